Source: an optimization exercise on an open RTL-to-GDS flow (aim: a short achievable clock period and few clock cycles). Production flows keep margins and buffers that such runs may drop.
Where RTL was checked, it was by simulation tests only, not by an equivalence proof against the original.
The runs stand in the order in which they began. Some may have run side by side, so a run need not build on the results above it, and the first need not be the original design.
Not every run is shown, and edits may drop behaviour that the tests do not exercise.
Function not checked in runs 2 and 3: the RTL went through the layout flow alone.

`flow/run.sh`:
```
#!/bin/bash
# synth_recipe.tcl (not shown) runs the flow's synth.tcl, then flattens the netlist and writes it again
# the make line also repeats each setting of config.mk as NAME=value (left out here)
make -C /OpenROAD-flow-scripts/flow DESIGN_CONFIG=/design/flow/config.mk WORK_HOME=/design/flow/orfs CLKGATE_MAP_FILE= SYNTH_SCRIPT=/design/flow/synth_recipe.tcl finish
```
`flow/config.mk`:
```
export PLATFORM = sky130hd
export DESIGN_NAME = pentaur_core
export DESIGN_NICKNAME = pentaur_core
export VERILOG_FILES = /design/flow/design.v
export SDC_FILE = /design/flow/constraint.sdc
export NUM_CORES = 4
export LEC_CHECK = 0
export CAP_MARGIN = 20
export CORE_MARGIN = 2
export CORE_UTILIZATION = 40
export PLACE_DENSITY = 0.6
export SLEW_MARGIN = 20
```
`flow/constraint.sdc`:
```
create_clock -name core_clock -period 10.0 [get_ports {clk}]
set_input_delay 2.0000 -clock core_clock [delete_from_list [all_inputs] [get_ports {clk}]]
set_output_delay 2.0000 -clock core_clock [all_outputs]
set_load 0.01 [all_outputs]
```
`flow/design.v`:
```
`default_nettype none
module pentaur_core (
    input  wire        clk,
    input  wire        rst,
    input  wire [31:0] prog_len,
    output wire [31:0] imem_addr,
    input  wire [95:0] imem_rdata,
    output reg         dmem_en,
    output reg         dmem_we,
    output reg  [16:0] dmem_addr,
    output reg  [31:0] dmem_wdata,
    input  wire [31:0] dmem_rdata,
    output reg         io_en,
    output reg         io_we,
    output reg  [31:0] io_addr,
    output reg  [31:0] io_wdata,
    input  wire [31:0] io_rdata,
    output wire        halted,
    output wire [2:0]  err,
    output wire [31:0] halt_pc,
    output wire [3:0]  flags
);
    localparam OP_MOV    = 5'd0,  OP_MOVSEG = 5'd1,  OP_ADD  = 5'd2,  OP_SUB  = 5'd3,
               OP_AND    = 5'd4,  OP_OR     = 5'd5,  OP_XOR  = 5'd6,  OP_NOT  = 5'd7,
               OP_SHL    = 5'd8,  OP_SHR    = 5'd9,  OP_ROL  = 5'd10, OP_ROR  = 5'd11,
               OP_INC    = 5'd12, OP_DEC    = 5'd13, OP_CMP  = 5'd14, OP_LOAD = 5'd15,
               OP_STORE  = 5'd16, OP_PUSH   = 5'd17, OP_POP  = 5'd18, OP_IN   = 5'd19,
               OP_OUT    = 5'd20, OP_JMP    = 5'd21, OP_JE   = 5'd22, OP_JNE  = 5'd23,
               OP_JG     = 5'd24, OP_JL     = 5'd25;
    localparam E_NONE = 3'd0, E_ADDR = 3'd1, E_DEST = 3'd2, E_SEG = 3'd3,
               E_SRC  = 3'd4, E_OP   = 3'd5;
    localparam S_FETCH = 3'd0, S_DECODE = 3'd1, S_EXEC = 3'd2, S_MEM = 3'd3,
               S_WB    = 3'd4, S_HALT   = 3'd5;
    localparam SEG_DS = 3'd1, SEG_SS = 3'd3;
    localparam REG_SP = 4'd8;
    localparam [31:0] MEM_WORDS = 32'd131072;
    reg [2:0]  state;
    reg [31:0] pc;
    reg [2:0]  err_q;
    reg [95:0] ir;
    reg [31:0] rf  [0:8];    
    reg [31:0] seg [0:5];    
    reg        zf, sf, cf, of;
    reg [31:0] p_result;
    reg [31:0] p_addr;
    reg [31:0] p_mem;
    assign imem_addr = pc;
    assign halted    = (state == S_HALT);
    assign err       = err_q;
    assign halt_pc   = pc;
    assign flags     = {zf, sf, cf, of};
    wire [4:0]  op     = ir[4:0];
    wire [3:0]  dest   = ir[8:5];
    wire        s1_imm = ir[9];
    wire [3:0]  s1_reg = ir[13:10];
    wire        s2_imm = ir[14];
    wire [3:0]  s2_reg = ir[18:15];
    wire [31:0] imm1   = ir[63:32];
    wire [31:0] imm2   = ir[95:64];
    wire is_dss  = (op >= OP_ADD && op <= OP_ROR && op != OP_NOT);
    wire is_ds   = (op == OP_MOV || op == OP_NOT || op == OP_INC || op == OP_DEC);
    wire is_alu  = is_dss || is_ds || (op == OP_CMP);
    wire is_jump = (op >= OP_JMP && op <= OP_JL);
    wire uses_s1 = is_alu || op == OP_MOVSEG || op == OP_STORE || op == OP_PUSH || op == OP_OUT;
    wire uses_s2 = is_dss || op == OP_CMP;
    wire [31:0] val1 = s1_imm ? imm1 : (s1_reg <= 4'd8 ? rf[s1_reg] : 32'd0);
    wire [31:0] val2 = s2_imm ? imm2 : (s2_reg <= 4'd8 ? rf[s2_reg] : 32'd0);
    wire src_bad = (uses_s1 && !s1_imm && s1_reg > 4'd8) ||
                   (uses_s2 && !s2_imm && s2_reg > 4'd8);
    wire [31:0] alu_a = (op == OP_MOV) ? 32'd0 : val1;
    wire [31:0] alu_b = is_dss || op == OP_CMP ? val2 :
                        (op == OP_MOV) ? val1 : 32'd0;
    wire [31:0] b_eff = (op == OP_INC || op == OP_DEC) ? 32'd1 : alu_b;
    wire [32:0] sum  = {1'b0, alu_a} + {1'b0, b_eff};
    wire [32:0] diff = {1'b0, alu_a} - {1'b0, b_eff};
    wire [4:0]  rot  = alu_b[4:0];
    wire        big  = |alu_b[31:5];
    wire [31:0] shl_r = big ? 32'd0 : (alu_a << alu_b[4:0]);
    wire [31:0] shr_r = big ? 32'd0 : (alu_a >> alu_b[4:0]);
    wire [63:0] rol_w = {alu_a, alu_a} << rot;
    wire [63:0] ror_w = {alu_a, alu_a} >> rot;
    wire [31:0] rol_r = rol_w[63:32];
    wire [31:0] ror_r = ror_w[31:0];
    reg  [31:0] alu_r;
    reg         alu_cf, alu_of;
    always @(*) begin
        alu_r  = 32'd0;
        alu_cf = 1'b0;
        alu_of = 1'b0;
        case (op)
            OP_MOV: alu_r = alu_b;
            OP_ADD, OP_INC: begin
                alu_r  = sum[31:0];
                alu_cf = sum[32];
                alu_of = (alu_a[31] == b_eff[31]) && (sum[31] != alu_a[31]);
            end
            OP_SUB, OP_DEC, OP_CMP: begin
                alu_r  = diff[31:0];
                alu_cf = diff[32];
                alu_of = (alu_a[31] != b_eff[31]) && (diff[31] != alu_a[31]);
            end
            OP_AND: alu_r = alu_a & alu_b;
            OP_OR:  alu_r = alu_a | alu_b;
            OP_XOR: alu_r = alu_a ^ alu_b;
            OP_NOT: alu_r = ~alu_a;
            OP_SHL: begin alu_r = shl_r; alu_cf = alu_a[31]; end
            OP_SHR: begin alu_r = shr_r; alu_cf = alu_a[0];  end
            OP_ROL: begin alu_r = rol_r; alu_cf = rol_r[0];  end
            OP_ROR: begin alu_r = ror_r; alu_cf = ror_r[0];  end
            default: ;
        endcase
    end
    reg take;
    always @(*) begin
        case (op)
            OP_JMP:  take = 1'b1;
            OP_JE:   take = zf;
            OP_JNE:  take = !zf;
            OP_JG:   take = !cf && !zf;
            OP_JL:   take = cf;
            default: take = 1'b0;
        endcase
    end
    wire [31:0] sp_dec = rf[REG_SP] - 32'd1;
    wire [31:0] sp_inc = rf[REG_SP] + 32'd1;
    wire        addr_ok = (p_addr < MEM_WORDS);
    wire has_mem = (op == OP_LOAD || op == OP_STORE || op == OP_PUSH ||
                    op == OP_POP  || op == OP_OUT);
    wire has_wb  = (is_alu && op != OP_CMP) || op == OP_MOVSEG || op == OP_LOAD ||
                   op == OP_POP || op == OP_IN;
    integer i;
    always @(posedge clk) begin
        if (rst) begin
            state    <= S_FETCH;
            pc       <= 32'd0;
            err_q    <= E_NONE;
            ir       <= 96'd0;
            for (i = 0; i < 9; i = i + 1) rf[i]  <= 32'd0;
            for (i = 0; i < 6; i = i + 1) seg[i] <= 32'd0;
            zf       <= 1'b0;
            sf       <= 1'b0;
            cf       <= 1'b0;
            of       <= 1'b0;
            p_result <= 32'd0;
            p_addr   <= 32'd0;
            p_mem    <= 32'd0;
        end else begin
            case (state)
                S_FETCH: begin
                    if (pc >= prog_len) state <= S_HALT;
                    else                state <= S_DECODE;
                end
                S_DECODE: begin
                    ir <= imem_rdata;
                    if (imem_rdata[4:0] > OP_JL) begin
                        err_q <= E_OP;
                        state <= S_HALT;
                    end else begin
                        state <= S_EXEC;
                    end
                end
                S_EXEC: begin
                    if (src_bad) begin
                        err_q <= E_SRC;
                        state <= S_HALT;
                    end else begin
                        if (is_alu) begin
                            zf       <= (alu_r == 32'd0);
                            sf       <= alu_r[31];
                            cf       <= alu_cf;
                            of       <= alu_of;
                            p_result <= alu_r;
                        end
                        case (op)
                            OP_MOVSEG: p_result <= val1;
                            OP_LOAD:   p_addr   <= seg[SEG_DS] + imm2;
                            OP_STORE: begin
                                p_mem  <= val1;
                                p_addr <= seg[SEG_DS] + imm2;
                            end
                            OP_PUSH: begin
                                p_mem      <= val1;
                                rf[REG_SP] <= sp_dec;
                                p_addr     <= seg[SEG_SS] + sp_dec;
                            end
                            OP_POP: begin
                                p_addr     <= seg[SEG_SS] + rf[REG_SP];
                                rf[REG_SP] <= sp_inc;
                            end
                            default: ;
                        endcase
                        if (has_mem)      state <= S_MEM;
                        else if (has_wb)  state <= S_WB;
                        else begin
                            pc    <= (is_jump && take) ? imm2 : pc + 32'd1;
                            state <= S_FETCH;
                        end
                    end
                end
                S_MEM: begin
                    if (op != OP_OUT && !addr_ok) begin
                        err_q <= E_ADDR;
                        state <= S_HALT;
                    end else if (has_wb) begin
                        state <= S_WB;
                    end else begin
                        pc    <= pc + 32'd1;
                        state <= S_FETCH;
                    end
                end
                S_WB: begin
                    if (op == OP_MOVSEG) begin
                        if (dest > 4'd5) begin
                            err_q <= E_SEG;
                            state <= S_HALT;
                        end else begin
                            seg[dest[2:0]] <= p_result;
                            pc    <= pc + 32'd1;
                            state <= S_FETCH;
                        end
                    end else if (dest > 4'd8) begin
                        err_q <= E_DEST;
                        state <= S_HALT;
                    end else begin
                        if (op == OP_LOAD || op == OP_POP) rf[dest] <= dmem_rdata;
                        else if (op == OP_IN)              rf[dest] <= io_rdata;
                        else                               rf[dest] <= p_result;
                        pc    <= pc + 32'd1;
                        state <= S_FETCH;
                    end
                end
                default: ;  
            endcase
        end
    end
    always @(*) begin
        dmem_en    = 1'b0;
        dmem_we    = 1'b0;
        dmem_addr  = 17'd0;
        dmem_wdata = 32'd0;
        io_en      = 1'b0;
        io_we      = 1'b0;
        io_addr    = 32'd0;
        io_wdata   = 32'd0;
        if (state == S_MEM && addr_ok &&
            (op == OP_LOAD || op == OP_STORE || op == OP_PUSH || op == OP_POP)) begin
            dmem_en    = 1'b1;
            dmem_we    = (op == OP_STORE || op == OP_PUSH);
            dmem_addr  = p_addr[16:0];
            dmem_wdata = p_mem;
        end
        if (state == S_EXEC && !src_bad && (op == OP_IN || op == OP_OUT)) begin
            io_en    = 1'b1;
            io_we    = (op == OP_OUT);
            io_addr  = imm2;
            io_wdata = val1;
        end
    end
endmodule
`default_nettype wire
```
==> flow_metrics.tcl, run 1 <==
set metrics [dict create \
    period_needed_ns 8.25 \
    rows 142 \
    fmax_mhz 121 \
    maxSlewHeadroom 0.160 \
    synth_edf_count 576 \
    drive_gt1_frac 0.128 \
    clkSinkCount 805 \
    synthMuxAreaShare 0.165 \
    ys_ff_latch 805 \
    syn_inst 6271 \
    postCtsSetupBuffers 0 \
    core_um2 149000 \
    synthTopCellsByArea "edfxtp_1 (29%), mux4_2 (11%), dfxtp_1 (7.6%), mux2i_1 (5.3%), nor2_1 (4.8%)" \
    cts_tree "done" \
    die_y_um 391 \
    status "complete, no violations" \
    drt_iter0_drc 8400 \
    grt_pass1_vias 53600 \
    hold_viol 0 \
    rr_worst_depth 22 \
    crit_slowest_cell "a2111oi_0" \
    clock_latency_ns 0.74 \
    wirelength_um 300000 \
    crit_end "of$_SDFFE_PP0P_" \
    area_delta_synth_final_pct 16.6 \
    drv_cap 0 \
    finalWorstSetupSlack_ns 1.75 \
    design_area_um2 70000 \
    required_ns 10.62 \
    synth_top_area_share 0.288 \
    skew_ns 0.0592 \
    synth_top_area_cell "edfxtp_1" \
    synthXorXnorAreaFrac 0.0166 \
    drc 0 \
    end_kind "flop" \
    dieArea_um2 153000 \
    crit_fanout 30 \
    r2r_end "of$_SDFFE_PP0P_" \
    dp_cells 8615 \
    clk_pin_slew_ns 0.06 \
    start_util 0.402 \
    cts.path.max_buffers 3 \
    final_common_cell "nor2_1" \
    syn-cell-area_um2 60000 \
    track_usage 0.382 \
    max_slew.worst_pin.slew_ns 1.26 \
    synthFlopType "edfxtp_1" \
    die_x_um 391 \
    synthArstFlopShare 0 \
    synth_comb_area_leader "compound AO/OA/AOI/OAI gates" \
    antenna_found_initial 29 \
    fin_cells 8808 \
    crit_path_frequent_cell "nor2_1" \
    vias_per_cell 6.56 \
    firstDrtPassIters 6 \
    critPathLaunchType "flop" \
    grt_pass1_wl_um 413000 \
    wl_per_cell_um 34.1 \
    ys_seq_area_frac 0.364 \
    grt.overflow.total 0 \
    place_hpwl_um 223000 \
    io_buffer_count 369 \
    final_cell_mix "nor2_1 (757), edfxtp_1 (576), nand2_1 (571)" \
    root_buffer "clkbuf_16" \
    io_pins 383 \
    finalSetupViolations 0 \
    gp_congestion 1.04 \
    htree_num_levels 3 \
    postRouteAntennaNets 0 \
    cts_inserted_buffers 89 \
    yosys.area_share.simple 0.161 \
    reg2reg_setup_slack_ns 1.75 \
    synth_compound_area_frac 0.186 \
    fin_crit_sh 0.825 \
    crit_type "reg2reg" \
    avgSynthCellArea_um2 9.57 \
    rsz0062_at_grt "false" \
    placed_cell_area_um2 66700 \
    crit_chain "buf_4 > and2_1 > a22oi_1 > nand3_1 > nand3_1 > a211oi_1 > ha_1 > inv_1 > o21ai_0 > nor2_1 > o31a_1 > o21ai_0 > o41a_1 > a41oi_1 > a2111o_1 > nand3b_1 > a2111oi_0 > nor2_1 > xnor2_1 > o32ai_1 > mux2i_1 > nor2_1" \
    slowest_delay_ns 0.95 \
    synth_warnings 1 \
    yosys.area_share.adder 0.0488 \
    cts_resized 0 \
    critPathArrivalTime_ns 8.88 \
    ctsHoldBuffers 0 \
    drv_slew 0 \
    hold_path.class "reg2reg" \
    nNetsFinal 7118 \
    dr_total_vias 57800 \
    preCtsSetupSlack_ns 2.04 \
    grt_max_degree 125 \
    finalSetupTns_ns 0 \
    synth_cell_type_count 117 \
]
-- state kept, by name, indices dropped and copies added, names as in the netlist, named ones only --
register	flops
err_q	3
rf	512
ir	83
p_mem	32
sf	1
zf	1
cf	1
seg	64
p_addr	32
state	3
of	1
p_result	32
pc	32
-- cell type report --
class | count | area, µm²
fillers | 14200 | 79400
multi-input cells | 4940 | 35800
flip-flops and latches | 805 | 21900
repair buffers | 623 | 5660
well taps | 2016 | 2520
clock buffers | 117 | 2500
inverters | 234 | 883
clock inverters | 50 | 626
diodes | 23 | 57.6
-- worst min-delay path by stage --
| stage | slack [ns] | to | from | cells past startpoint |
|---|---|---|---|---|
| 3_3_place_gp | 0.44 | p_addr[2]$_SDFFE_PP0P_ | p_addr[2]$_SDFFE_PP0P_ | 2 |
| 3_5_place_dp | 0.45 | p_addr[10]$_SDFFE_PP0P_ | p_addr[10]$_SDFFE_PP0P_ | 2 |
| 6_report | 0.45 | p_addr[4]$_SDFFE_PP0P_ | p_addr[4]$_SDFFE_PP0P_ | 2 |
| 2_1_floorplan | 0.43 | p_addr[10]$_SDFFE_PP0P_ | p_addr[10]$_SDFFE_PP0P_ | 2 |
| 4_1_cts | 0.45 | p_addr[10]$_SDFFE_PP0P_ | p_addr[10]$_SDFFE_PP0P_ | 2 |
| 5_1_grt | 0.48 | p_addr[4]$_SDFFE_PP0P_ | p_addr[4]$_SDFFE_PP0P_ | 2 |
-- cells by family (layout without fill, tap and decap cells) --
logic type,Yosys count,count (layout)
DFF,805,805
AOI/OAI and AO/OA,1640,1640
and+or+nand+nor,2099,2099
other,1,247
xor gates and xnor gates,114,114
buffers and inverters,749,1024
adders and majority gates,232,232
muxes,631,631
-- cells in the mapped netlist, types with 151 or more instances --
| library cell | n |
|---|---|
| edfxtp_1 | 576 |
| inv_1 | 226 |
| nand2_1 | 580 |
| mux2i_1 | 319 |
| clkbuf_1 | 279 |
| ha_1 | 227 |
| a22oi_1 | 151 |
| o21ai_0 | 261 |
| a21oi_1 | 346 |
| dfxtp_1 | 229 |
| and2_1 | 172 |
| mux4_2 | 281 |
| nor2_1 | 765 |
-- per-stage QoR --
| step | util | hold slack, ns |
|---|---|---|
| after global routing | 0.468 | 0.475 |
| final | 0.468 | 0.454 |
| after global placement | 0.447 | 0.445 |
| after floorplan | - | 0.432 |
| after detailed placement | 0.447 | 0.445 |
| after CTS | 0.468 | 0.454 |
-- metal layers --
| layer | up-vias | track usage | wire, µm |
|---|---|---|---|
| met5 | - | 0 | 178 |
| met4 | 24 | 0.229 | 21200 |
| met3 | 923 | 0.130 | 40800 |
| met2 | 4109 | 0.557 | 125000 |
| met1 | 28400 | 0.487 | 113000 |
| li1 | 24400 | - | - |
-- critical path: cells and delay by family (launching register included) --
kind	cells	cell delay, ns
flip-flops	1	0.73
multiplexers	1	0.13
adder cells (fa/ha/maj)	1	0.42
buffers and inverters	2	0.65
AND/OR/NAND/NOR	7	1.97
XOR/XNOR	1	0.17
AO/OA/AOI/OAI	10	4.02
Testbench counts, summed over its fixed seeds: cycles 146,459.
Power of run 1 is not shown: the default activity estimate is doubtful for this run.
==> run 2: changes to the inputs <==
==> flow/design.v (replaced) <==
`default_nettype none
module pentaur_core (
    input  wire        clk,
    input  wire        rst,
    input  wire [31:0] prog_len,
    output wire [31:0] imem_addr,
    input  wire [95:0] imem_rdata,
    output reg         dmem_en,
    output reg         dmem_we,
    output reg  [16:0] dmem_addr,
    output reg  [31:0] dmem_wdata,
    input  wire [31:0] dmem_rdata,
    output reg         io_en,
    output reg         io_we,
    output reg  [31:0] io_addr,
    output reg  [31:0] io_wdata,
    input  wire [31:0] io_rdata,
    output wire        halted,
    output wire [2:0]  err,
    output wire [31:0] halt_pc,
    output wire [3:0]  flags
);
    localparam OP_MOV    = 5'd0,  OP_MOVSEG = 5'd1,  OP_ADD  = 5'd2,  OP_SUB  = 5'd3,
               OP_AND    = 5'd4,  OP_OR     = 5'd5,  OP_XOR  = 5'd6,  OP_NOT  = 5'd7,
               OP_SHL    = 5'd8,  OP_SHR    = 5'd9,  OP_ROL  = 5'd10, OP_ROR  = 5'd11,
               OP_INC    = 5'd12, OP_DEC    = 5'd13, OP_CMP  = 5'd14, OP_LOAD = 5'd15,
               OP_STORE  = 5'd16, OP_PUSH   = 5'd17, OP_POP  = 5'd18, OP_IN   = 5'd19,
               OP_OUT    = 5'd20, OP_JMP    = 5'd21, OP_JE   = 5'd22, OP_JNE  = 5'd23,
               OP_JG     = 5'd24, OP_JL     = 5'd25;
    localparam E_NONE = 3'd0, E_ADDR = 3'd1, E_DEST = 3'd2, E_SEG = 3'd3,
               E_SRC  = 3'd4, E_OP   = 3'd5;
    integer i;
    localparam PW = 96 + 36;
    localparam K_WRR = 96, K_MSEG = 97, K_LOAD = 98, K_STORE = 99, K_PUSH = 100,
               K_POP = 101, K_IN = 102, K_OUT = 103, K_JMP = 104, K_JE = 105,
               K_JNE = 106, K_JG = 107, K_JL = 108, K_R1 = 109, K_R2 = 110,
               K_FL = 111, K_BONE = 112, K_MDS = 113, K_MSS = 114,
               K_PRE = 115,             
               K_POST = 118,            
               K_C = 121;               
    function automatic [PW-1:0] predecode(input [95:0] w);
        reg [4:0] op;
        reg [3:0] dest;
        reg       use1, use2, r1, r2, wrr, alu, fsrc;
        begin
            op   = w[4:0];
            dest = w[8:5];
            alu  = (op <= OP_CMP) && (op != OP_MOVSEG);
            wrr  = alu && (op != OP_CMP);
            use1 = (op <= OP_CMP) || op == OP_STORE || op == OP_PUSH || op == OP_OUT;
            use2 = (op >= OP_ADD && op <= OP_ROR && op != OP_NOT) || op == OP_CMP;
            r1   = use1 && !w[9];
            r2   = use2 && !w[14];
            fsrc = (r1 && w[13:10] > 4'd8) || (r2 && w[18:15] > 4'd8);
            predecode = {PW{1'b0}};
            predecode[95:0]    = w;
            predecode[K_WRR]   = wrr;
            predecode[K_MSEG]  = op == OP_MOVSEG;
            predecode[K_LOAD]  = op == OP_LOAD;
            predecode[K_STORE] = op == OP_STORE;
            predecode[K_PUSH]  = op == OP_PUSH;
            predecode[K_POP]   = op == OP_POP;
            predecode[K_IN]    = op == OP_IN;
            predecode[K_OUT]   = op == OP_OUT;
            predecode[K_JMP]   = op == OP_JMP;
            predecode[K_JE]    = op == OP_JE;
            predecode[K_JNE]   = op == OP_JNE;
            predecode[K_JG]    = op == OP_JG;
            predecode[K_JL]    = op == OP_JL;
            predecode[K_R1]    = r1;
            predecode[K_R2]    = r2;
            predecode[K_FL]    = alu;
            predecode[K_BONE]  = op == OP_INC || op == OP_DEC;
            predecode[K_MDS]   = op == OP_MOVSEG && dest == 4'd1;
            predecode[K_MSS]   = op == OP_MOVSEG && dest == 4'd3;
            predecode[K_PRE+2:K_PRE] = (op > OP_JL) ? E_OP : fsrc ? E_SRC : E_NONE;
            predecode[K_POST+2:K_POST] =
                (op == OP_MOVSEG && dest > 4'd5) ? E_SEG :
                ((wrr || op == OP_LOAD || op == OP_POP || op == OP_IN) && dest > 4'd8) ? E_DEST :
                E_NONE;
            predecode[K_C+10:K_C] = {
                op == OP_MOV,
                op == OP_ADD || op == OP_INC,
                op == OP_SUB || op == OP_DEC || op == OP_CMP,
                op == OP_AND, op == OP_OR, op == OP_XOR, op == OP_NOT,
                op == OP_SHL, op == OP_SHR, op == OP_ROL, op == OP_ROR};
        end
    endfunction
    reg [31:0] rf [0:8];         
    reg [31:0] ds, ss, ssm1;     
    reg        zf_q, sf_q, cf_q, of_q;
    reg        zf_pend;          
    reg [31:0] r_q;
    reg        run;              
    reg        halted_q;
    reg [2:0]  err_q;
    reg [31:0] hpc_q;
    reg [31:0] plen;
    assign halted  = halted_q;
    assign err     = err_q;
    assign halt_pc = hpc_q;
    assign flags   = {zf_q, sf_q, cf_q, of_q};
    reg [31:0] pc_f;
    reg        btb_v;
    reg [31:0] btb_pc, btb_tg;
    wire       btb_hit = btb_v && (pc_f == btb_pc);
    assign imem_addr = pc_f;
    reg        v_i, bh_i, end_i;
    reg [31:0] pc_i, pn_i;
    reg          v_s, pr_s, end_s;
    reg [PW-1:0] ir_s;
    reg [31:0]   pc_s, pn_s;
    reg          v_d, pr_d, end_d;
    reg [PW-1:0] ir_d;
    reg [31:0]   pc_d, pn_d;
    reg        e_wr, e_fl, e_ds, e_ss;
    reg [3:0]  e_dst;
    reg [8:0]  e_wm;             
    reg [31:0] e_a, e_b;         
    reg [31:0] e_r;              
    reg [4:0]  e_sh;             
    reg        c_mov, c_add, c_sub, c_and, c_or, c_xor, c_not, c_shl, c_shr, c_rol, c_ror;
    reg        e_ld;             
    reg [3:0]  e_ldst;
    reg [8:0]  e_lm;
    reg        e_lio;
    reg        m_ld;
    reg [3:0]  m_ldst;
    reg [8:0]  m_lm;
    reg        m_lio;
    wire [32:0] sum  = {1'b0, e_a} + {1'b0, e_b};
    wire [32:0] diff = {1'b0, e_a} - {1'b0, e_b};
    wire [31:0] rl0 = e_sh[0] ? {e_r[30:0], e_r[31]}    : e_r;
    wire [31:0] rl1 = e_sh[1] ? {rl0[29:0], rl0[31:30]} : rl0;
    wire [31:0] rl2 = e_sh[2] ? {rl1[27:0], rl1[31:28]} : rl1;
    wire [31:0] rl3 = e_sh[3] ? {rl2[23:0], rl2[31:24]} : rl2;
    wire [31:0] rol = e_sh[4] ? {rl3[15:0], rl3[31:16]} : rl3;
    wire [31:0] rr0 = e_sh[0] ? {e_r[0],    e_r[31:1]}  : e_r;
    wire [31:0] rr1 = e_sh[1] ? {rr0[1:0],  rr0[31:2]}  : rr0;
    wire [31:0] rr2 = e_sh[2] ? {rr1[3:0],  rr1[31:4]}  : rr1;
    wire [31:0] rr3 = e_sh[3] ? {rr2[7:0],  rr2[31:8]}  : rr2;
    wire [31:0] ror = e_sh[4] ? {rr3[15:0], rr3[31:16]} : rr3;
    wire        e_big = |e_b[31:5];    
    wire [31:0] mskl = {32{1'b1}} << e_sh;
    wire [31:0] mskr = {32{1'b1}} >> e_sh;
    wire [31:0] shl  = rol & mskl & {32{~e_big}};
    wire [31:0] shr  = ror & mskr & {32{~e_big}};
    wire [31:0] res = ({32{c_mov}} & e_a)
                    | ({32{c_add}} & sum[31:0])
                    | ({32{c_sub}} & diff[31:0])
                    | ({32{c_and}} & (e_a & e_b))
                    | ({32{c_or }} & (e_a | e_b))
                    | ({32{c_xor}} & (e_a ^ e_b))
                    | ({32{c_not}} & ~e_a)
                    | ({32{c_shl}} & shl)
                    | ({32{c_shr}} & shr)
                    | ({32{c_rol}} & rol)
                    | ({32{c_ror}} & ror);
    wire z_a   = (e_a == 32'd0);
    wire z_eq  = (e_a == e_b);
    wire z_sum = ((e_a ^ e_b) ^ {(e_a[30:0] | e_b[30:0]), 1'b0}) == 32'd0;
    wire f_zf  = (c_mov & z_a) | (c_add & z_sum) | (c_sub & z_eq)
               | (c_and & ((e_a & e_b) == 32'd0)) | (c_or & ((e_a | e_b) == 32'd0))
               | (c_xor & z_eq) | (c_not & (e_a == 32'hFFFFFFFF))
               | ((c_rol | c_ror) & (e_r == 32'd0));
    wire f_cfq = (c_shl & e_r[31]) | (c_shr & e_r[0]);
    wire f_cf  = (c_add & sum[32]) | (c_sub & diff[32]) | f_cfq
               | (c_rol & rol[0]) | (c_ror & ror[0]);
    wire f_of  = (c_add & (e_a[31] == e_b[31]) & (sum[31]  != e_a[31]))
               | (c_sub & (e_a[31] != e_b[31]) & (diff[31] != e_a[31]));
    wire e_shift = c_shl | c_shr;
    wire [3:0]  dest   = ir_d[8:5];
    wire        s1_imm = ir_d[9];
    wire [3:0]  s1_reg = ir_d[13:10];
    wire        s2_imm = ir_d[14];
    wire [3:0]  s2_reg = ir_d[18:15];
    wire [31:0] imm1   = ir_d[63:32];
    wire [31:0] imm2   = ir_d[95:64];
    wire d_wrr   = ir_d[K_WRR],  d_mseg = ir_d[K_MSEG], d_load = ir_d[K_LOAD];
    wire d_store = ir_d[K_STORE], d_push = ir_d[K_PUSH], d_pop = ir_d[K_POP];
    wire d_in    = ir_d[K_IN],   d_out  = ir_d[K_OUT],  d_jmp  = ir_d[K_JMP];
    wire d_je    = ir_d[K_JE],   d_jne  = ir_d[K_JNE],  d_jg   = ir_d[K_JG];
    wire d_jl    = ir_d[K_JL],   r1     = ir_d[K_R1],   r2     = ir_d[K_R2];
    wire d_alu   = ir_d[K_FL],   d_bone = ir_d[K_BONE];
    wire [2:0]  pre_err  = ir_d[K_PRE+2:K_PRE];
    wire [2:0]  post_err = ir_d[K_POST+2:K_POST];
    wire [10:0] d_c      = ir_d[K_C+10:K_C];
    wire d_sp    = d_push | d_pop;
    wire d_mem   = d_load | d_store | d_push | d_pop;
    wire pre_ok  = pre_err == E_NONE;
    wire post_ok = post_err == E_NONE;
    wire d_shift = d_c[3] | d_c[2];
    wire l1 = e_ld && e_ldst == s1_reg, l2 = e_ld && e_ldst == s2_reg;
    wire st_reg = (r1 & l1) | (r2 & l2);
    wire st_sp  = d_sp & (e_wm[8] | e_lm[8] | m_lm[8]);
    wire st_seg = ((d_load | d_store) & e_ds) | (d_sp & e_ss);
    wire st_fl  = e_fl & (((d_je | d_jne | d_jg) & e_shift) |
                          ((d_jg | d_jl) & (c_add | c_sub | c_rol | c_ror)));
    wire stall  = v_d & ~end_d & (st_reg | st_sp | st_seg | st_fl);
    wire [31:0] ldata = m_lio ? io_rdata : dmem_rdata;
    wire [31:0] rf1 = (s1_reg <= 4'd8) ? rf[s1_reg] : 32'd0;
    wire [31:0] rf2 = (s2_reg <= 4'd8) ? rf[s2_reg] : 32'd0;
    wire [31:0] b1  = s1_imm ? imm1 : rf1;
    wire [31:0] b2  = s2_imm ? imm2 : rf2;
    wire se1 = !s1_imm && e_wr && e_dst == s1_reg, se2 = !s2_imm && e_wr && e_dst == s2_reg;
    wire sm1 = !s1_imm && m_ld && m_ldst == s1_reg, sm2 = !s2_imm && m_ld && m_ldst == s2_reg;
    wire [31:0] v1 = se1 ? res : sm1 ? ldata : b1;
    wire [31:0] v2 = se2 ? res : sm2 ? ldata : b2;
    wire [31:0] sp    = rf[8];
    wire [31:0] abase = d_push ? ssm1 : d_pop ? ss : ds;
    wire [31:0] aoff  = d_sp ? sp : imm2;
    wire [31:0] addr  = abase + aoff;
    wire        a_ok  = addr[31:17] == 15'd0;
    wire [2:0] d_err = end_d ? E_NONE :
                       !pre_ok ? pre_err :
                       (d_mem & ~a_ok) ? E_ADDR : post_err;
    wire go     = run & v_d & ~stall;                     
    wire g_n    = go & ~end_d;
    wire g_ok   = g_n & pre_ok & post_ok;                 
    wire d_stop = go & (end_d | ~pre_ok | ~post_ok | (d_mem & ~a_ok));
    wire d_flw  = g_n & d_alu & pre_ok;
    wire zf_c = e_fl ? f_zf : zf_pend ? (r_q == 32'd0) : zf_q;
    wire cf_c = e_fl ? f_cfq : cf_q;
    wire take = d_jmp | (d_je & zf_c) | (d_jne & ~zf_c) | (d_jg & ~cf_c & ~zf_c) | (d_jl & cf_c);
    wire misp = g_n & (take != pr_d);
    wire [PW-1:0] pd_i  = predecode(imem_rdata);
    wire [4:0]  op_i    = imem_rdata[4:0];
    wire [31:0] imm2_i  = imem_rdata[95:64];
    wire        pt_i    = v_i & ~bh_i & ((op_i == OP_JMP) |
                          ((op_i >= OP_JE) & (op_i <= OP_JL) & (imm2_i <= pc_i)));
    wire        redir_i = run & pt_i & ~misp;
    wire adv_d = ~v_d | ~stall;
    wire kill  = misp | ~run;
    wire nv_s  = ~kill & (adv_d ? (v_s & v_i) : (v_s | v_i));
    wire fetch = run & ~nv_s;
    wire halt_now = (d_stop & ~(d_flw & ~post_ok) & ~(e_fl & e_shift)) |
                    (~run & ~e_fl & ~zf_pend);
    always @(posedge clk) begin
        plen <= prog_len;
        if (adv_d == v_s) begin
            ir_s  <= pd_i;
            pc_s  <= pc_i;
            pn_s  <= pn_i;
            pr_s  <= bh_i | pt_i;
            end_s <= end_i;
        end
        if (adv_d) begin
            if (v_s) begin
                ir_d  <= ir_s;
                pc_d  <= pc_s;
                pn_d  <= pn_s;
                pr_d  <= pr_s;
                end_d <= end_s;
            end else begin
                ir_d  <= pd_i;
                pc_d  <= pc_i;
                pn_d  <= pn_i;
                pr_d  <= bh_i | pt_i;
                end_d <= end_i;
            end
        end
        pc_i  <= pc_f;
        pn_i  <= pc_f + 32'd1;
        bh_i  <= btb_hit;
        end_i <= pc_f >= plen;
        e_dst  <= dest;
        e_ldst <= dest;
        e_lio  <= d_in;
        e_a    <= v1;
        e_b    <= d_bone ? 32'd1 : v2;
        e_r    <= d_shift | d_c[1] | d_c[0] ? v1 : 32'd0;
        e_sh   <= d_bone ? 5'd0 : v2[4:0];
        {c_mov, c_add, c_sub, c_and, c_or, c_xor, c_not, c_shl, c_shr, c_rol, c_ror} <= d_c;
        m_ldst <= e_ldst;
        m_lio  <= e_lio;
        dmem_we    <= d_store | d_push;
        dmem_addr  <= addr[16:0];
        dmem_wdata <= v1;
        io_we      <= d_out;
        io_addr    <= imm2;
        io_wdata   <= v1;
        if (rst) begin
            run      <= 1'b1;
            halted_q <= 1'b0;
            err_q    <= E_NONE;
            hpc_q    <= 32'd0;
            for (i = 0; i < 9; i = i + 1) rf[i] <= 32'd0;
            ds       <= 32'd0;
            ss       <= 32'd0;
            ssm1     <= 32'hFFFFFFFF;
            zf_q     <= 1'b0;
            sf_q     <= 1'b0;
            cf_q     <= 1'b0;
            of_q     <= 1'b0;
            zf_pend  <= 1'b0;
            r_q      <= 32'd0;
            pc_f     <= 32'd0;
            btb_v    <= 1'b0;
            btb_pc   <= 32'd0;
            btb_tg   <= 32'd0;
            v_i      <= 1'b0;
            v_s      <= 1'b0;
            v_d      <= 1'b0;
            e_wr     <= 1'b0;
            e_wm     <= 9'd0;
            e_fl     <= 1'b0;
            e_ds     <= 1'b0;
            e_ss     <= 1'b0;
            e_ld     <= 1'b0;
            e_lm     <= 9'd0;
            m_ld     <= 1'b0;
            m_lm     <= 9'd0;
            dmem_en  <= 1'b0;
            io_en    <= 1'b0;
        end else begin
            if (misp)                 pc_f <= take ? imm2 : pn_d;
            else if (redir_i)         pc_f <= imm2_i;
            else if (fetch)           pc_f <= btb_hit ? btb_tg : pc_f + 32'd1;
            v_i <= fetch & ~misp & ~redir_i;
            v_s <= nv_s;
            if (kill)       v_d <= 1'b0;
            else if (adv_d) v_d <= v_s | v_i;
            if (go) begin
                err_q <= d_err;
                hpc_q <= pc_d;
            end
            if (d_stop) run <= 1'b0;
            if (halt_now) halted_q <= 1'b1;
            if (g_n && take) begin
                btb_v  <= 1'b1;
                btb_pc <= pc_d;
                btb_tg <= imm2;
            end
            e_wr    <= g_ok & d_wrr;
            for (i = 0; i < 9; i = i + 1) e_wm[i] <= g_ok & d_wrr & (dest == i);
            e_fl    <= d_flw;
            e_ds    <= g_ok & ir_d[K_MDS];
            e_ss    <= g_ok & ir_d[K_MSS];
            e_ld    <= g_ok & ((d_load | d_pop) & a_ok | d_in);
            for (i = 0; i < 9; i = i + 1)
                e_lm[i] <= g_ok & ((d_load | d_pop) & a_ok | d_in) & (dest == i);
            dmem_en <= g_ok & d_mem & a_ok;
            io_en   <= g_ok & (d_in | d_out);
            m_ld <= e_ld;
            m_lm <= e_lm;
            if (e_fl) begin
                zf_q    <= f_zf;
                zf_pend <= e_shift;
                r_q     <= res;
                sf_q    <= res[31];
                cf_q    <= f_cf;
                of_q    <= f_of;
            end else if (zf_pend) begin
                zf_q    <= r_q == 32'd0;
                zf_pend <= 1'b0;
            end
            if (e_ds) ds <= e_a;
            if (e_ss) begin
                ss   <= e_a;
                ssm1 <= e_a - 32'd1;
            end
            for (i = 0; i < 9; i = i + 1) begin
                if (e_wm[i])      rf[i] <= res;
                else if (m_lm[i]) rf[i] <= ldata;
            end
            if (g_n && d_push) rf[8] <= sp - 32'd1;
            if (g_n && d_pop)  rf[8] <= sp + 32'd1;
        end
    end
endmodule
`default_nettype wire
--- a/flow/config.mk
+++ b/flow/config.mk
@@ -6,7 +6,9 @@
 export NUM_CORES = 4
 export LEC_CHECK = 0
+export ABC_CLOCK_PERIOD_IN_PS = 2500
 export CAP_MARGIN = 20
 export CORE_MARGIN = 2
 export CORE_UTILIZATION = 40
 export PLACE_DENSITY = 0.6
+export SETUP_SLACK_MARGIN = 5
 export SLEW_MARGIN = 20
==> run 2 against run 1 <==
Clock-buffer cell count rose by 65. Maximum frequency rose by 63%. Setup slack improved by 3.2 ns. Clock skew fell by 0.028 ns. Critical path type unchanged. Highest routed layer unchanged. Utilization fell by 0.47 points.
==> flow_metrics.tcl, run 2 <==
set metrics [dict create \
    status "complete, no violations" \
    core_um2 170000 \
    dp_cells 9717 \
    skew_ns 0.0310 \
    grt_max_degree 158 \
    fmax_mhz 198 \
    rr_worst_depth 14 \
    dr_total_vias 63700 \
    firstDrtPassIters 9 \
    synthTopCellsByCount "nor2_1 (862), dfxtp_1 (859), nand2_1 (683)" \
    drv_cap 0 \
    synthFlopType "dfxtp_1" \
    syn_inst 7637 \
    wirelength_um 304000 \
    hold_path.class "reg2reg" \
    crit_type "reg2reg" \
    gp_congestion 1.00 \
    ys_ff_latch 1213 \
    critPathLaunch "e_a[20]$_DFF_P_" \
    synthTopCellsByArea "dfxtp_1 (25%), edfxtp_1 (16%), nor2_1 (4.7%), mux2i_1 (4.3%), ha_1 (4.1%)" \
    drt_iter0_drc 8841 \
    regArea_um2 27900 \
    place_hpwl_um 208000 \
    required_ns 10.64 \
    dieArea_um2 175000 \
    multi_input_area_um2 37300 \
    clk_pin_slew_ns 0.06 \
    ys_seq_area_frac 0.406 \
    cts_inserted_buffers 134 \
    fill_cells 16100 \
    finalWorstSetupSlack_ns 4.95 \
    hold_viol 0 \
    synth_edf_count 354 \
    grt_pass1_vias 59900 \
    r2r_end "e_r[29]$_SDFF_PN0_" \
    nNetsFinal 8063 \
    vias_per_cell 6.38 \
    antenna_found_initial 20 \
    max_slew.worst_pin.slew_ns 1.31 \
    whs_ns 0.330 \
    htree_num_levels 4 \
    cts.path.max_buffers 3 \
    crit_fanout 15 \
    final_cell_mix "nor2_1 (861), dfxtp_1 (838), nand2_1 (681)" \
    drc 0 \
    clkSinkCount 1213 \
    area_delta_synth_final_pct 14.9 \
    drv_slew 0 \
    end_kind "flop" \
    die_y_um 418 \
    yosysMostFrequentCell "nor2_1" \
    io_pins 383 \
    r2r_start "e_a[20]$_DFF_P_" \
    synth_warnings 2 \
    drive_gt1_frac 0.123 \
    wl_per_cell_um 30.5 \
    cts_tree "done" \
    fin_crit_sh 0.505 \
    grt_pass1_wl_um 431000 \
    maxSlewHeadroom 0.121 \
    avgSynthCellArea_um2 8.98 \
    period_needed_ns 5.05 \
    final_common_cell "nor2_1" \
    rsz0062_at_grt "true" \
    synth_cell_type_count 109 \
    ctsHoldBuffers 0 \
    largest_register_ffs 288 \
    start_util 0.404 \
    grt.overflow.total 0 \
    io_buffer_count 369 \
    postRouteAntennaNets 0 \
    preCtsSetupSlack_ns 4.13 \
    synth_top_area_share 0.251 \
    fin_cells 9982 \
    synthArstFlopShare 0 \
    syn-cell-area_um2 68600 \
    rows 151 \
    die_x_um 418 \
    critPathLaunchType "flop" \
    critPathArrivalTime_ns 5.68 \
    finalSetupViolations 0 \
    reg2reg_setup_slack_ns 4.95 \
    clock_latency_ns 0.81 \
    crit_end "e_r[29]$_SDFF_PN0_" \
    track_usage 0.336 \
    reg_top3 "rf (288), ir_d (111), ir_s (111)" \
    largest_register "rf" \
    synth_top_area_cell "dfxtp_1" \
    root_buffer "clkbuf_16" \
    finalSetupTns_ns 0 \
]
## run 2: logic make-up (layout without fill, tap and decap cells)
group                    after synthesis  count (layout)  share of synthesized area
buffers and inverters                951            1064                     0.0571
AO/OA/AOI/OAI                       2140            2140                      0.209
adder cells (fa/ha/maj)              229             229                     0.0421
other                                  0              13                          0
AND/OR/NAND/NOR                     2274            2274                      0.151
XOR/XNOR                             215             216                     0.0275
multiplexers                         615             615                      0.108
flip-flops                          1213            1213                      0.406
## run 2: repair_timing
action / 4_1_cts / 5_1_grt
setup buffers: 2 / 1
endpoints found under the setup margin: 259 / 76
pin swaps: 3 / 3
cloned: 1 / 1
gates resized for setup: 25 / 31
## run 2: worst max-delay path, cell delays in order (launching register included)
cell and delay [ns]:
dfxtp_1 0.30, buf_4 0.28, inv_1 0.22, ha_2 0.64, inv_1 0.17, a21oi_1 0.34
o31ai_1 0.20, o31ai_1 0.71, nand2_1 0.22, o2bb2ai_2 0.37, a211oi_1 0.16, mux2i_1 0.21
a221oi_4 0.58, buf_4 0.33, a211oi_1 0.12
## run 2: per-stage QoR
step	area, µm²	util
after floorplan	68600	-
after global placement	73900	0.435
after detailed placement	73900	0.435
after CTS	78600	0.463
after global routing	78700	0.464
final	78700	0.464
## run 2: layer usage
| metal | up-vias | global-route usage | wire, µm |
|---|---|---|---|
| met1 | 31100 | 0.431 | 119000 |
| met3 | 914 | 0.0823 | 31300 |
| met5 | - | 0 | 54 |
| met2 | 3900 | 0.512 | 133000 |
| met4 | 8 | 0.200 | 20800 |
| li1 | 27800 | - | - |
## run 2: worst min-delay path by stage
| stage | startpoint | endpoint | slack (ns) | depth (start not counted) |
|---|---|---|---|---|
| floorplan | e_lio$_DFF_P_ | m_lio$_DFF_P_ | 0.31 | 0 |
| global placement | ir_d[128]$_DFFE_PN_ | c_and$_DFF_P_ | 0.33 | 0 |
| detailed placement | ir_d[125]$_DFFE_PN_ | c_not$_DFF_P_ | 0.33 | 0 |
| CTS | ir_d[130]$_DFFE_PN_ | c_add$_DFF_P_ | 0.32 | 0 |
| global route | ir_d[130]$_DFFE_PN_ | c_add$_DFF_P_ | 0.33 | 0 |
| finish | ir_d[130]$_DFFE_PN_ | c_add$_DFF_P_ | 0.33 | 0 |
## run 2: final cells by class
class,count,area share
clock buffers,182,0.0478
diodes,13,0.000413
repair buffers,575,0.0678
inverters,242,0.0115
flip-flops and latches,1213,0.354
multi-input cells,5474,0.474
clock inverters,65,0.00906
well taps,2218,0.0352
Power of run 2 is not shown: the default activity estimate is doubtful for this run.
==> run 3: changes to the inputs <==
--- a/flow/design.v
+++ b/flow/design.v
@@ -31,5 +31,5 @@
                E_SRC  = 3'd4, E_OP   = 3'd5;
     integer i;
-    localparam PW = 96 + 36;
+    localparam PW = 96 + 37;
     localparam K_WRR = 96, K_MSEG = 97, K_LOAD = 98, K_STORE = 99, K_PUSH = 100,
                K_POP = 101, K_IN = 102, K_OUT = 103, K_JMP = 104, K_JE = 105,
@@ -38,5 +38,6 @@
                K_PRE = 115,             
                K_POST = 118,            
-               K_C = 121;               
+               K_C = 121,               
+               K_LDST = 132;
     function automatic [PW-1:0] predecode(input [95:0] w);
         reg [4:0] op;
@@ -59,4 +60,5 @@
             predecode[K_LOAD]  = op == OP_LOAD;
             predecode[K_STORE] = op == OP_STORE;
+            predecode[K_LDST]  = op == OP_LOAD || op == OP_STORE;
             predecode[K_PUSH]  = op == OP_PUSH;
             predecode[K_POP]   = op == OP_POP;
@@ -87,4 +89,18 @@
         end
     endfunction
+    function automatic gt32(input [31:0] a, input [31:0] b);
+        reg [31:0] g, e;
+        integer k, n;
+        begin
+            g = a & ~b;
+            e = ~(a ^ b);
+            for (n = 1; n < 32; n = n * 2)
+                for (k = 0; k < 32; k = k + 2 * n) begin
+                    g[k] = g[k + n] | (e[k + n] & g[k]);
+                    e[k] = e[k + n] & e[k];
+                end
+            gt32 = g[0];
+        end
+    endfunction
     reg [31:0] rf [0:8];         
     reg [31:0] ds, ss, ssm1;     
@@ -187,4 +203,5 @@
     wire [10:0] d_c      = ir_d[K_C+10:K_C];
     wire d_sp    = d_push | d_pop;
+    wire d_ldst  = ir_d[K_LDST];
     wire d_mem   = d_load | d_store | d_push | d_pop;
     wire pre_ok  = pre_err == E_NONE;
@@ -208,8 +225,12 @@
     wire [31:0] v2 = se2 ? res : sm2 ? ldata : b2;
     wire [31:0] sp    = rf[8];
-    wire [31:0] abase = d_push ? ssm1 : d_pop ? ss : ds;
-    wire [31:0] aoff  = d_sp ? sp : imm2;
-    wire [31:0] addr  = abase + aoff;
-    wire        a_ok  = addr[31:17] == 15'd0;
+    wire [31:0] abase = ({32{d_push}} & ssm1) | ({32{d_pop}} & ss) | ({32{d_ldst}} & ds);
+    wire [31:0] aoff  = ({32{d_sp}} & sp) | ({32{d_ldst}} & imm2);
+    wire [17:0] alo   = {1'b0, abase[16:0]} + {1'b0, aoff[16:0]};
+    wire [14:0] ah    = abase[31:17], bh = aoff[31:17];
+    wire [14:0] hx    = ah ^ bh;
+    wire        hz    = (hx[14:1] == (ah[13:0] | bh[13:0]));
+    wire        a_ok  = hz & (hx[0] == alo[17]);
+    wire [16:0] addr  = alo[16:0];
     wire [2:0] d_err = end_d ? E_NONE :
                        !pre_ok ? pre_err :
@@ -228,5 +249,5 @@
     wire [31:0] imm2_i  = imem_rdata[95:64];
     wire        pt_i    = v_i & ~bh_i & ((op_i == OP_JMP) |
-                          ((op_i >= OP_JE) & (op_i <= OP_JL) & (imm2_i <= pc_i)));
+                          ((op_i >= OP_JE) & (op_i <= OP_JL) & ~gt32(imm2_i, pc_i)));
     wire        redir_i = run & pt_i & ~misp;
     wire adv_d = ~v_d | ~stall;
@@ -275,5 +296,5 @@
         m_lio  <= e_lio;
         dmem_we    <= d_store | d_push;
-        dmem_addr  <= addr[16:0];
+        dmem_addr  <= addr;
         dmem_wdata <= v1;
         io_we      <= d_out;
==> run 3 against run 2 <==
Still clean. Clock-buffer cell count up 2. Non-clock buffer count shrank 9. Final cell count down 1.8%. Sequential share of layout area grew 0.84 points. Die area is 2.3% lower.
==> flow_metrics.tcl, run 3 <==
set metrics [dict create \
    rows 150 \
    ys_ff_latch 1215 \
    clock_latency_ns 0.85 \
    cts.path.max_buffers 3 \
    synthXorXnorAreaFrac 0.0264 \
    critPathArrivalTime_ns 5.58 \
    hp-start "e_lio$_DFF_P_" \
    hold_viol 0 \
    antenna_found_initial 28 \
    firstDrtPassIters 7 \
    drt-met1-wl_um 115000 \
    ys_seq_area_frac 0.416 \
    wirelength_um 297000 \
    dr_total_vias 62600 \
    clk_pin_slew_ns 0.06 \
    dieArea_um2 171000 \
    end_kind "flop" \
    hold_path_end "m_lio$_DFF_P_" \
    largest_register "rf" \
    design_area_um2 77100 \
    rr_worst_depth 13 \
    area_delta_synth_final_pct 15.2 \
    required_ns 10.66 \
    reg_top3 "rf (288), ir_d (112), ir_s (112)" \
    synthFlopType "dfxtp_1" \
    cts_tree "done" \
    fmax_mhz 203 \
    largest_register_ffs 288 \
    synthTopCellsByArea "dfxtp_1 (26%), edfxtp_1 (16%), nor2_1 (5.4%), mux2i_1 (4.6%), ha_1 (4.1%)" \
    synth_warnings 2 \
    r2r_end "pc_f[29]$_SDFFE_PP0P_" \
    reg2reg_setup_slack_ns 5.08 \
    crit_fanout 35 \
    period_needed_ns 4.92 \
    root_buffer "clkbuf_16" \
    grt_max_degree 188 \
    status "complete, no violations" \
    synth_top_area_cell "dfxtp_1" \
    nNetsFinal 7901 \
    drive_gt1_frac 0.109 \
    die_y_um 413 \
    drc 0 \
    wl_per_cell_um 30.3 \
    hold_path.class "reg2reg" \
    maxSlewHeadroom 0.164 \
    holdPathStages 0 \
    drt_iter0_drc 9248 \
    skew_ns 0.0746 \
    syn_inst 7489 \
    track_usage 0.335 \
    grt_pass1_wl_um 418000 \
    postRouteAntennaNets 0 \
    drv_slew 0 \
    final_cell_mix "nor2_1 (965), dfxtp_1 (828), nand2_1 (588)" \
    synth_compound_area_frac 0.206 \
    synth_comb_area_leader "compound AO/OA/AOI/OAI gates" \
    placed_cell_area_um2 72300 \
    drv_cap 0 \
    max_slew.worst_pin.slew_ns 1.25 \
    die_x_um 413 \
    clkSinkCount 1215 \
    wl_met2_um 129000 \
    avgSynthCellArea_um2 8.94 \
    synthTopCellsByCount "nor2_1 (966), dfxtp_1 (859), nand2_1 (589)" \
    htree_num_levels 4 \
    yosys.area_share.adder 0.0424 \
    io_buffer_count 369 \
    place_hpwl_um 203000 \
    io_pins 383 \
    grt.overflow.total 0 \
    synth_cell_type_count 92 \
    rsz0062_at_grt "true" \
    fin_crit_sh 0.492 \
    critPathLaunch "e_a[30]$_DFF_P_" \
    yosys.area_share.simple 0.148 \
    start_util 0.402 \
    r2r_start "e_a[30]$_DFF_P_" \
    critPathLaunchType "flop" \
    synthArstFlopShare 0 \
    yosysMostFrequentCell "nor2_1" \
    crit_type "reg2reg" \
    synthMuxAreaShare 0.104 \
    finalSetupViolations 0 \
    highest_layer "met5" \
    syn-cell-area_um2 67000 \
    cts_inserted_buffers 131 \
    vias_per_cell 6.39 \
    grt_pass1_vias 57900 \
    synth_top_area_share 0.257 \
    wl_met3_um 34000 \
    gp_congestion 1.01 \
    synth_edf_count 356 \
    final_common_cell "nor2_1" \
    core_um2 167000 \
]
## run 3: changes by cell type in the layout (fill, tap and decap cells not counted), moves of 35 or more
cell,delta
nand2_1,-93
nand2b_1,-66
nor2_1,+104
a21oi_1,+50
o21ai_0,-35
a311oi_1,-59
nand3_1,+53
a222oi_1,+59
## run 3: worst max-delay path by stage
stage / endpoint / slack [ns] / cells after the start
floorplan: end_s$_DFFE_PN_ / -2.61 / 7
global placement: pc_f[23]$_SDFFE_PP0P_ / 3.87 / 13
detailed placement: pc_f[26]$_SDFFE_PP0P_ / 3.82 / 13
CTS: rf[8][26]$_SDFFE_PP0P_ / 5.00 / 15
global route: e_r[28]$_SDFF_PN0_ / 4.99 / 16
finish: pc_f[29]$_SDFFE_PP0P_ / 5.08 / 13
## run 3: per-layer routing
layer / up-vias / global-route usage
li1: 27400 / -
met2: 3965 / 0.507
met4: 32 / 0.188
met5: - / 0
met1: 30500 / 0.430
met3: 828 / 0.0920
## run 3: area by class of cell
type | count | area (µm²)
antenna | 14 | 35.0
tap | 2204 | 2760
timing repair buffer | 566 | 5320
multi-input combinational | 5335 | 35700
fill | 16100 | 89500
inverter | 233 | 880
clock inverter | 54 | 827
sequential | 1215 | 27900
clock buffer | 184 | 3700
## run 3: kinds of logic (layout without fill, tap and decap cells)
logic type	Yosys count	after routing
and+or+nand+nor	2224	2225
AOI/OAI and AO/OA	2095	2096
DFF	1215	1215
buffers and inverters	941	1037
muxes	587	587
adders and majority gates	225	225
xor gates and xnor gates	202	202
other	0	14
## run 3: stage by stage
stage,util,cells,worst slack (ns),hold slack (ns),setup TNS (ns)
finish,0.463,9805,5.08,0.328,0
floorplan,-,7489,-2.61,0.310,-464.65
global route,0.463,9794,4.99,0.335,0
CTS,0.462,9787,5.00,0.327,0
detailed placement,0.434,9547,3.82,0.312,0
global placement,0.434,9545,3.87,0.311,0
## run 3: worst max-delay path, cell delays in order, from the launching register on
cell and delay (ns):
dfxtp_1 0.84, inv_1 0.22, ha_1 0.50, xnor2_1 0.19, nor4_1 0.56, nand4_1 0.18
o211ai_1 0.26, nor4_2 0.13, a21oi_2 0.38, mux2i_2 0.38, and4_1 0.25, buf_6 0.36
a211o_4 0.38, o22ai_1 0.12
## run 3: what timing repair did
item / in CTS / in global routing
gates cloned: 1 / 1
setup buffers: 1 / 3
setup endpoints to repair: 256 / 139
hold buffers: 0 / 0
pin swaps: 2 / 2
gates resized for setup: 26 / 20
Power of run 3 is not shown: the default activity estimate is doubtful for this run.
==> run 4: changes to the inputs <==
--- a/flow/design.v
+++ b/flow/design.v
@@ -103,4 +103,20 @@
         end
     endfunction
+    function automatic [32:0] ks_add(input [31:0] a, input [31:0] b, input cin);
+        reg [31:0] g, p, x;
+        integer k, n;
+        begin
+            x = a ^ b;
+            g = a & b;
+            p = x;
+            g[0] = g[0] | (p[0] & cin);
+            for (n = 1; n < 32; n = n * 2)
+                for (k = 31; k >= n; k = k - 1) begin
+                    g[k] = g[k] | (p[k] & g[k - n]);
+                    p[k] = p[k] & p[k - n];
+                end
+            ks_add = {g[31], x ^ {g[30:0], cin}};
+        end
+    endfunction
     reg [31:0] rf [0:8];         
     reg [31:0] ds, ss, ssm1;     
@@ -136,5 +152,6 @@
     reg [31:0] e_r;              
     reg [4:0]  e_sh;             
-    reg        c_mov, c_add, c_sub, c_and, c_or, c_xor, c_not, c_shl, c_shr, c_rol, c_ror;
+    reg        c_log, c_add, c_sub, c_shl, c_shr, c_rol, c_ror;
+    reg [3:0]  e_t;              
     reg        e_ld;             
     reg [3:0]  e_ldst;
@@ -145,6 +162,6 @@
     reg [8:0]  m_lm;
     reg        m_lio;
-    wire [32:0] sum  = {1'b0, e_a} + {1'b0, e_b};
-    wire [32:0] diff = {1'b0, e_a} - {1'b0, e_b};
+    wire [32:0] sum  = ks_add(e_a, e_b, 1'b0);
+    wire [32:0] dif  = ks_add(e_a, ~e_b, 1'b1);       
     wire [31:0] rl0 = e_sh[0] ? {e_r[30:0], e_r[31]}    : e_r;
     wire [31:0] rl1 = e_sh[1] ? {rl0[29:0], rl0[31:30]} : rl0;
@@ -158,31 +175,22 @@
     wire [31:0] ror = e_sh[4] ? {rr3[15:0], rr3[31:16]} : rr3;
     wire        e_big = |e_b[31:5];    
-    wire [31:0] mskl = {32{1'b1}} << e_sh;
-    wire [31:0] mskr = {32{1'b1}} >> e_sh;
-    wire [31:0] shl  = rol & mskl & {32{~e_big}};
-    wire [31:0] shr  = ror & mskr & {32{~e_big}};
-    wire [31:0] res = ({32{c_mov}} & e_a)
+    wire [31:0] ml = {32{c_rol}} | ({32{c_shl & ~e_big}} & ({32{1'b1}} << e_sh));
+    wire [31:0] mr = {32{c_ror}} | ({32{c_shr & ~e_big}} & ({32{1'b1}} >> e_sh));
+    wire [31:0] lu = (e_a & e_b & {32{e_t[3]}}) | (e_a & ~e_b & {32{e_t[2]}})
+                   | (~e_a & e_b & {32{e_t[1]}}) | (~e_a & ~e_b & {32{e_t[0]}});
+    wire [31:0] res = lu
                     | ({32{c_add}} & sum[31:0])
-                    | ({32{c_sub}} & diff[31:0])
-                    | ({32{c_and}} & (e_a & e_b))
-                    | ({32{c_or }} & (e_a | e_b))
-                    | ({32{c_xor}} & (e_a ^ e_b))
-                    | ({32{c_not}} & ~e_a)
-                    | ({32{c_shl}} & shl)
-                    | ({32{c_shr}} & shr)
-                    | ({32{c_rol}} & rol)
-                    | ({32{c_ror}} & ror);
-    wire z_a   = (e_a == 32'd0);
+                    | ({32{c_sub}} & dif[31:0])
+                    | (rol & ml)
+                    | (ror & mr);
     wire z_eq  = (e_a == e_b);
     wire z_sum = ((e_a ^ e_b) ^ {(e_a[30:0] | e_b[30:0]), 1'b0}) == 32'd0;
-    wire f_zf  = (c_mov & z_a) | (c_add & z_sum) | (c_sub & z_eq)
-               | (c_and & ((e_a & e_b) == 32'd0)) | (c_or & ((e_a | e_b) == 32'd0))
-               | (c_xor & z_eq) | (c_not & (e_a == 32'hFFFFFFFF))
+    wire f_zf  = (c_log & (lu == 32'd0)) | (c_add & z_sum) | (c_sub & z_eq)
                | ((c_rol | c_ror) & (e_r == 32'd0));
     wire f_cfq = (c_shl & e_r[31]) | (c_shr & e_r[0]);
-    wire f_cf  = (c_add & sum[32]) | (c_sub & diff[32]) | f_cfq
+    wire f_cf  = (c_add & sum[32]) | (c_sub & ~dif[32]) | f_cfq
                | (c_rol & rol[0]) | (c_ror & ror[0]);
-    wire f_of  = (c_add & (e_a[31] == e_b[31]) & (sum[31]  != e_a[31]))
-               | (c_sub & (e_a[31] != e_b[31]) & (diff[31] != e_a[31]));
+    wire f_of  = (c_add & (e_a[31] == e_b[31]) & (sum[31] != e_a[31]))
+               | (c_sub & (e_a[31] != e_b[31]) & (dif[31] != e_a[31]));
     wire e_shift = c_shl | c_shr;
     wire [3:0]  dest   = ir_d[8:5];
@@ -292,5 +300,13 @@
         e_r    <= d_shift | d_c[1] | d_c[0] ? v1 : 32'd0;
         e_sh   <= d_bone ? 5'd0 : v2[4:0];
-        {c_mov, c_add, c_sub, c_and, c_or, c_xor, c_not, c_shl, c_shr, c_rol, c_ror} <= d_c;
+        c_log  <= d_c[10] | d_c[7] | d_c[6] | d_c[5] | d_c[4];
+        c_add  <= d_c[9];
+        c_sub  <= d_c[8];
+        c_shl  <= d_c[3];
+        c_shr  <= d_c[2];
+        c_rol  <= d_c[1];
+        c_ror  <= d_c[0];
+        e_t    <= ({4{d_c[10]}} & 4'b1100) | ({4{d_c[7]}} & 4'b1000) | ({4{d_c[6]}} & 4'b1110)
+                | ({4{d_c[5]}} & 4'b0110) | ({4{d_c[4]}} & 4'b0011);
         m_ldst <= e_ldst;
         m_lio  <= e_lio;
==> run 4 against run 3 <==
Still clean. Sequential share of layout area shrank 0.20 points. Final area grew 0.58%. Global-route usage grew 1.2 points. Non-clock buffer count grew 9. Die area grew 0.31%. Synthesized cell count shrank 0.37%. First-iteration DRC count shrank 7.9%. Register-to-register slack gained 0.02 ns. Via count grew 0.47%. Critical path type unchanged. Critical endpoint is now pc_f[22]$_SDFFE_PP0P_.
==> flow_metrics.tcl, run 4 <==
set metrics [dict create \
    synth_edf_count 356 \
    grt_pass1_wl_um 431000 \
    drt_iter0_drc 8514 \
    io_buffer_count 369 \
    synthTopCellsByArea "dfxtp_1 (26%), edfxtp_1 (16%), nor2_1 (5.0%), mux2i_1 (4.4%), ha_1 (4.2%)" \
    max_slew.worst_pin.slew_ns 1.29 \
    htree_num_levels 4 \
    end_kind "flop" \
    gp_congestion 1.01 \
    largest_register "rf" \
    io_pins 383 \
    ctsHoldBuffers 0 \
    syn-cell-area_um2 67200 \
    clock_latency_ns 0.79 \
    fin_util 0.464 \
    period_needed_ns 4.91 \
    multi_input_area_um2 36200 \
    fill_cells 15900 \
    drv_cap 0 \
    die_x_um 414 \
    drc 0 \
    wl_per_cell_um 31.2 \
    cts.path.max_buffers 3 \
    track_usage 0.347 \
    cts_tree "done" \
    die_y_um 414 \
    critPathLaunchType "flop" \
    cts_inserted_buffers 133 \
    postRouteAntennaNets 0 \
    finalSetupViolations 0 \
    grt_max_degree 168 \
    status "complete, no violations" \
    ys_seq_area_frac 0.415 \
    crit_type "reg2reg" \
    required_ns 10.68 \
    drive_gt1_frac 0.111 \
    grt.overflow.total 0 \
    clkSinkCount 1215 \
    fin_crit_sh 0.491 \
    synth_warnings 2 \
    clk_pin_slew_ns 0.06 \
    fmax_mhz 204 \
    area_delta_synth_final_pct 15.5 \
    syn_inst 7461 \
    nNetsFinal 7927 \
    dr_total_vias 62900 \
    rsz0062_at_grt "true" \
    synth_top_area_share 0.256 \
    skew_ns 0.0319 \
    rows 150 \
    crit_fanout 23 \
    hold_viol 0 \
    final_common_cell "nor2_1" \
    wirelength_um 307000 \
    critPathArrivalTime_ns 5.59 \
    dieArea_um2 171000 \
    antenna_found_initial 18 \
    reg_top3 "rf (288), ir_d (112), ir_s (112)" \
    synth_top_area_cell "dfxtp_1" \
    synthFlopType "dfxtp_1" \
    core_um2 167000 \
    place_hpwl_um 211000 \
    grt_pass1_vias 58500 \
    avgSynthCellArea_um2 9.01 \
    drv_slew 0 \
    synth_cell_type_count 97 \
    maxSlewHeadroom 0.139 \
    regArea_um2 28000 \
    yosysMostFrequentCell "nor2_1" \
    synthTopCellsByCount "nor2_1 (895), dfxtp_1 (859), nand2_1 (612)" \
    root_buffer "clkbuf_16" \
    synthArstFlopShare 0 \
    hold_path.class "reg2reg" \
    firstDrtPassIters 19 \
    largest_register_ffs 288 \
    start_util 0.402 \
    final_cell_mix "nor2_1 (893), dfxtp_1 (822), nand2_1 (609)" \
    ys_ff_latch 1215 \
    vias_per_cell 6.40 \
]
-- run 4: cell types whose count changed in the layout (fill, tap and decap cells not counted), sizes merged, moves of 17 or more --
cell    change
nor2b      +35
a222oi     -25
o21ai      +43
clkinv     -22
xnor2      -29
a211oi     -35
nand2      +23
o22ai      -39
a22oi      +67
a32oi      -27
xor2       +37
nand3      -34
a311oi     +17
nor2       -71
-- run 4: layer usage --
metal | track usage | up-vias | part of all wire
met2 | 0.512 | 4029 | 0.43
met3 | 0.0900 | 790 | 0.11
li1 | - | 27300 | -
met5 | 0 | - | 0.00013
met4 | 0.198 | 6 | 0.064
met1 | 0.458 | 30800 | 0.40
-- run 4: repair_timing --
action / in CTS / in global routing
setup buffers: 11 / 3
pin swaps: 8 / 7
gates resized for setup: 29 / 21
hold endpoints to repair: 0 / 0
cloned: 7 / 0
endpoints found under the setup margin: 201 / 125
-- run 4: final cells by class --
cell class | instances | share of cell area
Clock buffer | 189 | 0.0493
Clock inverter | 52 | 0.00879
Antenna cell | 12 | 0.000387
Multi-Input combinational cell | 5352 | 0.466
Inverter | 226 | 0.0110
Timing Repair Buffer | 575 | 0.0686
Tap cell | 2204 | 0.0355
Sequential cell | 1215 | 0.360
-- run 4: worst paths after layout --
kind / from / endpoint / slack [ns] / cells past startpoint
max reg2reg: e_b[6]$_SDFF_PP0_ / pc_f[22]$_SDFFE_PP0P_ / 5.09 / 11
min: e_lio$_DFF_P_ / m_lio$_DFF_P_ / 0.33 / 0
min reg2reg: e_lio$_DFF_P_ / m_lio$_DFF_P_ / 0.33 / 0
max: e_b[6]$_SDFF_PP0_ / pc_f[22]$_SDFFE_PP0P_ / 5.09 / 11
-- run 4: cells by family after synthesis --
family / share of synthesized area
flip-flops: 0.415
AND/OR/NAND/NOR: 0.149
XOR/XNOR: 0.0274
multiplexers: 0.105
AO/OA/AOI/OAI: 0.205
buffers and inverters: 0.0554
adder cells (fa/ha/maj): 0.0432
-- run 4: worst max-delay path: stages (launching register included) --
cell and delay [ns]:
dfxtp_1 0.66, inv_1 0.13, ha_1 0.26, a22o_1 0.24, a221oi_1 0.63, nand4b_1 0.33, or4_1 0.82, a21oi_2 0.29
o211a_4 0.47, nand2_1 0.34, and3_1 0.29, o41ai_2 0.31
-- run 4: stage by stage --
stage               area [µm²]  TNS [ns]  std cells  hold slack, ns  setup slack (ns)
floorplan                67200   -484.75       7461           0.310             -2.72
global placement         72600         0       9549           0.314              3.00
detailed placement       72600         0       9550           0.321              2.92
CTS                      77400         0       9809           0.333              5.01
global route             77600         0       9814           0.338              4.90
finish                   77600         0       9825           0.328              5.09
Testbench counts for the RTL of run 4, summed over its fixed seeds: cycles 42,140.
Power of run 4 is not shown: the default activity estimate is doubtful for this run.
==> run 5: changes to the inputs <==
--- a/flow/design.v
+++ b/flow/design.v
@@ -30,6 +30,6 @@
     localparam E_NONE = 3'd0, E_ADDR = 3'd1, E_DEST = 3'd2, E_SEG = 3'd3,
                E_SRC  = 3'd4, E_OP   = 3'd5;
-    integer i;
-    localparam PW = 96 + 37;
+    integer i, j;
+    localparam PW = 96 + 55;
     localparam K_WRR = 96, K_MSEG = 97, K_LOAD = 98, K_STORE = 99, K_PUSH = 100,
                K_POP = 101, K_IN = 102, K_OUT = 103, K_JMP = 104, K_JE = 105,
@@ -39,9 +39,12 @@
                K_POST = 118,            
                K_C = 121,               
-               K_LDST = 132;
+               K_LDST = 132,
+               K_S1 = 133,              
+               K_S2 = 142;              
     function automatic [PW-1:0] predecode(input [95:0] w);
         reg [4:0] op;
         reg [3:0] dest;
         reg       use1, use2, r1, r2, wrr, alu, fsrc;
+        integer   k;
         begin
             op   = w[4:0];
@@ -61,4 +64,8 @@
             predecode[K_STORE] = op == OP_STORE;
             predecode[K_LDST]  = op == OP_LOAD || op == OP_STORE;
+            for (k = 0; k < 9; k = k + 1) begin
+                predecode[K_S1 + k] = !w[9] && w[13:10] == k;
+                predecode[K_S2 + k] = !w[14] && w[18:15] == k;
+            end
             predecode[K_PUSH]  = op == OP_PUSH;
             predecode[K_POP]   = op == OP_POP;
@@ -89,18 +96,4 @@
         end
     endfunction
-    function automatic gt32(input [31:0] a, input [31:0] b);
-        reg [31:0] g, e;
-        integer k, n;
-        begin
-            g = a & ~b;
-            e = ~(a ^ b);
-            for (n = 1; n < 32; n = n * 2)
-                for (k = 0; k < 32; k = k + 2 * n) begin
-                    g[k] = g[k + n] | (e[k + n] & g[k]);
-                    e[k] = e[k + n] & e[k];
-                end
-            gt32 = g[0];
-        end
-    endfunction
     function automatic [32:0] ks_add(input [31:0] a, input [31:0] b, input cin);
         reg [31:0] g, p, x;
@@ -123,5 +116,4 @@
     reg        zf_q, sf_q, cf_q, of_q;
     reg        zf_pend;          
-    reg [31:0] r_q;
     reg        run;              
     reg        halted_q;
@@ -136,4 +128,6 @@
     reg        btb_v;
     reg [31:0] btb_pc, btb_tg;
+    reg        bw_v;
+    reg [31:0] bw_pc, bw_tg;
     wire       btb_hit = btb_v && (pc_f == btb_pc);
     assign imem_addr = pc_f;
@@ -150,6 +144,8 @@
     reg [8:0]  e_wm;             
     reg [31:0] e_a, e_b;         
-    reg [31:0] e_r;              
-    reg [4:0]  e_sh;             
+    reg [31:0] e_la, e_lb;       
+    reg        e_zf, e_zok;      
+    reg [31:0] e_rl, e_rr;       
+    reg [4:0]  e_sl, e_sr;       
     reg        c_log, c_add, c_sub, c_shl, c_shr, c_rol, c_ror;
     reg [3:0]  e_t;              
@@ -158,4 +154,8 @@
     reg [8:0]  e_lm;
     reg        e_lio;
+    reg        w_wr;
+    reg [3:0]  w_dst;
+    reg [8:0]  w_wm;
+    reg [31:0] w_res;
     reg        m_ld;
     reg [3:0]  m_ldst;
@@ -164,19 +164,19 @@
     wire [32:0] sum  = ks_add(e_a, e_b, 1'b0);
     wire [32:0] dif  = ks_add(e_a, ~e_b, 1'b1);       
-    wire [31:0] rl0 = e_sh[0] ? {e_r[30:0], e_r[31]}    : e_r;
-    wire [31:0] rl1 = e_sh[1] ? {rl0[29:0], rl0[31:30]} : rl0;
-    wire [31:0] rl2 = e_sh[2] ? {rl1[27:0], rl1[31:28]} : rl1;
-    wire [31:0] rl3 = e_sh[3] ? {rl2[23:0], rl2[31:24]} : rl2;
-    wire [31:0] rol = e_sh[4] ? {rl3[15:0], rl3[31:16]} : rl3;
-    wire [31:0] rr0 = e_sh[0] ? {e_r[0],    e_r[31:1]}  : e_r;
-    wire [31:0] rr1 = e_sh[1] ? {rr0[1:0],  rr0[31:2]}  : rr0;
-    wire [31:0] rr2 = e_sh[2] ? {rr1[3:0],  rr1[31:4]}  : rr1;
-    wire [31:0] rr3 = e_sh[3] ? {rr2[7:0],  rr2[31:8]}  : rr2;
-    wire [31:0] ror = e_sh[4] ? {rr3[15:0], rr3[31:16]} : rr3;
-    wire        e_big = |e_b[31:5];    
-    wire [31:0] ml = {32{c_rol}} | ({32{c_shl & ~e_big}} & ({32{1'b1}} << e_sh));
-    wire [31:0] mr = {32{c_ror}} | ({32{c_shr & ~e_big}} & ({32{1'b1}} >> e_sh));
-    wire [31:0] lu = (e_a & e_b & {32{e_t[3]}}) | (e_a & ~e_b & {32{e_t[2]}})
-                   | (~e_a & e_b & {32{e_t[1]}}) | (~e_a & ~e_b & {32{e_t[0]}});
+    wire [31:0] rl0 = e_sl[0] ? {e_rl[30:0], e_rl[31]}  : e_rl;
+    wire [31:0] rl1 = e_sl[1] ? {rl0[29:0], rl0[31:30]} : rl0;
+    wire [31:0] rl2 = e_sl[2] ? {rl1[27:0], rl1[31:28]} : rl1;
+    wire [31:0] rl3 = e_sl[3] ? {rl2[23:0], rl2[31:24]} : rl2;
+    wire [31:0] rol = e_sl[4] ? {rl3[15:0], rl3[31:16]} : rl3;
+    wire [31:0] rr0 = e_sr[0] ? {e_rr[0],   e_rr[31:1]} : e_rr;
+    wire [31:0] rr1 = e_sr[1] ? {rr0[1:0],  rr0[31:2]}  : rr0;
+    wire [31:0] rr2 = e_sr[2] ? {rr1[3:0],  rr1[31:4]}  : rr1;
+    wire [31:0] rr3 = e_sr[3] ? {rr2[7:0],  rr2[31:8]}  : rr2;
+    wire [31:0] ror = e_sr[4] ? {rr3[15:0], rr3[31:16]} : rr3;
+    wire        e_big = |e_lb[31:5];    
+    wire [31:0] ml = {32{c_rol}} | ({32{c_shl & ~e_big}} & ({32{1'b1}} << e_sl));
+    wire [31:0] mr = {32{c_ror}} | ({32{c_shr & ~e_big}} & ({32{1'b1}} >> e_sr));
+    wire [31:0] lu = (e_la & e_lb & {32{e_t[3]}}) | (e_la & ~e_lb & {32{e_t[2]}})
+                   | (~e_la & e_lb & {32{e_t[1]}}) | (~e_la & ~e_lb & {32{e_t[0]}});
     wire [31:0] res = lu
                     | ({32{c_add}} & sum[31:0])
@@ -186,12 +186,11 @@
     wire z_eq  = (e_a == e_b);
     wire z_sum = ((e_a ^ e_b) ^ {(e_a[30:0] | e_b[30:0]), 1'b0}) == 32'd0;
-    wire f_zf  = (c_log & (lu == 32'd0)) | (c_add & z_sum) | (c_sub & z_eq)
-               | ((c_rol | c_ror) & (e_r == 32'd0));
-    wire f_cfq = (c_shl & e_r[31]) | (c_shr & e_r[0]);
+    wire f_zf  = (c_log & (lu == 32'd0)) | (c_add & z_sum) | (c_sub & z_eq);
+    wire f_cfq = (c_shl & e_rl[31]) | (c_shr & e_rr[0]);
     wire f_cf  = (c_add & sum[32]) | (c_sub & ~dif[32]) | f_cfq
                | (c_rol & rol[0]) | (c_ror & ror[0]);
     wire f_of  = (c_add & (e_a[31] == e_b[31]) & (sum[31] != e_a[31]))
                | (c_sub & (e_a[31] != e_b[31]) & (dif[31] != e_a[31]));
-    wire e_shift = c_shl | c_shr;
+    wire e_shift = c_shl | c_shr | c_rol | c_ror;    
     wire [3:0]  dest   = ir_d[8:5];
     wire        s1_imm = ir_d[9];
@@ -215,30 +214,49 @@
     wire pre_ok  = pre_err == E_NONE;
     wire post_ok = post_err == E_NONE;
-    wire d_shift = d_c[3] | d_c[2];
     wire l1 = e_ld && e_ldst == s1_reg, l2 = e_ld && e_ldst == s2_reg;
-    wire st_reg = (r1 & l1) | (r2 & l2);
-    wire st_sp  = d_sp & (e_wm[8] | e_lm[8] | m_lm[8]);
+    wire st_reg = (r1 & (l1 | (se1 & ~c_log))) | (r2 & (l2 | (se2 & ~c_log)));
+    wire st_sp  = d_sp & (e_wm[8] | e_lm[8] | m_lm[8] | w_wm[8]);
     wire st_seg = ((d_load | d_store) & e_ds) | (d_sp & e_ss);
-    wire st_fl  = e_fl & (((d_je | d_jne | d_jg) & e_shift) |
+    wire st_fl  = e_fl & (((d_je | d_jne | d_jg) & ~((c_add | c_sub) & e_zok)) |
                           ((d_jg | d_jl) & (c_add | c_sub | c_rol | c_ror)));
     wire stall  = v_d & ~end_d & (st_reg | st_sp | st_seg | st_fl);
     wire [31:0] ldata = m_lio ? io_rdata : dmem_rdata;
-    wire [31:0] rf1 = (s1_reg <= 4'd8) ? rf[s1_reg] : 32'd0;
-    wire [31:0] rf2 = (s2_reg <= 4'd8) ? rf[s2_reg] : 32'd0;
-    wire [31:0] b1  = s1_imm ? imm1 : rf1;
-    wire [31:0] b2  = s2_imm ? imm2 : rf2;
+    reg  [31:0] b1, b2;
+    always @(*) begin
+        b1 = {32{s1_imm}} & imm1;
+        b2 = {32{s2_imm}} & imm2;
+        for (j = 0; j < 9; j = j + 1) begin
+            b1 = b1 | ({32{ir_d[K_S1 + j]}} & rf[j]);
+            b2 = b2 | ({32{ir_d[K_S2 + j]}} & rf[j]);
+        end
+    end
     wire se1 = !s1_imm && e_wr && e_dst == s1_reg, se2 = !s2_imm && e_wr && e_dst == s2_reg;
+    wire sw1 = !s1_imm && w_wr && w_dst == s1_reg, sw2 = !s2_imm && w_wr && w_dst == s2_reg;
     wire sm1 = !s1_imm && m_ld && m_ldst == s1_reg, sm2 = !s2_imm && m_ld && m_ldst == s2_reg;
-    wire [31:0] v1 = se1 ? res : sm1 ? ldata : b1;
-    wire [31:0] v2 = se2 ? res : sm2 ? ldata : b2;
+    wire [31:0] v1n = sw1 ? w_res : sm1 ? ldata : b1;    
+    wire [31:0] v2n = sw2 ? w_res : sm2 ? ldata : b2;
+    wire [31:0] v1 = se1 ? lu : v1n;
+    wire [31:0] v2 = se2 ? lu : v2n;
+    wire [31:0] zb   = d_bone ? 32'd1 : b2;
+    wire        zq_eq  = (b1 == zb);
+    wire        zq_sum = ((b1 ^ zb) ^ {(b1[30:0] | zb[30:0]), 1'b0}) == 32'd0;
+    function automatic [17:0] seg_addr(input [31:0] a, input [31:0] b);
+        reg [17:0] lo;
+        reg [14:0] ah, bh, hx;
+        begin
+            lo = {1'b0, a[16:0]} + {1'b0, b[16:0]};
+            ah = a[31:17];
+            bh = b[31:17];
+            hx = ah ^ bh;
+            seg_addr = {(hx[14:1] == (ah[13:0] | bh[13:0])) & (hx[0] == lo[17]), lo[16:0]};
+        end
+    endfunction
     wire [31:0] sp    = rf[8];
-    wire [31:0] abase = ({32{d_push}} & ssm1) | ({32{d_pop}} & ss) | ({32{d_ldst}} & ds);
-    wire [31:0] aoff  = ({32{d_sp}} & sp) | ({32{d_ldst}} & imm2);
-    wire [17:0] alo   = {1'b0, abase[16:0]} + {1'b0, aoff[16:0]};
-    wire [14:0] ah    = abase[31:17], bh = aoff[31:17];
-    wire [14:0] hx    = ah ^ bh;
-    wire        hz    = (hx[14:1] == (ah[13:0] | bh[13:0]));
-    wire        a_ok  = hz & (hx[0] == alo[17]);
-    wire [16:0] addr  = alo[16:0];
+    wire [17:0] a_ds  = seg_addr(ds, imm2);
+    wire [17:0] a_ss  = seg_addr(ss, sp);
+    wire [17:0] a_sm  = seg_addr(ssm1, sp);
+    wire        a_ok  = (d_ldst & a_ds[17]) | (d_pop & a_ss[17]) | (d_push & a_sm[17]);
+    wire [16:0] addr  = ({17{d_ldst}} & a_ds[16:0]) | ({17{d_pop}} & a_ss[16:0])
+                      | ({17{d_push}} & a_sm[16:0]);
     wire [2:0] d_err = end_d ? E_NONE :
                        !pre_ok ? pre_err :
@@ -249,5 +267,5 @@
     wire d_stop = go & (end_d | ~pre_ok | ~post_ok | (d_mem & ~a_ok));
     wire d_flw  = g_n & d_alu & pre_ok;
-    wire zf_c = e_fl ? f_zf : zf_pend ? (r_q == 32'd0) : zf_q;
+    wire zf_c = e_fl ? e_zf : zf_pend ? (w_res == 32'd0) : zf_q;
     wire cf_c = e_fl ? f_cfq : cf_q;
     wire take = d_jmp | (d_je & zf_c) | (d_jne & ~zf_c) | (d_jg & ~cf_c & ~zf_c) | (d_jl & cf_c);
@@ -256,6 +274,5 @@
     wire [4:0]  op_i    = imem_rdata[4:0];
     wire [31:0] imm2_i  = imem_rdata[95:64];
-    wire        pt_i    = v_i & ~bh_i & ((op_i == OP_JMP) |
-                          ((op_i >= OP_JE) & (op_i <= OP_JL) & ~gt32(imm2_i, pc_i)));
+    wire        pt_i    = v_i & ~bh_i & (op_i == OP_JMP);
     wire        redir_i = run & pt_i & ~misp;
     wire adv_d = ~v_d | ~stall;
@@ -296,8 +313,14 @@
         e_ldst <= dest;
         e_lio  <= d_in;
-        e_a    <= v1;
-        e_b    <= d_bone ? 32'd1 : v2;
-        e_r    <= d_shift | d_c[1] | d_c[0] ? v1 : 32'd0;
-        e_sh   <= d_bone ? 5'd0 : v2[4:0];
+        e_a    <= (d_c[9] | d_c[8]) ? v1 : 32'd0;
+        e_b    <= d_bone ? 32'd1 : (d_c[9] | d_c[8]) ? v2 : 32'd0;
+        e_la   <= v1;
+        e_lb   <= v2;
+        e_zf   <= d_c[9] ? zq_sum : zq_eq;
+        e_zok  <= ~(se1 | sw1 | sm1 | (r2 & (se2 | sw2 | sm2)));
+        e_rl   <= (d_c[3] | d_c[1]) ? v1 : 32'd0;
+        e_rr   <= (d_c[2] | d_c[0]) ? v1 : 32'd0;
+        e_sl   <= (d_c[3] | d_c[1]) ? v2[4:0] : 5'd0;
+        e_sr   <= (d_c[2] | d_c[0]) ? v2[4:0] : 5'd0;
         c_log  <= d_c[10] | d_c[7] | d_c[6] | d_c[5] | d_c[4];
         c_add  <= d_c[9];
@@ -310,11 +333,13 @@
                 | ({4{d_c[5]}} & 4'b0110) | ({4{d_c[4]}} & 4'b0011);
         m_ldst <= e_ldst;
+        w_dst  <= e_dst;
+        w_res  <= res;
         m_lio  <= e_lio;
         dmem_we    <= d_store | d_push;
         dmem_addr  <= addr;
-        dmem_wdata <= v1;
+        dmem_wdata <= (d_store | d_push) ? v1 : 32'd0;
         io_we      <= d_out;
-        io_addr    <= imm2;
-        io_wdata   <= v1;
+        io_addr    <= (d_in | d_out) ? imm2 : 32'd0;
+        io_wdata   <= d_out ? v1 : 32'd0;
         if (rst) begin
             run      <= 1'b1;
@@ -331,9 +356,11 @@
             of_q     <= 1'b0;
             zf_pend  <= 1'b0;
-            r_q      <= 32'd0;
+            w_wr     <= 1'b0;
+            w_wm     <= 9'd0;
             pc_f     <= 32'd0;
             btb_v    <= 1'b0;
             btb_pc   <= 32'd0;
             btb_tg   <= 32'd0;
+            bw_v     <= 1'b0;
             v_i      <= 1'b0;
             v_s      <= 1'b0;
@@ -351,5 +378,5 @@
             io_en    <= 1'b0;
         end else begin
-            if (misp)                 pc_f <= take ? imm2 : pn_d;
+            if (misp)                 pc_f <= pr_d ? pn_d : imm2;
             else if (redir_i)         pc_f <= imm2_i;
             else if (fetch)           pc_f <= btb_hit ? btb_tg : pc_f + 32'd1;
@@ -364,8 +391,11 @@
             if (d_stop) run <= 1'b0;
             if (halt_now) halted_q <= 1'b1;
-            if (g_n && take) begin
+            bw_v  <= g_n & take;
+            bw_pc <= pc_d;
+            bw_tg <= imm2;
+            if (bw_v) begin
                 btb_v  <= 1'b1;
-                btb_pc <= pc_d;
-                btb_tg <= imm2;
+                btb_pc <= bw_pc;
+                btb_tg <= bw_tg;
             end
             e_wr    <= g_ok & d_wrr;
@@ -381,22 +411,23 @@
             m_ld <= e_ld;
             m_lm <= e_lm;
+            w_wr <= e_wr;
+            w_wm <= e_wm;
             if (e_fl) begin
                 zf_q    <= f_zf;
                 zf_pend <= e_shift;
-                r_q     <= res;
                 sf_q    <= res[31];
                 cf_q    <= f_cf;
                 of_q    <= f_of;
             end else if (zf_pend) begin
-                zf_q    <= r_q == 32'd0;
+                zf_q    <= w_res == 32'd0;
                 zf_pend <= 1'b0;
             end
-            if (e_ds) ds <= e_a;
+            if (e_ds) ds <= e_la;
             if (e_ss) begin
-                ss   <= e_a;
-                ssm1 <= e_a - 32'd1;
+                ss   <= e_la;
+                ssm1 <= e_la - 32'd1;
             end
             for (i = 0; i < 9; i = i + 1) begin
-                if (e_wm[i])      rf[i] <= res;
+                if (w_wm[i])      rf[i] <= w_res;
                 else if (m_lm[i]) rf[i] <= ldata;
             end
==> flow/flow/run.sh (new file) <==
#!/bin/bash
set -euo pipefail
export SETUP_SLACK_MARGIN=7
bash standard.sh > standard.log 2>&1
==> flow/standard.sh (new file) <==
#!/bin/bash
# synth_recipe.tcl (not shown) runs the flow's synth.tcl, then flattens the netlist and writes it again
# the make line also repeats each setting of config.mk as NAME=value (left out here)
make -C /OpenROAD-flow-scripts/flow DESIGN_CONFIG=/design/flow/config.mk WORK_HOME=/design/flow/orfs CLKGATE_MAP_FILE= SYNTH_SCRIPT=/design/flow/synth_recipe.tcl "${@:-finish}"
--- a/flow/config.mk
+++ b/flow/config.mk
@@ -10,5 +10,6 @@
 export CORE_MARGIN = 2
 export CORE_UTILIZATION = 40
+export CTS_CLUSTER_DIAMETER = 100
+export CTS_CLUSTER_SIZE = 25
 export PLACE_DENSITY = 0.6
-export SETUP_SLACK_MARGIN = 5
 export SLEW_MARGIN = 20
removed: flow/run.sh
==> run 5 against run 4 <==
Still clean. Register-to-register slack improved by 1.6 ns. First-iteration DRC count increased by 5.4%. Clock-buffer cell count decreased by 80. Critical path depth decreased by 9. Non-clock buffer count increased by 334. Critical endpoint is now imem_addr[14].
==> flow_metrics.tcl, run 5 <==
set metrics [dict create \
    rsz0062_at_grt "true" \
    synthArstFlopShare 0 \
    grt_pass1_vias 61900 \
    drv_cap 0 \
    synth_cell_type_count 97 \
    finalSetupViolations 0 \
    critPathLaunchType "flop" \
    syn-cell-area_um2 75800 \
    wl_per_cell_um 29.7 \
    yosysMostFrequentCell "dfxtp_1" \
    required_ns 8.00 \
    postRouteAntennaNets 0 \
    finalSetupTns_ns 0 \
    dr_total_vias 66400 \
    synthTopCellsByCount "dfxtp_1 (1,042), nor2_1 (959), nand2_1 (561)" \
    root_buffer "clkbuf_16" \
    synth_top_area_share 0.275 \
    cts.path.max_buffers 3 \
    fin_crit_sh 0.341 \
    synthTopCellsByArea "dfxtp_1 (28%), edfxtp_1 (18%), nor2_1 (4.7%), ha_1 (4.2%), mux2i_1 (4.1%)" \
    skew_ns 0.0767 \
    holdPathStages 1 \
    end_kind "output pin" \
    antenna_found_initial 33 \
    clock_latency_ns 0.79 \
    area_delta_synth_final_pct 22.0 \
    synth_edf_count 456 \
    cts_tree "done" \
    dieArea_um2 193000 \
    synth_warnings 2 \
    clkSinkCount 1498 \
    crit_slowest_cell "dfxtp_2" \
    drive_gt1_frac 0.237 \
    crit_chain "buf_6 > buf_6" \
    crit_path_frequent_cell "buf_6" \
    status "complete, no violations" \
    synthFlopType "dfxtp_1" \
    maxSlewHeadroom 0.200 \
    largest_register "rf" \
    die_y_um 439 \
    ys_seq_area_frac 0.456 \
    hold_path.class "reg2reg" \
    rr_worst_depth 10 \
    crit_type "reg2out" \
    drv_slew 0 \
    final_cell_mix "nor2_1 (946), dfxtp_1 (793), nand2_1 (540)" \
    placed_cell_area_um2 81900 \
    grt_pass1_wl_um 447000 \
    largest_register_ffs 288 \
    syn_inst 7879 \
    grt_max_degree 103 \
    crit_cells 2 \
    nNetsFinal 8682 \
    cts_inserted_buffers 76 \
    slowest_delay_ns 0.35 \
    max_slew.worst_pin.slew_ns 1.20 \
    final_common_cell "nor2_1" \
    start_util 0.403 \
    crit_fanout 2 \
    fmax_mhz 294 \
    design_area_um2 92500 \
    cp_top_family "flip-flops" \
    grt.overflow.total 0 \
    place_hpwl_um 209000 \
    critPathArrivalTime_ns 1.41 \
    htree_num_levels 3 \
    reg_top3 "rf (288), ir_d (130), ir_s (130)" \
    track_usage 0.318 \
    io_pins 383 \
    gp_congestion 0.995 \
    firstDrtPassIters 9 \
    hold_viol 0 \
    clk_pin_slew_ns 0.11 \
    vias_per_cell 6.15 \
    wirelength_um 321000 \
    drt_iter0_drc 8978 \
    avgSynthCellArea_um2 9.62 \
    drc 0 \
    core_um2 188000 \
    io_buffer_count 369 \
    rows 159 \
    period_needed_ns 3.41 \
    cp.buffers_inverters 2 \
    synth_top_area_cell "dfxtp_1" \
    ys_ff_latch 1498 \
    die_x_um 439 \
]
run 5: cell count changes after synthesis, sizes merged, moves of 78 or more:
cell    delta
a22oi    -118
and2     +115
buf       -94
dfxtp    +183
edfxtp   +100
nor2b     +78
o21ai    -171
xnor2    +114
run 5: final cells by class:
cell class / count / area (µm²)
Multi-Input combinational cell: 5493 / 41300
Timing Repair Buffer: 909 / 9430
Timing Repair inverter: 1 / 7.51
Clock inverter: 24 / 400
Fill cell: 17100 / 95500
Tap cell: 2495 / 3120
Antenna cell: 11 / 27.5
Clock buffer: 109 / 2070
Inverter: 249 / 970
Sequential cell: 1498 / 35100
run 5: through the flow:
stage	worst slack, ns	hold slack (ns)	instances	utilization
floorplan	4.68	0.310	7879	-
global placement	4.64	0.378	10300	0.436
detailed placement	4.62	0.383	10300	0.436
CTS	6.58	0.397	10600	0.476
global route	6.56	0.421	10800	0.492
finish	6.59	0.388	10800	0.492
run 5: final timing paths:
kind                                             from                  to  slack (ns)
worst min register to register     e_wm[2]$_SDFF_PP0_  w_wm[2]$_SDFF_PP0_        0.39
worst max-delay path            pc_f[14]$_SDFFE_PP0P_       imem_addr[14]        6.59
worst max register to register     ir_d[78]$_DFFE_PN_        e_zf$_DFF_P_        6.70
worst min-delay path               e_wm[2]$_SDFF_PP0_  w_wm[2]$_SDFF_PP0_        0.39
run 5: kinds of logic after synthesis:
| group | count (synthesis) | share of synthesized area |
|---|---|---|
| mux | 638 | 0.104 |
| simple gates | 2357 | 0.144 |
| buf+inv | 893 | 0.0452 |
| fa+ha+maj | 261 | 0.0436 |
| xor+xnor | 329 | 0.0380 |
| compound gates | 1903 | 0.170 |
| flops | 1498 | 0.456 |
run 5: what timing repair did:
action                     4_1_cts  5_1_grt
setup endpoints to repair     1344      564
cloned                          20       10
pin swaps                      156      148
resized for setup             1711      404
hold buffers                     0        0
setup buffers                  216      127
run 5: metal layers:
metal | share of wire | track usage | vias up
li1 | - | - | 29100
met1 | 0.39 | 0.410 | 32300
met2 | 0.42 | 0.464 | 4031
met3 | 0.11 | 0.0836 | 967
met4 | 0.084 | 0.215 | 14
met5 | 0.00031 | 0 | -
Testbench counts for the RTL of run 5, summed over its fixed seeds: cycles 43,680.
Power of run 5 is not shown: the default activity estimate is doubtful for this run.
==> run 6: changes to the inputs <==
--- a/flow/design.v
+++ b/flow/design.v
@@ -126,4 +126,5 @@
     assign flags   = {zf_q, sf_q, cf_q, of_q};
     reg [31:0] pc_f;
+    reg [31:0] ia;               
     reg        btb_v;
     reg [31:0] btb_pc, btb_tg;
@@ -131,5 +132,5 @@
     reg [31:0] bw_pc, bw_tg;
     wire       btb_hit = btb_v && (pc_f == btb_pc);
-    assign imem_addr = pc_f;
+    assign imem_addr = ia;
     reg        v_i, bh_i, end_i;
     reg [31:0] pc_i, pn_i;
@@ -359,4 +360,5 @@
             w_wm     <= 9'd0;
             pc_f     <= 32'd0;
+            ia       <= 32'd0;
             btb_v    <= 1'b0;
             btb_pc   <= 32'd0;
@@ -381,4 +383,8 @@
             else if (redir_i)         pc_f <= imm2_i;
             else if (fetch)           pc_f <= btb_hit ? btb_tg : pc_f + 32'd1;
+            if (!run)                 ia   <= 32'd0;
+            else if (misp)            ia   <= pr_d ? pn_d : imm2;
+            else if (redir_i)         ia   <= imm2_i;
+            else if (fetch)           ia   <= btb_hit ? btb_tg : pc_f + 32'd1;
             v_i <= fetch & ~misp & ~redir_i;
             v_s <= nv_s;
@@ -404,7 +410,7 @@
             e_ds    <= g_ok & ir_d[K_MDS];
             e_ss    <= g_ok & ir_d[K_MSS];
-            e_ld    <= g_ok & ((d_load | d_pop) & a_ok | d_in);
+            e_ld    <= g_ok & (d_load | d_pop | d_in);
             for (i = 0; i < 9; i = i + 1)
-                e_lm[i] <= g_ok & ((d_load | d_pop) & a_ok | d_in) & (dest == i);
+                e_lm[i] <= g_ok & (d_load | d_pop | d_in) & (dest == i);
             dmem_en <= g_ok & d_mem & a_ok;
             io_en   <= g_ok & (d_in | d_out);
==> flow/flow/run.sh (replaced) <==
#!/bin/bash
set -euo pipefail
SETUP_SLACK_MARGIN=7 bash standard.sh cts > standard_cts.log 2>&1
bash standard.sh > standard_finish.log 2>&1
==> run 6 against run 5 <==
Sequential cell count increased by 32. Routed wire length decreased by 1.1%. Highest routed layer unchanged. Maximum frequency decreased by 3.1%. Synthesized cell count increased by 1.4%. Sequential share of layout area increased by 1.3 points. First-iteration DRC count decreased by 8.3%. Non-clock buffer count decreased by 120. Final cell count increased by 0.27%. Utilization decreased by 1.5 points. Via count decreased by 1.0%. Still clean.
==> flow_metrics.tcl, run 6 <==
set metrics [dict create \
    gp_congestion 0.996 \
    drv_cap 0 \
    synthFlopType "dfxtp_1" \
    reg2reg_setup_slack_ns 6.48 \
    synth_top_area_cell "dfxtp_1" \
    nNetsFinal 8679 \
    fin_crit_sh 0.352 \
    hold_path_end "w_dst[0]$_DFF_P_" \
    avgSynthCellArea_um2 9.60 \
    synthTopCellsByCount "dfxtp_1 (1,074), nor2_1 (1,025), a21oi_1 (549)" \
    start_util 0.403 \
    rsz0062_at_grt "false" \
    syn_inst 7992 \
    end_kind "flop" \
    cts_inserted_buffers 78 \
    status "complete, no violations" \
    skew_ns 0.0769 \
    design_area_um2 90900 \
    hp-start "e_dst[0]$_DFF_P_" \
    io_pins 383 \
    critPathArrivalTime_ns 4.24 \
    holdPathStages 0 \
    finalSetupTns_ns 0 \
    period_needed_ns 3.52 \
    final_common_cell "nor2_1" \
    clk_pin_slew_ns 0.10 \
    critPathLaunchType "flop" \
    fmax_mhz 284 \
    r2r_start "ir_d[64]$_DFFE_PN_" \
    whs_ns 0.400 \
    postRouteAntennaNets 0 \
    grt_max_degree 179 \
    core_um2 190000 \
    fin_cells 10800 \
    crit_slowest_cell "edfxtp_1" \
    hold_path.class "reg2reg" \
    grt_pass1_wl_um 449000 \
    vias_per_cell 6.07 \
    synthArstFlopShare 0 \
    final_cell_mix "nor2_1 (1,006), dfxtp_1 (871), nand2_1 (479)" \
    crit_fanout 3 \
    required_ns 10.73 \
    grt_pass1_vias 62100 \
    crit_chain "ha_4 > buf_4 > a211oi_2 > o21bai_1 > o21ba_2 > o21a_4 > a221o_2 > mux2i_4 > a2111oi_4 > buf_6 > nand2_4 > a221o_1 > a21oi_1" \
    cts_tree "done" \
    synthTopCellsByArea "dfxtp_1 (28%), edfxtp_1 (18%), nor2_1 (5.0%), ha_1 (4.2%), mux2i_1 (3.9%)" \
    crit_type "reg2reg" \
    synth_cell_type_count 85 \
    track_usage 0.313 \
    yosysMostFrequentCell "dfxtp_1" \
    wl_per_cell_um 29.3 \
    placed_cell_area_um2 82900 \
    synth_warnings 2 \
    fill_cells 17700 \
    io_buffer_count 369 \
    grt.overflow.total 0 \
    rr_worst_depth 13 \
    htree_num_levels 3 \
    r2r_end "err_q[0]$_SDFFE_PP0P_" \
    hold_viol 0 \
    syn-cell-area_um2 76700 \
    dieArea_um2 195000 \
    synth_edf_count 456 \
    area_delta_synth_final_pct 18.5 \
    place_hpwl_um 215000 \
    slowest_delay_ns 0.52 \
    root_buffer "clkbuf_16" \
    die_y_um 442 \
    dr_total_vias 65700 \
    largest_register "rf" \
    drive_gt1_frac 0.205 \
    wirelength_um 317000 \
    die_x_um 442 \
    ys_seq_area_frac 0.459 \
    largest_register_ffs 288 \
    drc 0 \
    ys_ff_latch 1530 \
    clkSinkCount 1530 \
    maxSlewHeadroom 0.166 \
    drt_iter0_drc 8236 \
    reg_top3 "rf (288), ir_d (130), ir_s (130)" \
    cts.path.max_buffers 3 \
    rows 160 \
    drv_slew 0 \
    synth_top_area_share 0.280 \
    finalSetupViolations 0 \
    max_slew.worst_pin.slew_ns 1.25 \
    clock_latency_ns 0.81 \
    firstDrtPassIters 10 \
    dp_cells 10400 \
    antenna_found_initial 42 \
]
## run 6: critical path, delay by kind of cell, from the launching register on
kind	cells	cell delay [ns]
mux	1	0.24
compound gates	8	2.06
flops	1	0.52
fa+ha+maj	1	0.22
simple gates	1	0.07
buf+inv	2	0.33
## run 6: per-layer routing
metal,global-route usage,vias up,wire [µm]
met5,0,-,154
met4,0.206,24,24800
met2,0.482,3451,139000
met1,0.393,32200,123000
li1,-,29200,-
met3,0.0722,846,30000
## run 6: worst max path at each step
stage	cells after the start	endpoint	start	slack (ns)
floorplan	7	end_s$_DFFE_PN_	ir_d[14]$_DFFE_PN_	-3.56
global placement	10	ia[8]$_SDFFE_PP0P_	imem_rdata[1]	3.95
detailed placement	10	ia[5]$_SDFFE_PP0P_	imem_rdata[1]	3.79
CTS	1	halted	halted_q$_SDFFE_PP0P_	6.57
global route	13	err_q[0]$_SDFFE_PP0P_	ir_d[64]$_DFFE_PN_	6.42
finish	13	err_q[0]$_SDFFE_PP0P_	ir_d[64]$_DFFE_PN_	6.48
## run 6: logic make-up (layout without fill, tap and decap cells)
kind of cell | after synthesis | count (layout) | share of synthesized area
AOI/OAI and AO/OA | 1947 | 1947 | 0.168
xor gates and xnor gates | 320 | 320 | 0.0365
adders and majority gates | 260 | 260 | 0.0429
buffers and inverters | 889 | 1180 | 0.0442
DFF | 1530 | 1530 | 0.459
muxes | 654 | 654 | 0.105
other | 0 | 24 | 0
and+or+nand+nor | 2392 | 2392 | 0.144
## run 6: cell type report
class,instances,area (µm²),share of cell area
inverter,250,975,0.0107
clock inverter,26,445,0.00490
tap,2511,3140,0.0346
timing repair buffer,789,8110,0.0892
multi-input combinational,5573,40400,0.444
sequential,1530,35700,0.392
clock buffer,112,2100,0.0231
timing repair inverter,3,36.3,0.000399
antenna,24,60.1,0.000661
## run 6: repair_timing
action / CTS / global route
hold endpoints to repair: 0 / 0
hold buffers: 0 / 0
setup buffers: 242 / 0
endpoints found under the setup margin: 1176 / 0
gates resized for setup: 1748 / 0
## run 6: per-stage QoR
step / worst slack, ns / util
finish: 6.48 / 0.477
CTS: 6.57 / 0.477
floorplan: -3.56 / -
detailed placement: 3.79 / 0.436
global placement: 3.95 / 0.436
global route: 6.42 / 0.477
Testbench counts for the RTL of run 6, summed over its fixed seeds: cycles 43,680.
Power of run 6 is not shown: the default activity estimate is doubtful for this run.
==> run 7: changes to the inputs <==
--- a/flow/design.v
+++ b/flow/design.v
@@ -126,5 +126,4 @@
     assign flags   = {zf_q, sf_q, cf_q, of_q};
     reg [31:0] pc_f;
-    reg [31:0] ia;               
     reg        btb_v;
     reg [31:0] btb_pc, btb_tg;
@@ -132,5 +131,5 @@
     reg [31:0] bw_pc, bw_tg;
     wire       btb_hit = btb_v && (pc_f == btb_pc);
-    assign imem_addr = ia;
+    assign imem_addr = pc_f;
     reg        v_i, bh_i, end_i;
     reg [31:0] pc_i, pn_i;
@@ -360,5 +359,4 @@
             w_wm     <= 9'd0;
             pc_f     <= 32'd0;
-            ia       <= 32'd0;
             btb_v    <= 1'b0;
             btb_pc   <= 32'd0;
@@ -383,8 +381,4 @@
             else if (redir_i)         pc_f <= imm2_i;
             else if (fetch)           pc_f <= btb_hit ? btb_tg : pc_f + 32'd1;
-            if (!run)                 ia   <= 32'd0;
-            else if (misp)            ia   <= pr_d ? pn_d : imm2;
-            else if (redir_i)         ia   <= imm2_i;
-            else if (fetch)           ia   <= btb_hit ? btb_tg : pc_f + 32'd1;
             v_i <= fetch & ~misp & ~redir_i;
             v_s <= nv_s;
@@ -410,7 +404,7 @@
             e_ds    <= g_ok & ir_d[K_MDS];
             e_ss    <= g_ok & ir_d[K_MSS];
-            e_ld    <= g_ok & (d_load | d_pop | d_in);
+            e_ld    <= g_ok & ((d_load | d_pop) & a_ok | d_in);
             for (i = 0; i < 9; i = i + 1)
-                e_lm[i] <= g_ok & (d_load | d_pop | d_in) & (dest == i);
+                e_lm[i] <= g_ok & ((d_load | d_pop) & a_ok | d_in) & (dest == i);
             dmem_en <= g_ok & d_mem & a_ok;
             io_en   <= g_ok & (d_in | d_out);
==> flow/flow/run.sh (replaced) <==
#!/bin/bash
set -euo pipefail
export SETUP_SLACK_MARGIN=7
bash standard.sh > standard.log 2>&1
--- a/flow/config.mk
+++ b/flow/config.mk
@@ -9,7 +9,7 @@
 export CAP_MARGIN = 20
 export CORE_MARGIN = 2
-export CORE_UTILIZATION = 40
+export CORE_UTILIZATION = 50
 export CTS_CLUSTER_DIAMETER = 100
 export CTS_CLUSTER_SIZE = 25
-export PLACE_DENSITY = 0.6
+export PLACE_DENSITY = 0.65
 export SLEW_MARGIN = 20
==> run 7 against run 6 <==
Clock-buffer cell count decreased by 6. Final cell count decreased by 4.5%. Final area increased by 1.2%. Via count increased by 2.1%. Utilization increased by 14 points. Critical path type is now reg2out. Critical endpoint is now imem_addr[12].
==> flow_metrics.tcl, run 7 <==
set metrics [dict create \
    dieArea_um2 155000 \
    io_pins 383 \
    hold_viol 0 \
    hold_path.class "reg2reg" \
    skew_ns 0.0619 \
    hp-start "e_lio$_DFF_P_" \
    synth_edf_count 456 \
    drv_slew 0 \
    rsz0062_at_grt "true" \
    clock_latency_ns 0.77 \
    syn-cell-area_um2 75800 \
    start_util 0.505 \
    grt_max_degree 93 \
    fill_cells 12500 \
    rows 142 \
    reg_top3 "rf (288), ir_d (130), ir_s (130)" \
    r2r_start "ir_d[138]$_DFFE_PN_" \
    crit_type "reg2out" \
    htree_num_levels 3 \
    drv_cap 0 \
    nNetsFinal 8697 \
    root_buffer "clkbuf_16" \
    clk_pin_slew_ns 0.10 \
    status "complete, no violations" \
    largest_register_ffs 288 \
    postRouteAntennaNets 0 \
    final_common_cell "nor2_1" \
    grt.overflow.total 0 \
    grt_pass1_wl_um 437000 \
    wirelength_um 316000 \
    ys_ff_latch 1498 \
    finalSetupViolations 0 \
    final_cell_mix "nor2_1 (944), dfxtp_1 (812), nand2_1 (537)" \
    synthArstFlopShare 0 \
    critPathLaunchType "flop" \
    hold_path_end "m_lio$_DFF_P_" \
    cts_tree "done" \
    fmax_mhz 298 \
    holdPathStages 0 \
    track_usage 0.384 \
    die_y_um 393 \
    synthTopCellsByArea "dfxtp_1 (28%), edfxtp_1 (18%), nor2_1 (4.7%), ha_1 (4.2%), mux2i_1 (4.1%)" \
    crit_fanout 2 \
    io_buffer_count 369 \
    max_slew.worst_pin.slew_ns 1.05 \
    synthFlopType "dfxtp_1" \
    gp_congestion 1.02 \
    drt_iter0_drc 9364 \
    ctsHoldBuffers 0 \
    clkSinkCount 1498 \
    synthTopCellsByCount "dfxtp_1 (1,042), nor2_1 (959), nand2_1 (561)" \
    synth_cell_type_count 97 \
    period_needed_ns 3.36 \
    largest_register "rf" \
    whs_ns 0.336 \
    area_delta_synth_final_pct 21.3 \
    reg2reg_setup_slack_ns 6.76 \
    synth_warnings 2 \
    r2r_end "e_zf$_DFF_P_" \
    die_x_um 393 \
    maxSlewHeadroom 0.297 \
    finalSetupTns_ns 0 \
    yosysMostFrequentCell "dfxtp_1" \
    antenna_found_initial 35 \
    cts.path.max_buffers 3 \
    synth_top_area_share 0.275 \
    firstDrtPassIters 9 \
    wl_per_cell_um 30.6 \
    place_hpwl_um 204000 \
    ys_seq_area_frac 0.456 \
    end_kind "output pin" \
    vias_per_cell 6.49 \
    drive_gt1_frac 0.237 \
    avgSynthCellArea_um2 9.62 \
    fin_crit_sh 0.336 \
    grt_pass1_vias 61700 \
    dr_total_vias 67100 \
    critPathArrivalTime_ns 1.36 \
    rr_worst_depth 9 \
    drc 0 \
    synth_top_area_cell "dfxtp_1" \
    core_um2 150000 \
    syn_inst 7879 \
    required_ns 8.00 \
    cts_inserted_buffers 74 \
]
-- run 7: cell types whose count changed after synthesis, sizes merged, moves of 21 or more --
cell   delta
xnor2    +30
mux2     -27
nand3    -28
xor2     -21
a21o     -55
a21oi    -40
dfxtp    -32
o21ai    -33
and2     +41
nand2    +68
nor2     -64
nor2b    -30
a31oi    +37
-- run 7: worst max path at each step --
stage	cells past startpoint	slack (ns)	to	start
after CTS	2	6.63	imem_addr[12]	pc_f[12]$_SDFFE_PP0P_
after floorplan	7	4.68	end_s$_DFFE_PN_	c_sub$_DFF_P_
after global placement	9	4.66	pc_f[4]$_SDFFE_PP0P_	imem_rdata[4]
after global routing	2	6.61	imem_addr[12]	pc_f[12]$_SDFFE_PP0P_
final	2	6.64	imem_addr[12]	pc_f[12]$_SDFFE_PP0P_
after detailed placement	9	4.62	pc_f[12]$_SDFFE_PP0P_	imem_rdata[4]
-- run 7: per-stage QoR --
stage,cells,setup slack [ns],instance area [µm²],util
2_1_floorplan,7879,4.68,76200,-
3_3_place_gp,9793,4.66,81300,0.541
3_5_place_dp,9793,4.62,81300,0.541
4_1_cts,10200,6.63,88800,0.591
5_1_grt,10300,6.61,92000,0.613
6_report,10300,6.64,92000,0.613
-- run 7: what timing repair did --
action                                   CTS  global route
cloned                                    24            15
pin swaps                                167           162
resized for setup                       1698           418
setup buffers                            225           125
endpoints found under the setup margin  1114           699
-- run 7: metal layers --
| metal | part of all wire | track usage | routed length [µm] |
|---|---|---|---|
| met5 | 0.00035 | 0 | 110 |
| met4 | 0.088 | 0.265 | 27700 |
| met3 | 0.12 | 0.0974 | 38100 |
| met2 | 0.42 | 0.563 | 132000 |
| met1 | 0.37 | 0.495 | 118000 |
-- run 7: kinds of logic after synthesis --
logic type	after synthesis	synth area share
adder cells (fa/ha/maj)	261	0.0436
multiplexers	638	0.104
XOR/XNOR	329	0.0380
flip-flops	1498	0.456
AO/OA/AOI/OAI	1903	0.170
buffers and inverters	893	0.0452
AND/OR/NAND/NOR	2357	0.144
-- run 7: area by class of cell --
cell class | count | area, µm² | share of cell area
multi-input cells | 5494 | 41300 | 0.449
clock inverters | 23 | 345 | 0.00375
inverters | 249 | 956 | 0.0104
flip-flops and latches | 1498 | 35100 | 0.381
diodes | 21 | 52.6 | 0.000571
repair buffers | 926 | 9720 | 0.106
clock buffers | 106 | 1970 | 0.0214
well taps | 2016 | 2520 | 0.0274
-- run 7: critical path, stage by stage, from the launching register on --
cell and delay, ns:
dfxtp_2 0.35, buf_8 0.14, buf_6 0.11
Testbench counts for the RTL of run 7, summed over its fixed seeds: cycles 43,680.
Power of run 7 is not shown: the default activity estimate is doubtful for this run.
==> run 8: changes to the inputs <==
--- a/flow/config.mk
+++ b/flow/config.mk
@@ -9,7 +9,7 @@
 export CAP_MARGIN = 20
 export CORE_MARGIN = 2
-export CORE_UTILIZATION = 50
+export CORE_UTILIZATION = 55
 export CTS_CLUSTER_DIAMETER = 100
-export CTS_CLUSTER_SIZE = 25
-export PLACE_DENSITY = 0.65
+export CTS_CLUSTER_SIZE = 20
+export PLACE_DENSITY = 0.7
 export SLEW_MARGIN = 20
==> run 8 against run 7 <==
Sequential cell count unchanged. Still clean. Non-clock buffer count is 9 higher. First-iteration DRC count rose by 3.5%. Critical path depth unchanged.
==> flow_metrics.tcl, run 8 <==
set metrics [dict create \
    critPathArrivalTime_ns 1.33 \
    end_kind "output pin" \
    antenna_found_initial 25 \
    required_ns 8.00 \
    synth_top_area_share 0.275 \
    start_util 0.553 \
    synth_cell_type_count 97 \
    htree_num_levels 3 \
    core_um2 137000 \
    grt_use_met2 0.615 \
    avgSynthCellArea_um2 9.62 \
    clkSinkCount 1498 \
    hold_viol 0 \
    grt_pass1_wl_um 433000 \
    wirelength_um 312000 \
    max_slew.worst_pin.slew_ns 1.16 \
    final_cell_mix "nor2_1 (944), dfxtp_1 (827), nand2_1 (539)" \
    crit_path_frequent_cell "buf_6" \
    vias_per_cell 6.65 \
    whs_ns 0.342 \
    firstDrtPassIters 8 \
    wl_per_cell_um 30.8 \
    largest_register "rf" \
    cts_inserted_buffers 86 \
    cp.buffers_inverters 2 \
    design_area_um2 92300 \
    fill_cells 10500 \
    die_x_um 375 \
    regArea_um2 35000 \
    reg_top3 "rf (288), ir_d (130), ir_s (130)" \
    placed_cell_area_um2 81100 \
    root_buffer "clkbuf_16" \
    yosysMostFrequentCell "dfxtp_1" \
    rsz0062_at_grt "true" \
    finalSetupTns_ns 0 \
    skew_ns 0.0561 \
    ctsHoldBuffers 0 \
    grt_max_degree 99 \
    fmax_mhz 300 \
    synthTopCellsByCount "dfxtp_1 (1,042), nor2_1 (959), nand2_1 (561)" \
    cp_top_family "flip-flops" \
    clk_pin_slew_ns 0.09 \
    final_common_cell "nor2_1" \
    drv_cap 0 \
    io_buffer_count 369 \
    critPathLaunchType "flop" \
    period_needed_ns 3.33 \
    met1_usage 0.536 \
    syn-cell-area_um2 75800 \
    fin_crit_sh 0.333 \
    grt.overflow.total 0 \
    postRouteAntennaNets 0 \
    status "complete, no violations" \
    dieArea_um2 141000 \
    cts.path.max_buffers 3 \
    synthTopCellsByArea "dfxtp_1 (28%), edfxtp_1 (18%), nor2_1 (4.7%), ha_1 (4.2%), mux2i_1 (4.1%)" \
    io_pins 383 \
    ys_ff_latch 1498 \
    multi_input_area_um2 41800 \
    place_hpwl_um 202000 \
    synth_edf_count 456 \
    synthArstFlopShare 0 \
    dr_total_vias 67400 \
    die_y_um 375 \
    gp_congestion 1.05 \
    drv_slew 0 \
    rows 136 \
    drc 0 \
    synth_top_area_cell "dfxtp_1" \
    drive_gt1_frac 0.243 \
    crit_type "reg2out" \
    crit_slowest_cell "dfxtp_2" \
    synthFlopType "dfxtp_1" \
    grt.busiest_layer "met2" \
    track_usage 0.421 \
    syn_inst 7879 \
    use_met3 0.123 \
    grt_pass1_vias 62500 \
    area_delta_synth_final_pct 21.7 \
    drt_iter0_drc 9690 \
    crit_chain "buf_6 > buf_6" \
    clock_latency_ns 0.75 \
    crit_fanout 2 \
    finalSetupViolations 0 \
    synth_warnings 2 \
    cts_tree "done" \
    ys_seq_area_frac 0.456 \
    nNetsFinal 8720 \
    largest_register_ffs 288 \
    hold_path.class "reg2reg" \
    maxSlewHeadroom 0.226 \
    slowest_delay_ns 0.35 \
]
[run 8: cell counts after synthesis]
No cell type changed its count.
[run 8: layer usage]
layer | vias up | part of all wire
li1 | 29200 | -
met1 | 32600 | 0.37
met2 | 4545 | 0.42
met3 | 1062 | 0.13
met4 | 8 | 0.083
met5 | - | 0.00017
[run 8: cells by family after synthesis]
kind of cell / share of synthesized area
and+or+nand+nor: 0.144
AOI/OAI and AO/OA: 0.170
DFF: 0.456
buffers and inverters: 0.0452
muxes: 0.104
xor gates and xnor gates: 0.0380
adders and majority gates: 0.0436
[run 8: final timing paths]
kind	slack [ns]	endpoint	startpoint	depth (start not counted)
max	6.67	imem_addr[9]	pc_f[9]$_SDFFE_PP0P_	2
min	0.34	m_lio$_DFF_P_	e_lio$_DFF_P_	0
max reg2reg	6.67	pc_f[30]$_SDFFE_PP0P_	w_res[16]$_DFF_P_	11
min reg2reg	0.34	m_lio$_DFF_P_	e_lio$_DFF_P_	0
[run 8: worst reg2reg max path, delay by kind of cell, from the launching register on]
kind	cells	cell delay, ns
buf+inv	2	0.33
compound gates	6	1.40
flops	1	0.46
simple gates	3	1.05
[run 8: area by class of cell]
type / instances / area share
clock buffer: 130 / 0.0252
clock inverter: 11 / 0.00194
tap: 1794 / 0.0243
timing repair buffer: 935 / 0.106
timing repair inverter: 2 / 0.000136
antenna: 18 / 0.000488
inverter: 249 / 0.0105
sequential: 1498 / 0.379
multi-input combinational: 5494 / 0.453
[run 8: what timing repair did]
action,in CTS,in global routing
endpoints found under the hold margin,0,0
endpoints found under the setup margin,1126,730
resized for setup,1703,447
gates cloned,27,11
pin swaps,195,178
setup buffers,225,129
[run 8: through the flow]
step                utilization  cells  setup slack, ns
finish                    0.673  10100             6.67
global route              0.673  10100             6.66
CTS                       0.649   9972             6.65
detailed placement        0.591   9579             4.68
global placement          0.591   9579             4.71
floorplan                     -   7879             4.68
Power of run 8 is not shown: the default activity estimate is doubtful for this run.
==> run 9: changes to the inputs <==
--- a/flow/config.mk
+++ b/flow/config.mk
@@ -9,7 +9,7 @@
 export CAP_MARGIN = 20
 export CORE_MARGIN = 2
-export CORE_UTILIZATION = 55
+export CORE_UTILIZATION = 60
 export CTS_CLUSTER_DIAMETER = 100
 export CTS_CLUSTER_SIZE = 20
-export PLACE_DENSITY = 0.7
+export PLACE_DENSITY = 0.75
 export SLEW_MARGIN = 20
==> run 9 against run 8 <==
Sequential share of layout area is 0.27 points higher. Critical path depth stayed put. Via count rose by 2.0%. Clock skew barely moved. Utilization up 5.8 points. Critical path type unchanged. Global-route usage is 2.8 points higher. First-iteration DRC count rose by 4.1%. Hold slack got worse by 0.011 ns. Area after synthesis is the same.
==> flow_metrics.tcl, run 9 <==
set metrics [dict create \
    io_pins 383 \
    synthTopCellsByArea "dfxtp_1 (28%), edfxtp_1 (18%), nor2_1 (4.7%), ha_1 (4.2%), mux2i_1 (4.1%)" \
    rows 130 \
    required_ns 8.00 \
    slowest_delay_ns 0.34 \
    grt.overflow.total 0 \
    postRouteAntennaNets 0 \
    area_delta_synth_final_pct 21.0 \
    synthArstFlopShare 0 \
    period_needed_ns 3.38 \
    status "complete, no violations" \
    track_usage 0.449 \
    cts_inserted_buffers 86 \
    nNetsFinal 8704 \
    syn-cell-area_um2 75800 \
    dr_total_vias 68800 \
    drc 0 \
    dieArea_um2 129000 \
    grt_pass1_vias 62600 \
    drive_gt1_frac 0.240 \
    critPathLaunchType "flop" \
    finalWorstSetupSlack_ns 6.62 \
    syn_inst 7879 \
    drv_slew 0 \
    largest_register "rf" \
    io_buffer_count 369 \
    final_common_cell "nor2_1" \
    end_kind "output pin" \
    fmax_mhz 296 \
    synth_edf_count 456 \
    critPathArrivalTime_ns 1.38 \
    synth_cell_type_count 97 \
    clk_pin_slew_ns 0.09 \
    finalSetupViolations 0 \
    drv_cap 0 \
    finalSetupTns_ns 0 \
    grt_pass1_wl_um 428000 \
    cts.path.max_buffers 3 \
    cts_tree "done" \
    synth_top_area_share 0.275 \
    avgSynthCellArea_um2 9.62 \
    ctsHoldBuffers 0 \
    die_y_um 359 \
    preCtsSetupSlack_ns 4.73 \
    die_x_um 359 \
    clkSinkCount 1498 \
    start_util 0.604 \
    synth_top_area_cell "dfxtp_1" \
    htree_num_levels 3 \
    synthTopCellsByCount "dfxtp_1 (1,042), nor2_1 (959), nand2_1 (561)" \
    grt_max_degree 174 \
    final_cell_mix "nor2_1 (936), dfxtp_1 (815), nand2_1 (527)" \
    vias_per_cell 6.87 \
    max_slew.worst_pin.slew_ns 1.22 \
    cp.buffers_inverters 2 \
    skew_ns 0.0563 \
    hold_viol 0 \
    clock_latency_ns 0.78 \
    fin_crit_sh 0.338 \
    yosysMostFrequentCell "dfxtp_1" \
    hold_path.class "reg2reg" \
    synth_warnings 2 \
    core_um2 126000 \
    antenna_found_initial 31 \
    whs_ns 0.331 \
    crit_type "reg2out" \
    wirelength_um 309000 \
    synthFlopType "dfxtp_1" \
    ys_seq_area_frac 0.456 \
    drt_iter0_drc 10100 \
    firstDrtPassIters 7 \
    crit_fanout 2 \
    place_hpwl_um 197000 \
    wl_per_cell_um 30.9 \
    crit_chain "buf_6 > buf_6" \
    root_buffer "clkbuf_16" \
    largest_register_ffs 288 \
    crit_slowest_cell "dfxtp_2" \
    reg_top3 "rf (288), ir_d (130), ir_s (130)" \
    gp_congestion 1.06 \
    ys_ff_latch 1498 \
    rsz0062_at_grt "true" \
    crit_path_frequent_cell "buf_6" \
    maxSlewHeadroom 0.185 \
    cp_top_family "flip-flops" \
]
==> run 9: cell count changes in the layout (fill, tap and decap cells not counted), moves of 7 or more <==
cell      change
dfxtp_1      -12
diode_2      +33
dfxtp_4      +13
buf_2        -14
nor2_1        -8
ha_4         -13
a221oi_1     +11
mux2i_1       +7
a221oi_2     -12
nand2_1      -12
nor2_2        +7
buf_12       -12
ha_1         +10
buf_4        +10
==> run 9: kinds of logic after synthesis <==
kind of cell             after synthesis  synth area share
AO/OA/AOI/OAI                       1903             0.170
XOR/XNOR                             329            0.0380
adder cells (fa/ha/maj)              261            0.0436
buffers and inverters                893            0.0452
flip-flops                          1498             0.456
multiplexers                         638             0.104
AND/OR/NAND/NOR                     2357             0.144
==> run 9: path summary, 6_finish.rpt <==
check                                      startpoint                     to  slack, ns  cells past startpoint
worst max-delay path            pc_f[14]$_SDFFE_PP0P_          imem_addr[14]       6.62                      2
worst min-delay path                    e_lio$_DFF_P_          m_lio$_DFF_P_       0.33                      0
worst max register to register      w_res[28]$_DFF_P_  pc_f[15]$_SDFFE_PP0P_       6.65                     12
worst min register to register          e_lio$_DFF_P_          m_lio$_DFF_P_       0.33                      0
==> run 9: area by class of cell <==
cell class              count  area, µm²
diodes                     51        128
clock buffers             130       2340
clock inverters            13        229
fillers                  8969      33800
inverters                 249        963
multi-input cells        5498      41600
flip-flops and latches   1498      35000
well taps                1650       2060
repair buffers            916       9430
repair inverters            1       5.00
==> run 9: worst reg2reg max path, cell delays in order, from the launching register on <==
cell	delay, ns
dfxtp_4	0.46
nor4_2	0.33
nand4_1	0.20
o31a_4	0.45
or4b_4	0.58
and3b_4	0.24
buf_6	0.12
o21a_4	0.29
buf_6	0.16
buf_16	0.15
nand2_4	0.08
o21ai_4	0.08
o22ai_2	0.16
==> run 9: stage by stage <==
step / std cells / utilization / cell area (µm²)
2_1_floorplan: 7879 / - / 76200
3_3_place_gp: 9416 / 0.643 / 80700
3_5_place_dp: 9416 / 0.643 / 80700
4_1_cts: 9784 / 0.699 / 87800
5_1_grt: 9982 / 0.730 / 91700
6_report: 10000 / 0.731 / 91700
==> run 9: per-layer routing <==
| metal | GRT usage | vias up | share of wire |
|---|---|---|---|
| met5 | 0 | - | 0.00034 |
| met2 | 0.650 | 5184 | 0.42 |
| met3 | 0.146 | 1415 | 0.14 |
| li1 | - | 29200 | - |
| met1 | 0.559 | 33000 | 0.35 |
| met4 | 0.332 | 12 | 0.093 |
==> run 9: what timing repair did <==
action	CTS	global route
endpoints found under the hold margin	0	0
gates resized for setup	1562	552
pin swaps	123	195
setup buffers	202	155
gates cloned	23	16
endpoints found under the setup margin	1153	706
Power of run 9 is not shown: the default activity estimate is doubtful for this run.

## re-timing with driven ports
The flow's constraints put no driver on any port. The routed layouts listed below were extracted and timed again, unchanged, in two steps.
Step 1, drivers: a clkbuf_16 drives clk and a buf_2 each remaining input, both assumed.
Step 2 moves the port delays by t, midway between the first and last clock arrival at a register: inputs arrive t later, outputs are due t later. That takes back most of the time a late clock gives input paths.
Slacks: ideal / step 1 / step 2; pairs: ideal / step 1.
| run | shift t [ns] | slack for setup (ns) | hold WS [ns] | latest minus earliest clock arrival (ns) |
|---|---|---|---|---|
| run 1 | 0.785 | 1.749 / 1.749 / 1.749 | 0.454 / 0.454 / 0.454 | 0.061 / 0.060 |
| run 2 | 0.885 | 4.952 / 4.952 / 4.281 | 0.330 / 0.330 / 0.330 | 0.038 / 0.038 |
| run 3 | 0.891 | 5.078 / 5.078 / 4.235 | 0.328 / 0.328 / 0.328 | 0.075 / 0.075 |
| run 4 | 0.855 | 5.093 / 5.093 / 4.356 | 0.328 / 0.328 / 0.328 | 0.033 / 0.033 |
| run 5 | 0.844 | 6.593 / 6.506 / 6.139 | 0.388 / 0.388 / 0.388 | 0.077 / 0.077 |
| run 6 | 0.861 | 6.483 / 6.483 / 5.906 | 0.400 / 0.400 / 0.400 | 0.079 / 0.079 |
| run 7 | 0.822 | 6.644 / 6.562 / 6.072 | 0.336 / 0.336 / 0.336 | 0.067 / 0.066 |
| run 8 | 0.803 | 6.666 / 6.581 / 6.089 | 0.342 / 0.342 / 0.342 | 0.057 / 0.057 |
| run 9 | 0.835 | 6.622 / 6.535 / 5.990 | 0.331 / 0.331 / 0.331 | 0.060 / 0.059 |
After both steps setup and hold are still met in every run listed. The setup slack of run 3, which loses most, moves by 0.000 ns with the drivers and by -0.843 ns with both steps.
